Background: an optimization exercise with open tools, aiming at small area and few clock cycles. Do not read the settings as production practice. In this exercise RTL edits were held to simulation tests only and were not proved equivalent to the original. Runs are listed by start time; runs that overlapped did not see each other's results, and the first one shown may already differ from the original design. Some runs may be left out. An edit can pass the tests and still lose a function that they never use. No activity file was given, so power comes from the tool's default toggle rates.

===== design/flow/run.sh =====
#!/bin/bash
# synth_recipe.tcl (not shown) runs the flow's synth.tcl, then flattens the netlist and writes it again
# the make line also repeats each setting of config.mk as NAME=value (left out here)
make -C /OpenROAD-flow-scripts/flow DESIGN_CONFIG=/design/flow/config.mk WORK_HOME=/design/flow/orfs CLKGATE_MAP_FILE= SYNTH_SCRIPT=/design/flow/synth_recipe.tcl finish

===== design/flow/config.mk =====
export PLATFORM = sky130hd
export DESIGN_NAME = snpe
export DESIGN_NICKNAME = snpe
export VERILOG_FILES = /design/flow/design.v
export SDC_FILE = /design/flow/constraint.sdc
export NUM_CORES = 4
export LEC_CHECK = 0
export CAP_MARGIN = 20
export CORE_MARGIN = 2
export CORE_UTILIZATION = 40
export SLEW_MARGIN = 20

===== design/flow/constraint.sdc =====
create_clock -name core_clock -period 10.0 [get_ports {clk}]
set_input_delay 2.0000 -clock core_clock [delete_from_list [all_inputs] [get_ports {clk}]]
set_output_delay 2.0000 -clock core_clock [all_outputs]
set_load 0.01 [all_outputs]

===== design/flow/design.v =====
module snpe (
    input  wire        clk,
    input  wire        rst,
    input  wire        cmd_valid,
    output wire        cmd_ready,
    input  wire [7:0]  cmd_data,
    input  wire        cmd_last,
    output wire        rsp_valid,
    input  wire        rsp_ready,
    output wire [7:0]  rsp_data,
    output wire        rsp_last,
    input  wire [31:0] now,
    input  wire [15:0] rnd
);
    localparam N_SLOTS = 5;
    localparam [15:0] CK_INIT = 16'h1021;
    localparam [31:0] TTL = 32'd1000;
    localparam [7:0] MAX_PAYLOAD = 8'd29;
    localparam [7:0] SMALL_MAX   = 8'd13;
    localparam RBUF_N = 33;                
    localparam [7:0] OP_SYS_RESET = 8'h00;
    localparam [7:0] OP_CRC_INIT  = 8'h10;
    localparam [7:0] OP_CRC_BYTE  = 8'h11;
    localparam [7:0] OP_CRC_READ  = 8'h12;
    localparam [7:0] OP_CRC_GEN   = 8'h13;
    localparam [7:0] OP_CRC_CHK   = 8'h14;
    localparam [7:0] OP_FRM_ENC   = 8'h20;
    localparam [7:0] OP_FRM_DEC   = 8'h21;
    localparam [7:0] OP_CAM_REQ   = 8'h30;
    localparam [7:0] OP_CAM_CHK   = 8'h31;
    localparam [7:0] OP_CAM_RD    = 8'h32;
    localparam [7:0] OP_CAM_CNT   = 8'h33;
    localparam [7:0] S_OK      = 8'h00;
    localparam [7:0] S_E_OP    = 8'h01;
    localparam [7:0] S_E_FMT   = 8'h02;
    localparam [7:0] S_E_LEN   = 8'h03;
    localparam [7:0] S_E_ALIGN = 8'h04;
    localparam [7:0] S_E_SIZE  = 8'h05;
    localparam [7:0] S_E_FIT   = 8'h06;
    localparam [7:0] S_E_CKSUM = 8'h07;
    localparam [7:0] S_E_FULL  = 8'h08;
    localparam [7:0] S_E_MISS  = 8'h09;
    localparam [7:0] S_E_IDX   = 8'h0D;
    localparam [1:0] ST_RECV = 2'd0;
    localparam [1:0] ST_EXEC = 2'd1;
    localparam [1:0] ST_RESP = 2'd2;
    function [15:0] ck_step(input [15:0] acc, input [7:0] b);
        ck_step = {acc[14:0], acc[15]} ^ {8'h00, b};
    endfunction
    reg [15:0] acc;
    reg        slot_valid [0:N_SLOTS-1];
    reg [15:0] slot_chal  [0:N_SLOTS-1];
    reg [15:0] slot_iss   [0:N_SLOTS-1];
    reg [31:0] slot_t     [0:N_SLOTS-1];
    reg [1:0]  state;
    reg [7:0]  op;
    reg [8:0]  cnt;        
    reg [7:0]  b1, b2, b3;
    reg [15:0] tacc;       
    reg [7:0]  dbuf [0:31];  
    reg [7:0]  fn;         
    reg [7:0]  rbuf [0:RBUF_N-1];
    reg [5:0]  rlen;       
    reg [5:0]  ridx;
    wire cmd_fire = cmd_valid && cmd_ready;
    wire rsp_fire = rsp_valid && rsp_ready;
    assign cmd_ready = (state == ST_RECV);
    assign rsp_valid = (state == ST_RESP);
    assign rsp_data  = rbuf[ridx];
    assign rsp_last  = (ridx == rlen - 6'd1);
    wire [7:0] cur_op   = (cnt == 9'd0) ? cmd_data : op;
    wire [8:0] len_idx  = (cur_op == OP_CRC_CHK) ? 9'd3 :
                          (cur_op == OP_FRM_DEC) ? 9'd4 : 9'd1;
    wire [8:0] dec_end  = 9'd4 + {1'b0, fn};
    wire [8:0] didx     = cnt - 9'd2;
    always @(posedge clk) begin
        if (rst) begin
            state <= ST_RECV;
            op    <= 8'h00;
            cnt   <= 9'd0;
            b1    <= 8'h00;
            b2    <= 8'h00;
            b3    <= 8'h00;
            tacc  <= CK_INIT;
            ridx  <= 6'd0;
            fn    <= 8'h00;
        end else begin
            case (state)
                ST_RECV: if (cmd_fire) begin
                    if (cnt == 9'd0) op <= cmd_data;
                    if (cnt == 9'd1) b1 <= cmd_data;
                    if (cnt == 9'd2) b2 <= cmd_data;
                    if (cnt == 9'd3) b3 <= cmd_data;
                    if (cnt == 9'd4) fn <= cmd_data;
                    if (cnt >= 9'd2 && cnt <= 9'd33) dbuf[didx[4:0]] <= cmd_data;
                    if (cnt == len_idx)
                        tacc <= ck_step(CK_INIT, cmd_data);
                    else if (cnt > len_idx && (cur_op != OP_FRM_DEC || cnt <= dec_end))
                        tacc <= ck_step(tacc, cmd_data);
                    if (cnt != 9'h1FF) cnt <= cnt + 9'd1;
                    if (cmd_last) state <= ST_EXEC;
                end
                ST_EXEC: begin
                    state <= ST_RESP;
                    ridx  <= 6'd0;
                end
                ST_RESP: if (rsp_fire) begin
                    if (rsp_last) begin
                        state <= ST_RECV;
                        cnt   <= 9'd0;
                    end else begin
                        ridx <= ridx + 6'd1;
                    end
                end
                default: state <= ST_RECV;
            endcase
        end
    end
    wire [8:0] rec_len = cnt;
    reg op_legal, fmt_ok;
    always @(*) begin
        op_legal = 1'b1;
        fmt_ok   = 1'b0;
        case (op)
            OP_SYS_RESET, OP_CRC_INIT, OP_CRC_READ, OP_CAM_CNT:
                fmt_ok = (rec_len == 9'd1);
            OP_CRC_BYTE, OP_CAM_RD:
                fmt_ok = (rec_len == 9'd2);
            OP_CAM_REQ, OP_CAM_CHK:
                fmt_ok = (rec_len == 9'd3);
            OP_CRC_GEN, OP_FRM_ENC, OP_FRM_DEC:
                fmt_ok = (rec_len >= 9'd2) && (rec_len == 9'd2 + {1'b0, b1});
            OP_CRC_CHK:
                fmt_ok = (rec_len >= 9'd4) && (rec_len == 9'd4 + {1'b0, b3});
            default:
                op_legal = 1'b0;
        endcase
    end
    wire [15:0] v16 = {b1, b2};
    reg [N_SLOTS-1:0] live;
    reg [N_SLOTS-1:0] chal_match;
    reg [N_SLOTS-1:0] iss_match;
    integer i;
    always @(*) begin
        for (i = 0; i < N_SLOTS; i = i + 1) begin
            live[i]       = slot_valid[i] && ((now - slot_t[i]) < TTL);
            chal_match[i] = live[i] && (slot_chal[i] == v16);
            iss_match[i]  = live[i] && (slot_iss[i] == v16);
        end
    end
    reg        chal_hit, iss_hit, have_free;
    reg [2:0]  chal_idx, iss_idx, free_idx;
    reg [2:0]  live_cnt;
    integer j;
    always @(*) begin
        chal_hit = 1'b0; chal_idx = 3'd0;
        iss_hit  = 1'b0; iss_idx  = 3'd0;
        have_free = 1'b0; free_idx = 3'd0;
        live_cnt = 3'd0;
        for (j = N_SLOTS - 1; j >= 0; j = j - 1) begin
            if (chal_match[j]) begin chal_hit = 1'b1; chal_idx = j[2:0]; end
            if (iss_match[j])  begin iss_hit  = 1'b1; iss_idx  = j[2:0]; end
            if (!live[j])      begin have_free = 1'b1; free_idx = j[2:0]; end
            live_cnt = live_cnt + {2'b00, live[j]};
        end
    end
    wire       rd_ok  = (b1 < N_SLOTS);
    wire [2:0] rd_idx = b1[2:0];
    integer k;
    always @(posedge clk) begin
        if (rst) begin
            acc  <= CK_INIT;
            rlen <= 6'd1;
            for (k = 0; k < N_SLOTS; k = k + 1) begin
                slot_valid[k] <= 1'b0;
                slot_chal[k]  <= 16'h0000;
                slot_iss[k]   <= 16'h0000;
                slot_t[k]     <= 32'h0000_0000;
            end
            for (k = 0; k < RBUF_N; k = k + 1) rbuf[k] <= 8'h00;
        end else if (state == ST_EXEC) begin
            for (k = 0; k < RBUF_N; k = k + 1) rbuf[k] <= 8'h00;
            rlen <= 6'd1;
            if (!op_legal) begin
                rbuf[0] <= S_E_OP;
            end else if (!fmt_ok) begin
                rbuf[0] <= S_E_FMT;
            end else begin
                rbuf[0] <= S_OK;
                case (op)
                    OP_SYS_RESET: begin
                        acc <= CK_INIT;
                        for (k = 0; k < N_SLOTS; k = k + 1) begin
                            slot_valid[k] <= 1'b0;
                            slot_chal[k]  <= 16'h0000;
                            slot_iss[k]   <= 16'h0000;
                            slot_t[k]     <= 32'h0000_0000;
                        end
                    end
                    OP_CRC_INIT: acc <= CK_INIT;
                    OP_CRC_BYTE: acc <= ck_step(acc, b1);
                    OP_CRC_READ: begin
                        rbuf[1] <= acc[15:8];
                        rbuf[2] <= acc[7:0];
                        rlen    <= 6'd3;
                    end
                    OP_CRC_GEN: begin
                        if (b1 > MAX_PAYLOAD) begin
                            rbuf[0] <= S_E_LEN;
                        end else begin
                            acc     <= tacc;
                            rbuf[1] <= tacc[15:8];
                            rbuf[2] <= tacc[7:0];
                            rlen    <= 6'd3;
                        end
                    end
                    OP_CRC_CHK: begin
                        if (b3 > MAX_PAYLOAD) begin
                            rbuf[0] <= S_E_LEN;
                        end else begin
                            acc     <= tacc;
                            rbuf[0] <= (tacc == {b1, b2}) ? S_OK : S_E_CKSUM;
                            rbuf[1] <= tacc[15:8];
                            rbuf[2] <= tacc[7:0];
                            rlen    <= 6'd3;
                        end
                    end
                    OP_FRM_ENC: begin
                        if (b1 > MAX_PAYLOAD) begin
                            rbuf[0] <= S_E_LEN;
                        end else begin
                            rbuf[1] <= tacc[15:8];
                            rbuf[2] <= tacc[7:0];
                            rbuf[3] <= b1;
                            for (k = 0; k < 29; k = k + 1)
                                rbuf[4 + k] <= (k < b1) ? dbuf[k] : 8'h00;
                            rlen    <= (b1 <= SMALL_MAX) ? 6'd17 : 6'd33;
                        end
                    end
                    OP_FRM_DEC: begin
                        if (b1[3:0] != 4'd0)
                            rbuf[0] <= S_E_ALIGN;
                        else if (b1 == 8'd0 || b1 > 8'd32)
                            rbuf[0] <= S_E_SIZE;
                        else if (fn > MAX_PAYLOAD)
                            rbuf[0] <= S_E_LEN;
                        else if ({1'b0, fn} + 9'd3 > {1'b0, b1})
                            rbuf[0] <= S_E_FIT;
                        else if (tacc != {dbuf[0], dbuf[1]})
                            rbuf[0] <= S_E_CKSUM;
                        else begin
                            rbuf[1] <= fn;
                            for (k = 0; k < 29; k = k + 1)
                                rbuf[2 + k] <= (k < fn) ? dbuf[3 + k] : 8'h00;
                            rlen    <= 6'd2 + fn[5:0];
                        end
                    end
                    OP_CAM_REQ: begin
                        if (chal_hit) begin
                            rbuf[1] <= 8'h00;
                            rbuf[2] <= slot_iss[chal_idx][15:8];
                            rbuf[3] <= slot_iss[chal_idx][7:0];
                            rbuf[4] <= {5'd0, chal_idx};
                            rlen    <= 6'd5;
                        end else if (have_free) begin
                            slot_valid[free_idx] <= 1'b1;
                            slot_chal[free_idx]  <= v16;
                            slot_iss[free_idx]   <= rnd;
                            slot_t[free_idx]     <= now;
                            rbuf[1] <= 8'h01;
                            rbuf[2] <= rnd[15:8];
                            rbuf[3] <= rnd[7:0];
                            rbuf[4] <= {5'd0, free_idx};
                            rlen    <= 6'd5;
                        end else begin
                            rbuf[0] <= S_E_FULL;
                        end
                    end
                    OP_CAM_CHK: begin
                        if (iss_hit) begin
                            rbuf[1] <= {5'd0, iss_idx};
                            rlen    <= 6'd2;
                        end else begin
                            rbuf[0] <= S_E_MISS;
                        end
                    end
                    OP_CAM_RD: begin
                        if (rd_ok) begin
                            rbuf[1]  <= {7'd0, slot_valid[rd_idx]};
                            rbuf[2]  <= {7'd0, live[rd_idx]};
                            rbuf[3]  <= slot_chal[rd_idx][15:8];
                            rbuf[4]  <= slot_chal[rd_idx][7:0];
                            rbuf[5]  <= slot_iss[rd_idx][15:8];
                            rbuf[6]  <= slot_iss[rd_idx][7:0];
                            rbuf[7]  <= slot_t[rd_idx][31:24];
                            rbuf[8]  <= slot_t[rd_idx][23:16];
                            rbuf[9]  <= slot_t[rd_idx][15:8];
                            rbuf[10] <= slot_t[rd_idx][7:0];
                            rlen     <= 6'd11;
                        end else begin
                            rbuf[0] <= S_E_IDX;
                        end
                    end
                    OP_CAM_CNT: begin
                        rbuf[1] <= {5'd0, live_cnt};
                        rlen    <= 6'd2;
                    end
                    default: ;
                endcase
            end
        end
    end
endmodule

==> summary.md, run 1 <==
| Metric | Value |
|---|---|
| CP startpoint kind | input port |
| Share of final-layout standard cells stronger than drive strength 1 | a little under a tenth |
| Number of buffers on the longest clock path | 3 |
| Hpwl dp | 200000 µm |
| Core occupancy in the finished layout | between 40% and 50% |
| Max-capacitance violation count | 0 |
| Max Clock Skew | about 37 ps |
| Switching Share | 27.9% |
| DRC marker count from the first detailed-route iteration | approximately 7800 |
| Critical-path cell list | clkdlybuf4s50_1 > ha_1 > a21oi_1 > o21ai_1 > nor3_1 > a21oi_2 > nor2_1 > mux2_1 > o311ai_0 > nand4_1 > nor4_2 > fa_1 > fa_1 > a222oi_1 > o21ai_0 > a21oi_1 > o21ai_0 > a21o_1 > a32o_1 |
| Most frequently used flop master after synthesis | sky130_fd_sc_hd__edfxtp_1 |
| Final #Nets | ~6600 |
| Number of register bits inferred by synthesis | 1134 |
| ANT nets after route | 0 |
| Pins over their slew limit | 0 |
| Data required time of the critical path | roughly 11000 ps |
| Die outline width | ~400 µm |
| Pin count of the biggest net entering global routing | between 100 and 150 |
| Power density normalized to cell area | ~160 nW/µm² |
| FFs w/ async S/R, synth | 0% |
| Comb power frac | between 10 and 15% |
| Quantity of hold-fixing buffers added after cts | 0 |
| Core Rows | approximately 150 |
| Number of gates given a new drive strength after cts | 0 |
| Part of the total power dissipated in sequential elements | around 45% |
| Cell area after synthesis | about 64000 µm² |
| Via count of the first global-routing pass | 50900 |
| Global-route wire length before repair | around 380000 µm |
| Total iterations of the first detailed-routing run | 8 |
| Maximum cell stage delay along the critical path | ~850 ps |
| Outcome | no timing/DRC/antenna violations |
| Final weighted congestion in routability-driven placement | roughly 1.1 |
| Psw | about 3.3 mW |
| Standard cell with the maximum stage delay on the critical path | sky130_fd_sc_hd__clkdlybuf4s50_1 |
| Clock network latency to the later pin of the worst-skew pair | 800 ps |
| Final routed wirelength across all metal layers | 273000 µm |
| Sum Neg Setup Slack | 0 ps |
| Root Buffer | sky130_fd_sc_hd__clkbuf_16 |
| Worst path buffer plus inverter count | 1 |
| Number of synthesized flops with an enable pin | 768 |
| Sequential share of the synthesized area | between 40% and 50% |
| Commonest cells after routing, fill and taps aside | sky130_fd_sc_hd__edfxtp_1, sky130_fd_sc_hd__nand2_1, sky130_fd_sc_hd__nor2_1 |
| Average vias per placed instance | between 6 and 7 |
| IO Pins | a little over 70 |
| Relative max-transition margin | between 10% and 20% |
| Setup violators final | 0 |
| H-tree depth reported by CTS | 4 |
| Shortest period the worst path allows | ~8500 ps |
| Internal power component | 8.43 mW |
| Crit-path max FO | 13 |
| Type of destination of the critical path | flip-flop |
| Number of failing hold endpoints at the final stage | 0 |
| RSZ-0062 raised after global routing | false |
| Class of the most critical hold timing path | flip-flop to flip-flop |
| DRC viols | 0 |
| Slew @ Worst Pin | approximately 1200 ps |
| Fill cell count | approximately 15000 |
| LEAKAGE | 25.4 nW |
| All-layer global routing usage | 32.7% |
| DIE HEIGHT | between 400 and 500 µm |
| Hold Slack | 352 ps |
| Clock edge transition at the registers on the reported setup and hold paths | ~60 ps |
| Commonest non-fill, non-tap cell in the layout | sky130_fd_sc_hd__edfxtp_1 |
| Synthesis-to-layout area growth | 12.4% |
| Highest attainable clock frequency | roughly 0.12 GHz |
| Count of yosys warnings during synthesis | 2 |
| Number of unique standard cell types used by synthesis | about 120 |
| Synthesized instance count | ~6200 |
| CTS tree | built |
| Port-buffer cells | just over 70 |
| Congestion Overflow GR | 0 |
| Number of CTS-inserted buffers | between 100 and 150 |
| Initial standard-cell utilization of the core | about two fifths |
| Minimum setup slack among reg-to-reg paths | around 3300 ps |
| Average instance area after synthesis | 10.3 µm² |
| Proportion of power drawn by the clock network | 41.8% |
| Final period util | around 85% |
| TritonCTS Sinks | between 1000 and 1500 |
| Number of post-CTS setup repair buffers | 0 |
| Category of the critical setup timing path | input port to flip-flop |
| Peak supply drop | between 0.15 and 0.2 mV |
| Data arrival time of the worst path | 9140 ps |
| Routed wirelength normalized by instance count | roughly 32 µm |
| Core region area | ~160000 µm² |
| Vias post-DR | 54500 |
| Antenna violations before repair | 18 |
| Overall die area | between 150000 and 200000 µm² |
| Top delay family on crit path | compound AO/OA/AOI/OAI gates |
[power by group through the flow]
stage,Sequential [mW],Combinational [mW],Clock (mW)
after floorplan,5.28,0.964,0
after global placement,5.33,1.53,0
after detailed placement,5.34,1.52,0
after CTS,5.24,1.53,4.93
after global routing,5.25,1.65,5.11
final,5.24,1.56,4.89
[layout make-up]
cell class                 count  area (µm²)  area share [%]
antenna                        6        15.0          0.0209
inverter                     233         875            1.22
multi-input combinational   4623       32000            44.5
clock buffer                 172        3550            4.93
timing repair buffer         201        1740            2.42
tap                         2072        2590            3.61
sequential                  1134       30400            42.3
clock inverter                69         724            1.01
[final timing paths]
check                      from       endpoint  cells past startpoint
setup / recovery         now[6]     rbuf[1][0]                     19
hold / removal    slot_valid[6]  slot_valid[6]                      0
setup reg to reg   slot_t[3][6]     rbuf[1][0]                     19
hold reg to reg   slot_valid[6]  slot_valid[6]                      0
[state kept, by name (all words and copies together) (netlist names), named ones only]
register / flops
b2: 8
rbuf: 260
acc: 16
state: 2
rlen: 6
b1: 8
dbuf: 256
cnt: 9
tacc: 16
fn: 8
ridx: 6
slot_valid: 8
op: 8
slot_chal: 128
b3: 8
slot_t: 256
slot_iss: 128
[cells in the mapped netlist, drive strengths merged (64+ instances only)]
master,instances,area share (%)
nor3,103,0.86
a22oi,264,3.1
and3,160,1.6
mux2i,102,1.6
buf,64,0.55
clkbuf,339,2.0
nand4,143,1.4
a221oi,72,1.0
dfxtp,366,11
nor4,85,0.91
xor2,178,2.4
ha,202,4.0
nor2,419,2.5
nand2,485,2.8
and2,243,2.4
edfxtp,768,36
inv,232,1.4
o21ai,327,2.6
a21oi,391,3.1
xnor2,162,2.2
nand3,126,0.99
mux4,130,4.6
[per-stage QoR]
stage               setup slack, ps  power (mW)  instance area, µm²  std cells
finish                         1550        11.7               71900       8510
global route                   1200        12.0               71800       8504
CTS                            1820        11.7               71800       8504
detailed placement              990        6.86               67500       8263
global placement               1030        6.86               67500       8261
floorplan                      2700        6.24               64700       6393
[per-layer routing]
metal	global-route usage [%]	wire length (µm)
met4	15.0	14600
met5	0	88
met1	45.0	111000
met2	48.9	117000
met3	7.44	29400
[kinds of logic after synthesis]
kind of cell	Yosys count	share of synthesized area, %
AOI/OAI and AO/OA	1647	17.4
xor gates and xnor gates	340	4.66
adders and majority gates	204	4.01
buffers and inverters	636	3.91
DFF	1134	47.5
muxes	242	6.35
other	1	0.00586
and+or+nand+nor	1998	16.1
Testbench counts, summed over its fixed seeds: cycles 69,317.
==> inputs of run 2 (changes only) <==
==> design/flow/design.v (replaced) <==
module snpe (
    input  wire        clk,
    input  wire        rst,
    input  wire        cmd_valid,
    output wire        cmd_ready,
    input  wire [7:0]  cmd_data,
    input  wire        cmd_last,
    output wire        rsp_valid,
    input  wire        rsp_ready,
    output wire [7:0]  rsp_data,
    output wire        rsp_last,
    input  wire [31:0] now,
    input  wire [15:0] rnd
);
    localparam N_SLOTS = 5;
    localparam NBUF    = 29;
    localparam [15:0] CK_INIT = 16'h1021;
    localparam [3:0] C_ILL  = 4'd0;
    localparam [3:0] C_RST  = 4'd1;
    localparam [3:0] C_INIT = 4'd2;
    localparam [3:0] C_BYTE = 4'd3;
    localparam [3:0] C_READ = 4'd4;
    localparam [3:0] C_GEN  = 4'd5;
    localparam [3:0] C_CHK  = 4'd6;
    localparam [3:0] C_ENC  = 4'd7;
    localparam [3:0] C_DEC  = 4'd8;
    localparam [3:0] C_REQ  = 4'd9;
    localparam [3:0] C_CCHK = 4'd10;
    localparam [3:0] C_RD   = 4'd11;
    localparam [3:0] C_CNT  = 4'd12;
    localparam [3:0] S_OK      = 4'h0;
    localparam [3:0] S_E_OP    = 4'h1;
    localparam [3:0] S_E_FMT   = 4'h2;
    localparam [3:0] S_E_LEN   = 4'h3;
    localparam [3:0] S_E_ALIGN = 4'h4;
    localparam [3:0] S_E_SIZE  = 4'h5;
    localparam [3:0] S_E_FIT   = 4'h6;
    localparam [3:0] S_E_CKSUM = 4'h7;
    localparam [3:0] S_E_FULL  = 4'h8;
    localparam [3:0] S_E_MISS  = 4'h9;
    localparam [3:0] S_E_IDX   = 4'hD;
    function [15:0] ck_step(input [15:0] a, input [7:0] b);
        ck_step = {a[14:0], a[15]} ^ {8'h00, b};
    endfunction
    function [3:0] op_class(input [7:0] op);
        case (op)
            8'h00: op_class = C_RST;
            8'h10: op_class = C_INIT;
            8'h11: op_class = C_BYTE;
            8'h12: op_class = C_READ;
            8'h13: op_class = C_GEN;
            8'h14: op_class = C_CHK;
            8'h20: op_class = C_ENC;
            8'h21: op_class = C_DEC;
            8'h30: op_class = C_REQ;
            8'h31: op_class = C_CCHK;
            8'h32: op_class = C_RD;
            8'h33: op_class = C_CNT;
            default: op_class = C_ILL;
        endcase
    endfunction
    reg [15:0] acc;
    reg [N_SLOTS-1:0] valid;
    reg [15:0] chal [0:N_SLOTS-1];
    reg [15:0] iss  [0:N_SLOTS-1];
    reg [31:0] ts   [0:N_SLOTS-1];
    reg        resp;         
    reg [2:0]  pos;          
    reg [8:0]  rem;          
    reg [4:0]  pc;           
    reg [3:0]  cls;          
    reg [15:0] kk;           
    reg [4:0]  n5;           
    reg        nbig;         
    reg        d_align, d_size, d_small;  
    reg [15:0] tacc;         
    reg [7:0]  pbuf [0:NBUF-1];
    reg [N_SLOTS-1:0] live_r;
    reg [3:0]  st;
    reg [2:0]  idx;
    reg        newf;
    wire cmd_fire = cmd_valid && !resp;
    wire rsp_fire = rsp_ready && resp;
    wire exec     = cmd_fire && cmd_last;
    assign cmd_ready = !resp;
    assign rsp_valid = resp;
    wire [3:0] c = (pos == 3'd0) ? op_class(cmd_data) : cls;
    wire is_ck1 = (c == C_GEN) || (c == C_ENC);
    wire is_chk = (c == C_CHK);
    wire is_dec = (c == C_DEC);
    wire at_len = (is_ck1 || is_dec) ? (pos == 3'd1) :
                  is_chk             ? (pos == 3'd3) : 1'b0;
    wire at_n   = is_dec ? (pos == 3'd4) : at_len;    
    wire pos_ge2 = (pos >= 3'd2);
    wire pos_ge4 = (pos >= 3'd4);
    wire pos_ge5 = (pos == 3'd5);
    wire after_len = (is_ck1 || is_dec) ? pos_ge2 : is_chk ? pos_ge4 : 1'b0;
    wire pay_byte = ((c == C_ENC) && pos_ge2) || (is_dec && pos_ge5);
    wire ck_more  = (is_ck1 && pos_ge2) || (is_chk && pos_ge4) ||
                    (is_dec && pos_ge5 && (pc < n5));
    wire [15:0] tacc_nx = at_n    ? ck_step(CK_INIT, cmd_data) :
                          ck_more ? ck_step(tacc, cmd_data) : tacc;
    reg [N_SLOTS-1:0] live_c;
    integer i;
    always @(*) begin
        for (i = 0; i < N_SLOTS; i = i + 1)
            live_c[i] = valid[i] && ((now - ts[i]) < 32'd1000);
    end
    wire [15:0] v16 = {kk[7:0], cmd_data};
    reg [N_SLOTS-1:0] cm, im;
    reg        chal_hit, iss_hit, have_free;
    reg [2:0]  chal_idx, iss_idx, free_idx;
    reg [N_SLOTS-1:0] free_oh;
    integer j;
    always @(*) begin
        for (j = 0; j < N_SLOTS; j = j + 1) begin
            cm[j] = live_r[j] && (chal[j] == v16);
            im[j] = live_r[j] && (iss[j] == v16);
        end
        chal_hit = 1'b0; chal_idx = 3'd0;
        iss_hit  = 1'b0; iss_idx  = 3'd0;
        have_free = 1'b0; free_idx = 3'd0;
        for (j = N_SLOTS - 1; j >= 0; j = j - 1) begin
            if (cm[j]) begin chal_hit = 1'b1; chal_idx = j[2:0]; end
            if (im[j]) begin iss_hit  = 1'b1; iss_idx  = j[2:0]; end
            if (!live_r[j]) begin have_free = 1'b1; free_idx = j[2:0]; end
        end
        for (j = 0; j < N_SLOTS; j = j + 1)
            free_oh[j] = (free_idx == j[2:0]) && have_free;
    end
    reg       fmt;
    reg [3:0] st_x;
    reg [8:0] rem_x;
    always @(*) begin
        case (c)
            C_RST, C_INIT, C_READ, C_CNT: fmt = (pos == 3'd0);
            C_BYTE, C_RD:                 fmt = (pos == 3'd1);
            C_REQ, C_CCHK:                fmt = (pos == 3'd2);
            C_GEN, C_ENC, C_DEC:
                fmt = (pos == 3'd1) ? (cmd_data == 8'd0) : (pos_ge2 && rem == 9'd1);
            C_CHK:
                fmt = (pos == 3'd3) ? (cmd_data == 8'd0) : (pos_ge4 && rem == 9'd1);
            default: fmt = 1'b0;
        endcase
        st_x  = S_OK;
        rem_x = 9'd0;
        if (c == C_ILL)
            st_x = S_E_OP;
        else if (!fmt)
            st_x = S_E_FMT;
        else begin
            case (c)
                C_READ: rem_x = 9'd2;
                C_GEN: begin
                    if (nbig && pos_ge2) st_x = S_E_LEN;
                    else rem_x = 9'd2;
                end
                C_CHK: begin
                    if (nbig && pos_ge4) st_x = S_E_LEN;
                    else begin
                        rem_x = 9'd2;
                        if (tacc_nx != kk) st_x = S_E_CKSUM;
                    end
                end
                C_ENC: begin
                    if (nbig && pos_ge2) st_x = S_E_LEN;
                    else rem_x = (pos_ge2 && n5 > 5'd13) ? 9'd32 : 9'd16;
                end
                C_DEC: begin
                    if (pos == 3'd1)      st_x = S_E_SIZE;
                    else if (d_align)     st_x = S_E_ALIGN;
                    else if (d_size)      st_x = S_E_SIZE;
                    else if (nbig)        st_x = S_E_LEN;
                    else if (d_small && n5 > 5'd13) st_x = S_E_FIT;
                    else if (tacc_nx != kk) st_x = S_E_CKSUM;
                    else rem_x = {4'd0, n5} + 9'd1;
                end
                C_REQ: begin
                    if (chal_hit || have_free) rem_x = 9'd4;
                    else st_x = S_E_FULL;
                end
                C_CCHK: begin
                    if (iss_hit) rem_x = 9'd1;
                    else st_x = S_E_MISS;
                end
                C_RD: begin
                    if (cmd_data >= 8'd5) st_x = S_E_IDX;
                    else rem_x = 9'd10;
                end
                C_CNT: rem_x = 9'd1;
                default: ;
            endcase
        end
    end
    wire ok_x   = fmt && (c != C_ILL);
    wire do_rst = exec && ok_x && (c == C_RST);
    wire do_req = exec && ok_x && (c == C_REQ) && !chal_hit;
    wire [N_SLOTS-1:0] we = do_req ? free_oh : {N_SLOTS{1'b0}};
    integer k;
    always @(posedge clk) begin
        live_r <= live_c;
        for (k = 0; k < N_SLOTS; k = k + 1) if (we[k]) begin
            chal[k] <= v16;
            iss[k]  <= rnd;
            ts[k]   <= now;
        end
        for (k = 0; k < NBUF; k = k + 1)
            if (cmd_fire && pay_byte && pc == k[4:0]) pbuf[k] <= cmd_data;
        if (cmd_fire) begin
            if (pos == 3'd0) cls <= op_class(cmd_data);
            if (pos != 3'd5) pos <= pos + 3'd1;
            if (pos == 3'd0) pc <= 5'd0;
            else if (pay_byte) pc <= pc + 5'd1;
            if (at_len) rem <= {1'b0, cmd_data};
            else rem <= rem - 9'd1;
            if ((pos < 3'd3) || (is_dec && pos == 3'd3)) kk <= {kk[7:0], cmd_data};
            if (at_n) begin
                n5   <= cmd_data[4:0];
                nbig <= (cmd_data > 8'd29);
            end
            if (is_dec && pos == 3'd1) begin
                d_align <= (cmd_data[3:0] != 4'd0);
                d_size  <= (cmd_data == 8'd0) || (cmd_data > 8'd32);
                d_small <= (cmd_data == 8'd16);
            end
            tacc <= tacc_nx;
        end
        if (exec) begin
            resp <= 1'b1;
            pos  <= 3'd0;
            st   <= st_x;
            rem  <= rem_x;
            pc   <= (c == C_ENC) ? 5'd28 : 5'd30;
            newf <= !chal_hit;
            case (c)
                C_REQ:  idx <= chal_hit ? chal_idx : free_idx;
                C_CCHK: idx <= iss_idx;
                default: idx <= cmd_data[2:0];
            endcase
        end
        if (rsp_fire) begin
            pc  <= pc + 5'd1;
            rem <= rem - 9'd1;
            if (rem == 9'd0) begin
                resp <= 1'b0;
                pos  <= 3'd0;
            end else if (pos != 3'd5) begin
                pos <= pos + 3'd1;
            end
        end
        if (rst || do_rst) begin
            acc   <= CK_INIT;
            valid <= {N_SLOTS{1'b0}};
        end else begin
            valid <= valid | we;
            if (exec && ok_x) begin
                case (c)
                    C_INIT: acc <= CK_INIT;
                    C_BYTE: acc <= ck_step(acc, cmd_data);
                    C_GEN, C_CHK: if (st_x == S_OK || st_x == S_E_CKSUM) acc <= tacc_nx;
                    default: ;
                endcase
            end
        end
        if (rst) begin
            resp <= 1'b0;
            pos  <= 3'd0;
        end
    end
    wire [2:0] live_cnt = {2'b00, live_r[0]} + {2'b00, live_r[1]} + {2'b00, live_r[2]} +
                          {2'b00, live_r[3]} + {2'b00, live_r[4]};
    wire [2:0] fs = (cls == C_RD) ? rem[2:0] : {2'b10, rem[1]};
    reg  [7:0] slot_byte;
    reg  [63:0] fld;
    integer s;
    always @(*) begin
        slot_byte = 8'h00;
        for (s = 0; s < N_SLOTS; s = s + 1) begin
            fld = {chal[s], iss[s], ts[s]};
            if (idx == s[2:0] && valid[s])
                slot_byte = slot_byte | fld[{fs, 3'b000} +: 8];
        end
    end
    reg [7:0] pay_byte_r;
    integer p;
    always @(*) begin
        pay_byte_r = 8'h00;
        for (p = 0; p < NBUF; p = p + 1)
            if (pc == p[4:0]) pay_byte_r = pay_byte_r | pbuf[p];
    end
    wire [N_SLOTS-1:0] idx_oh = 5'b00001 << idx;
    wire v_at = |(valid & idx_oh);
    wire l_at = |(live_r & idx_oh);
    reg [7:0] rd;
    always @(*) begin
        rd = 8'h00;
        if (pos == 3'd0)
            rd = {4'd0, st};
        else case (cls)
            C_READ, C_GEN, C_CHK: rd = rem[0] ? acc[15:8] : acc[7:0];
            C_ENC: begin
                if (pc == 5'd29)      rd = tacc[15:8];
                else if (pc == 5'd30) rd = tacc[7:0];
                else if (pc == 5'd31) rd = {3'd0, n5};
                else if (pc < n5)     rd = pay_byte_r;
            end
            C_DEC:  rd = (pc == 5'd31) ? {3'd0, n5} : pay_byte_r;
            C_REQ: begin
                if (rem == 9'd3)      rd = {7'd0, newf};
                else if (rem == 9'd0) rd = {5'd0, idx};
                else                  rd = slot_byte;
            end
            C_CCHK: rd = {5'd0, idx};
            C_RD: begin
                if (rem == 9'd9)      rd = {7'd0, v_at};
                else if (rem == 9'd8) rd = {7'd0, l_at};
                else                  rd = slot_byte;
            end
            C_CNT:  rd = {5'd0, live_cnt};
            default: ;
        endcase
    end
    assign rsp_data = rd;
    assign rsp_last = (rem == 9'd0);
endmodule
==> summary.md, run 2 <==
| Metric | Value |
|---|---|
| Cell type contributing the most total cell area after synthesis | sky130_fd_sc_hd__edfxtp_1 |
| Hold Slack | 475 ps (+123 ps) |
| Commonest non-fill, non-tap cell in the layout | sky130_fd_sc_hd__edfxtp_1 |
| Synthesized instance count | 3126 (-50%) |
| RSZ-0062 raised after global routing | false |
| Shortest period the worst path allows | 7940 ps (-511 ps) |
| Power density normalized to cell area | 163 nW/µm² (+0.24%) |
| Slew @ Worst Pin | 1180 ps (-30.4 ps) |
| Final routed wirelength across all metal layers | 124000 µm (-55%) |
| H-tree depth reported by CTS | 3 (-1) |
| Max-capacitance violation count | 0 (unchanged) |
| Biggest area contributors in the synthesized netlist | sky130_fd_sc_hd__edfxtp_1, sky130_fd_sc_hd__ha_1, sky130_fd_sc_hd__xnor2_1 |
| Core Rows | 110 (-25%) |
| Quantity of hold-fixing buffers added after cts | 0 (unchanged) |
| Final weighted congestion in routability-driven placement | 0.966 (-8.4%) |
| Antenna violations before repair | 7 (-11) |
| Synthesis-to-layout area growth | 13.6% |
| Commonest cells after routing, fill and taps aside | sky130_fd_sc_hd__edfxtp_1, sky130_fd_sc_hd__inv_1, sky130_fd_sc_hd__nor2_1 |
| Category of the critical setup timing path | flip-flop to primary output |
| Register with the most flip-flops | pbuf |
| Type of destination of the critical path | primary output |
| CTS tree | built |
| Average vias per placed instance | 6.18 (-3.6%) |
| Setup violators final | 0 (unchanged) |
| Port-buffer cells | 71 (unchanged) |
| Number of CTS-inserted buffers | 77 (-42%) |
| Root Buffer | sky130_fd_sc_hd__clkbuf_16 |
| Global-route wire length before repair | 178000 µm (-53%) |
| Most frequently used flop master after synthesis | sky130_fd_sc_hd__edfxtp_1 |
| Routed wirelength normalized by instance count | 27.6 µm (-14%) |
| CP startpoint kind | flip-flop |
| ANT nets after route | 0 (unchanged) |
| Total iterations of the first detailed-routing run | 8 (unchanged) |
| Final period util | 79.4% (-5.1 points) |
| Sequential share of the synthesized area | 52.9% (+5.4 points) |
| Number of failing hold endpoints at the final stage | 0 (unchanged) |
| Data required time of the critical path | 8000 ps (-2690 ps) |
| Final std cells w/o fill | 4489 (-47%) |
| Initial standard-cell utilization of the core | 40.4% (about the same) |
| Pins over their slew limit | 0 (unchanged) |
| Max Clock Skew | 36.1 ps (-0.830 ps) |
| Final #Nets | 3482 (-47%) |
| Multi-input logic area | 15900 µm² (-50%) |
| LEAKAGE | 14.6 nW (-43%) |
| Vias post-DR | 27700 (-49%) |
| Via count of the first global-routing pass | 25600 (-50%) |
| DRC marker count from the first detailed-route iteration | 3962 (-49%) |
| Peak supply drop | 0.122 mV (-33%) |
| Data arrival time of the worst path | 5940 ps (-3200 ps) |
| Clock edge transition at the registers on the reported setup and hold paths | 70 ps (about the same) |
| Number of post-CTS setup repair buffers | 0 (unchanged) |
| Share of Yosys cell area claimed by the top area cell type | 51.2% (+15 points) |
| Class of the most critical hold timing path | flip-flop to flip-flop |
| TritonCTS Sinks | 649 (-43%) |
| Number of synthesized flops with an enable pin | 619 (-19%) |
| Hpwl dp | 89300 µm (-55%) |
| Number of gates given a new drive strength after cts | 0 (unchanged) |
| Cell area after synthesis | 36300 µm² (-43%) |
| Die outline width | 305 µm (-24%) |
| Most frequent cell after synthesis | sky130_fd_sc_hd__edfxtp_1 |
| Fill cell count | 8236 (-45%) |
| Count of yosys warnings during synthesis | 5 (+3) |
| Share of final-layout standard cells stronger than drive strength 1 | 9.16% (+0.036 points) |
| Core region area | 89900 µm² (-43%) |
| DIE HEIGHT | 305 µm (-24%) |
| Placed Instance Area | 38700 µm² (-43%) |
| Storage cell area | 19200 µm² (-37%) |
| Overall die area | 93100 µm² (-43%) |
| Crit-path max FO | 41 (+28) |
| Highest attainable clock frequency | 0.126 GHz (+6.4%) |
| Most used standard cells in the synthesized netlist | sky130_fd_sc_hd__edfxtp_1, sky130_fd_sc_hd__inv_1, sky130_fd_sc_hd__nor2_1 |
| Pin count of the biggest net entering global routing | 66 (-43%) |
| Average instance area after synthesis | 11.6 µm² (+13%) |
| Outcome | no timing/DRC/antenna violations |
| IO Pins | 72 (unchanged) |
| Number of register bits inferred by synthesis | 649 (-43%) |
| Number of unique standard cell types used by synthesis | 95 (-23%) |
| All-layer global routing usage | 26.0% (-6.7 points) |
| Relative max-transition margin | 20.6% (+1.6 points) |
| Flip-flop count of the largest register after layout | 232 (-11%) |
| FFs w/ async S/R, synth | 0% (unchanged) |
| Clock network latency to the later pin of the worst-skew pair | 650 ps (-150 ps) |
| Number of cells after detailed placement | 4343 (-47%) |
| Sum Neg Setup Slack | 0 ps (unchanged) |
| Congestion Overflow GR | 0 (unchanged) |
| Post-route cell area | 41200 µm² (-43%) |
| Number of buffers on the longest clock path | 3 (unchanged) |
| DRC viols | 0 (unchanged) |
## run 2: cell count changes in the layout (fill, tap and decap cells not counted), moves of 63 or more
cell | previous run | this run
sky130_fd_sc_hd__mux4_2 | 130 | 41
sky130_fd_sc_hd__a21oi_1 | 385 | 117
sky130_fd_sc_hd__and2_1 | 241 | 20
sky130_fd_sc_hd__dfxtp_1 | 360 | 30
sky130_fd_sc_hd__nand4_1 | 142 | 59
sky130_fd_sc_hd__edfxtp_1 | 768 | 619
sky130_fd_sc_hd__conb_1 | 192 | 0
sky130_fd_sc_hd__o21ai_0 | 309 | 141
sky130_fd_sc_hd__nor2_1 | 414 | 204
sky130_fd_sc_hd__xor2_1 | 178 | 86
sky130_fd_sc_hd__and3_1 | 158 | 15
sky130_fd_sc_hd__nand2_1 | 485 | 174
sky130_fd_sc_hd__nand3_1 | 125 | 62
sky130_fd_sc_hd__a22oi_1 | 264 | 32
## run 2: worst paths after layout
kind / depth (start not counted) / end / from / slack (ps)
hold / removal: 0 / kk[11] / kk[3] / 470
setup / recovery: 13 / rsp_data[7] / cls[3] / 2060
setup reg to reg: 16 / rem[0] / pos[1] / 3600
hold reg to reg: 0 / kk[11] / kk[3] / 470
## run 2: routing by layer
metal / GRT usage [%] / share of wire (%) / vias to the layer above
met4: 9.71 / 4.0 / 2
met5: 0 / 0.011 / -
li1: - / - / 12300
met2: 38.9 / 43 / 1522
met3: 5.30 / 9.9 / 232
met1: 37.1 / 43 / 13700
## run 2: cell families after synthesis
kind of cell	count (synthesis)	synth area share, %
and+or+nand+nor	818	11.2
DFF	649	52.9
AOI/OAI and AO/OA	765	15.0
xor gates and xnor gates	238	5.75
muxes	143	5.39
buffers and inverters	338	3.69
adders and majority gates	175	6.07
## run 2: stage by stage
stage                     setup slack, ps  utilization, %  total power, mW
final                                2060            45.8             6.72
after global routing                 1770            45.8             6.91
after CTS                            2210            45.8             6.73
after detailed placement             2650            43.1             3.99
after global placement               2690            43.1             3.98
after floorplan                       513               -             3.64
## run 2: where the power goes
group	total, mW	internal [mW]	switching [mW]
Sequential	3.05	3.01	0.0423
Clock	2.77	1.60	1.17
Combinational	0.902	0.311	0.591
Total	6.72	4.92	1.80
## run 2: worst max-delay path, stage by stage (launching register included)
cell and delay, ps:
sky130_fd_sc_hd__edfxtp_1 500, sky130_fd_sc_hd__nor2b_1 380, sky130_fd_sc_hd__nand3_1 330, sky130_fd_sc_hd__nor2_1 260
sky130_fd_sc_hd__a21o_4 480, sky130_fd_sc_hd__buf_4 560, sky130_fd_sc_hd__mux4_2 590, sky130_fd_sc_hd__mux2i_1 150
sky130_fd_sc_hd__o22ai_1 90, sky130_fd_sc_hd__nor3_1 580, sky130_fd_sc_hd__nor2_1 100, sky130_fd_sc_hd__a311oi_1 630
sky130_fd_sc_hd__nor2_1 80, sky130_fd_sc_hd__clkdlybuf4s50_1 510
## run 2: cell type report
| cell class | instances | area share (%) |
|---|---|---|
| Antenna cell | 6 | 0.0364 |
| Clock buffer | 99 | 5.14 |
| Clock inverter | 40 | 0.793 |
| Inverter | 223 | 2.05 |
| Multi-Input combinational cell | 2139 | 38.6 |
| Sequential cell | 649 | 46.6 |
| Tap cell | 1176 | 3.57 |
| Timing Repair Buffer | 157 | 3.20 |
Testbench counts for the RTL of run 2, summed over its fixed seeds: cycles 66,117.
==> inputs of run 3 (changes only) <==
--- a/design/flow/design.v
+++ b/design/flow/design.v
@@ -77,3 +77,4 @@
     reg [7:0]  pbuf [0:NBUF-1];
-    reg [N_SLOTS-1:0] live_r;
+    reg [3:0]  live_r;       
+    reg [1:0]  lph;          
     reg [3:0]  st;
@@ -102,8 +103,24 @@
                           ck_more ? ck_step(tacc, cmd_data) : tacc;
-    reg [N_SLOTS-1:0] live_c;
-    integer i;
-    always @(*) begin
-        for (i = 0; i < N_SLOTS; i = i + 1)
-            live_c[i] = valid[i] && ((now - ts[i]) < 32'd1000);
-    end
+    function live_of(input [31:0] tn, input [21:0] tn_hm1, input [31:0] t);
+        reg [9:0]  d;
+        reg [10:0] c;
+        integer    q;
+        begin
+            c[0] = 1'b0;
+            for (q = 0; q < 10; q = q + 1) begin
+                d[q]   = tn[q] ^ t[q] ^ c[q];
+                c[q+1] = (~tn[q] & t[q]) | (~(tn[q] ^ t[q]) & c[q]);
+            end
+            live_of = ~(d[9] & d[8] & d[7] & d[6] & d[5] & (d[4] | d[3])) &&
+                      (c[10] ? (t[31:10] == tn_hm1) : (t[31:10] == tn[31:10]));
+        end
+    endfunction
+    wire [21:0] now_hm1 = now[31:10] - 22'd1;
+    wire [31:0] tx = (lph == 2'd0) ? ts[0] : (lph == 2'd1) ? ts[2] : ts[4];
+    wire        vx = (lph == 2'd0) ? valid[0] : (lph == 2'd1) ? valid[2] : valid[4];
+    wire [31:0] ty = (lph == 2'd0) ? ts[1] : ts[3];
+    wire        vy = (lph == 2'd0) ? valid[1] : valid[3];
+    wire        lx = vx && live_of(now, now_hm1, tx);
+    wire        ly = vy && live_of(now, now_hm1, ty);
+    wire [N_SLOTS-1:0] live = {lx, live_r};
     wire [15:0] v16 = {kk[7:0], cmd_data};
@@ -116,4 +133,4 @@
         for (j = 0; j < N_SLOTS; j = j + 1) begin
-            cm[j] = live_r[j] && (chal[j] == v16);
-            im[j] = live_r[j] && (iss[j] == v16);
+            cm[j] = live[j] && (chal[j] == v16);
+            im[j] = live[j] && (iss[j] == v16);
         end
@@ -125,3 +142,3 @@
             if (im[j]) begin iss_hit  = 1'b1; iss_idx  = j[2:0]; end
-            if (!live_r[j]) begin have_free = 1'b1; free_idx = j[2:0]; end
+            if (!live[j]) begin have_free = 1'b1; free_idx = j[2:0]; end
         end
@@ -200,3 +217,13 @@
     always @(posedge clk) begin
-        live_r <= live_c;
+        if (lph == 2'd0) begin
+            live_r[0] <= lx;
+            live_r[1] <= ly;
+        end
+        if (lph == 2'd1) begin
+            live_r[2] <= lx;
+            live_r[3] <= ly;
+        end
+        if (lph != 2'd0 || cmd_fire) begin
+            if (lph != 2'd2) lph <= lph + 2'd1;
+        end
         for (k = 0; k < N_SLOTS; k = k + 1) if (we[k]) begin
@@ -246,2 +273,3 @@
                 pos  <= 3'd0;
+                lph  <= 2'd0;
             end else if (pos != 3'd5) begin
@@ -267,10 +295,34 @@
             pos  <= 3'd0;
+            lph  <= 2'd0;
         end
     end
-    wire [2:0] live_cnt = {2'b00, live_r[0]} + {2'b00, live_r[1]} + {2'b00, live_r[2]} +
-                          {2'b00, live_r[3]} + {2'b00, live_r[4]};
+    wire [2:0] live_cnt = {2'b00, live[0]} + {2'b00, live[1]} + {2'b00, live[2]} +
+                          {2'b00, live[3]} + {2'b00, live[4]};
+    wire first  = (pos == 3'd0);
+    wire k_crc  = !first && ((cls == C_READ) || (cls == C_GEN) || (cls == C_CHK));
+    wire k_enc  = !first && (cls == C_ENC);
+    wire k_dec  = !first && (cls == C_DEC);
+    wire k_req  = !first && (cls == C_REQ);
+    wire k_rd   = !first && (cls == C_RD);
+    wire rem0   = (rem == 9'd0);
+    wire rem1   = (rem == 9'd1);
+    wire s_acch = k_crc && rem1;
+    wire s_accl = k_crc && rem0;
+    wire s_tch  = k_enc && (pc == 5'd29);
+    wire s_tcl  = k_enc && (pc == 5'd30);
+    wire s_n    = (k_enc || k_dec) && (pc == 5'd31);
+    wire s_pay  = (k_enc && (pc < n5)) || k_dec;
+    wire s_newf = k_req && (rem == 9'd3);
+    wire s_idx  = (k_req && rem0) || (!first && (cls == C_CCHK));
+    wire s_slot = (k_req && (rem == 9'd1 || rem == 9'd2)) || (k_rd && rem < 9'd8);
+    wire s_v    = k_rd && (rem == 9'd9);
+    wire s_l    = k_rd && (rem == 9'd8);
+    wire s_cnt  = !first && (cls == C_CNT);
     wire [2:0] fs = (cls == C_RD) ? rem[2:0] : {2'b10, rem[1]};
+    wire [7:0] fs_oh = 8'd1 << fs;
+    wire [N_SLOTS-1:0] idx_oh = 5'b00001 << idx;
+    wire [N_SLOTS-1:0] slot_oh = idx_oh & valid & {N_SLOTS{s_slot}};
     reg  [7:0] slot_byte;
     reg  [63:0] fld;
-    integer s;
+    integer s, b;
     always @(*) begin
@@ -279,4 +331,4 @@
             fld = {chal[s], iss[s], ts[s]};
-            if (idx == s[2:0] && valid[s])
-                slot_byte = slot_byte | fld[{fs, 3'b000} +: 8];
+            for (b = 0; b < 8; b = b + 1)
+                slot_byte = slot_byte | ({8{slot_oh[s] & fs_oh[b]}} & fld[8*b +: 8]);
         end
@@ -288,36 +340,18 @@
         for (p = 0; p < NBUF; p = p + 1)
-            if (pc == p[4:0]) pay_byte_r = pay_byte_r | pbuf[p];
+            pay_byte_r = pay_byte_r | ({8{s_pay && (pc == p[4:0])}} & pbuf[p]);
     end
-    wire [N_SLOTS-1:0] idx_oh = 5'b00001 << idx;
     wire v_at = |(valid & idx_oh);
-    wire l_at = |(live_r & idx_oh);
-    reg [7:0] rd;
-    always @(*) begin
-        rd = 8'h00;
-        if (pos == 3'd0)
-            rd = {4'd0, st};
-        else case (cls)
-            C_READ, C_GEN, C_CHK: rd = rem[0] ? acc[15:8] : acc[7:0];
-            C_ENC: begin
-                if (pc == 5'd29)      rd = tacc[15:8];
-                else if (pc == 5'd30) rd = tacc[7:0];
-                else if (pc == 5'd31) rd = {3'd0, n5};
-                else if (pc < n5)     rd = pay_byte_r;
-            end
-            C_DEC:  rd = (pc == 5'd31) ? {3'd0, n5} : pay_byte_r;
-            C_REQ: begin
-                if (rem == 9'd3)      rd = {7'd0, newf};
-                else if (rem == 9'd0) rd = {5'd0, idx};
-                else                  rd = slot_byte;
-            end
-            C_CCHK: rd = {5'd0, idx};
-            C_RD: begin
-                if (rem == 9'd9)      rd = {7'd0, v_at};
-                else if (rem == 9'd8) rd = {7'd0, l_at};
-                else                  rd = slot_byte;
-            end
-            C_CNT:  rd = {5'd0, live_cnt};
-            default: ;
-        endcase
-    end
+    wire l_at = |(live & idx_oh);
+    wire [7:0] rd = ({8{first}}  & {4'd0, st})
+                  | ({8{s_acch}} & acc[15:8])
+                  | ({8{s_accl}} & acc[7:0])
+                  | ({8{s_tch}}  & tacc[15:8])
+                  | ({8{s_tcl}}  & tacc[7:0])
+                  | ({8{s_n}}    & {3'd0, n5})
+                  | ({8{s_newf}} & {7'd0, newf})
+                  | ({8{s_idx}}  & {5'd0, idx})
+                  | ({8{s_v}}    & {7'd0, v_at})
+                  | ({8{s_l}}    & {7'd0, l_at})
+                  | ({8{s_cnt}}  & {5'd0, live_cnt})
+                  | slot_byte | pay_byte_r;
     assign rsp_data = rd;
==> summary.md, run 3 <==
| Metric | Value |
|---|---|
| Outcome | finished with violations |
| Failed layout checks | setup timing |
| Worst r2r src | lph[1] |
| Average vias per placed instance | 6.66 (+7.8%) |
| Data required time of the critical path | 8000 ps (about the same) |
| Die outline width | 285 µm (-6.5%) |
| Highest attainable clock frequency | 0.0910 GHz (-28%) |
| Number of unique standard cell types used by synthesis | 88 (-7.4%) |
| Number of register bits inferred by synthesis | 650 (+0.15%) |
| RSZ-0062 raised after global routing | true |
| Port-buffer cells | 71 (unchanged) |
| CTS tree | built |
| Commonest cells after routing, fill and taps aside | sky130_fd_sc_hd__edfxtp_1, sky130_fd_sc_hd__nand2_1, sky130_fd_sc_hd__xnor2_1 |
| Maximum cell stage delay along the critical path | 390 ps (-240 ps) |
| R2R Path End | acc[8] |
| Final period util | 110% (+31 points) |
| Via count of the first global-routing pass | 23600 (-7.8%) |
| Most frequent cell after synthesis | sky130_fd_sc_hd__edfxtp_1 |
| Final #Nets | 2827 (-19%) |
| Worst setup path start | now[1] |
| All-layer global routing usage | 33.1% (+7.1 points) |
| Sequential share of the synthesized area | 60.8% (+7.9 points) |
| Cell area after synthesis | 31700 µm² (-13%) |
| Max Clock Skew | 24.4 ps (-11.6 ps) |
| Depth of the worst register-to-register path | 34 (+18) |
| Clock edge transition at the registers on the reported setup and hold paths | 60 ps (about the same) |
| Number of cells after detailed placement | 3691 (-15%) |
| Shortest period the worst path allows | 10990 ps (+3050 ps) |
| Synthesis-to-layout area growth | 17.1% |
| Initial standard-cell utilization of the core | 40.2% (-0.13 points) |
| Final routed wirelength across all metal layers | 137000 µm (+11%) |
| Share of final-layout standard cells stronger than drive strength 1 | 12.6% (+3.5 points) |
| Synthesized instance count | 2519 (-19%) |
| Commonest non-fill, non-tap cell in the layout | sky130_fd_sc_hd__edfxtp_1 |
| Pin count of the biggest net entering global routing | 93 (+41%) |
| Final std cells w/o fill | 3824 (-15%) |
| Antenna violations before repair | 13 (+6) |
| Data arrival time of the worst path | 8990 ps (+3050 ps) |
| ANT nets after route | 0 (unchanged) |
| Number of synthesized flops with an enable pin | 623 (+0.65%) |
| Crit-path max FO | 4 (-90%) |
| DIE HEIGHT | 285 µm (-6.5%) |
| Pins over their slew limit | 0 (unchanged) |
| Core region area | 78700 µm² (-12%) |
| Power density normalized to cell area | 193 nW/µm² (+18%) |
| Overall die area | 81500 µm² (-13%) |
| Core Rows | 103 (-6.4%) |
| Slew @ Worst Pin | 1280 ps (+100 ps) |
| DRC marker count from the first detailed-route iteration | 4405 (+11%) |
| Global-route wire length before repair | 190000 µm (+6.2%) |
| Vias post-DR | 25500 (-8.1%) |
| FFs w/ async S/R, synth | 0% (unchanged) |
| Type of destination of the critical path | primary output |
| Count of yosys warnings during synthesis | 5 (unchanged) |
| Most used standard cells in the synthesized netlist | sky130_fd_sc_hd__edfxtp_1, sky130_fd_sc_hd__nor2_1, sky130_fd_sc_hd__nand2_1 |
| Quantity of hold-fixing buffers added after cts | 0 (unchanged) |
| Number of failing hold endpoints at the final stage | 0 (unchanged) |
| Total iterations of the first detailed-routing run | 7 (-1) |
| Peak supply drop | 0.132 mV (+8.5%) |
| Root Buffer | sky130_fd_sc_hd__clkbuf_16 |
| H-tree depth reported by CTS | 3 (unchanged) |
| Final weighted congestion in routability-driven placement | 1.00 (+3.7%) |
| DRC viols | 0 (unchanged) |
| Standard cell with the maximum stage delay on the critical path | sky130_fd_sc_hd__fa_2 |
| Least setup slack across all paths after layout | -993 ps (-3050 ps) |
| Average instance area after synthesis | 12.6 µm² (+8.4%) |
| Share of Yosys cell area claimed by the top area cell type | 59.1% (+7.8 points) |
| Number of buffers on the longest clock path | 3 (unchanged) |
| Library cell appearing most often on the critical path | sky130_fd_sc_hd__fa_2 |
| TritonCTS Sinks | 650 (+0.15%) |
| Hpwl dp | 101000 µm (+13%) |
| Max-capacitance violation count | 0 (unchanged) |
| Register with the most flip-flops | pbuf |
| IO Pins | 72 (unchanged) |
| Fill cell count | 7040 (-15%) |
| Sum Neg Setup Slack | -2400 ps (-2400 ps) |
| Endpoint of the worst setup timing path | rsp_data[1] |
| LEAKAGE | 12.0 nW (-17%) |
| Setup violators final | 3 (+3) |
| Flip-flop count of the largest register after layout | 232 (unchanged) |
| Cell type contributing the most total cell area after synthesis | sky130_fd_sc_hd__edfxtp_1 |
| Number of CTS-inserted buffers | 72 (-6.5%) |
| Most frequently used flop master after synthesis | sky130_fd_sc_hd__edfxtp_1 |
| Relative max-transition margin | 14.2% (-6.4 points) |
| Clock network latency to the later pin of the worst-skew pair | 650 ps (about the same) |
| Minimum setup slack among reg-to-reg paths | 2120 ps (-1480 ps) |
| Congestion Overflow GR | 0 (unchanged) |
| Routed wirelength normalized by instance count | 35.9 µm (+30%) |
| Category of the critical setup timing path | input port to primary output |
| CP startpoint kind | input port |
| Class of the most critical hold timing path | flip-flop to flip-flop |
| Biggest area contributors in the synthesized netlist | sky130_fd_sc_hd__edfxtp_1, sky130_fd_sc_hd__xnor2_1, sky130_fd_sc_hd__a22oi_1 |
## run 3: cell count changes in the layout (fill, tap and decap cells not counted), sizes merged, moves of 40 or more
cell,change
ha,-141
inv,-154
a21o,-40
o21ai,-67
a22oi,+81
buf,+70
a21oi,-45
nor3,-62
mux4,-40
## run 3: logic make-up after synthesis
group                    share of synthesized area (%)
AND/OR/NAND/NOR                                   11.6
flip-flops                                        60.8
AO/OA/AOI/OAI                                     13.3
XOR/XNOR                                          6.96
buffers and inverters                             2.17
multiplexers                                      3.03
adder cells (fa/ha/maj)                           2.24
## run 3: worst min path at each step
stage / startpoint / end / slack, ps / cells past startpoint
global placement: acc[14] / acc[14] / 460 / 2
finish: acc[13] / acc[13] / 490 / 2
global route: acc[13] / acc[13] / 500 / 2
CTS: acc[13] / acc[13] / 480 / 2
detailed placement: acc[13] / acc[13] / 470 / 2
floorplan: acc[14] / acc[14] / 450 / 2
## run 3: layout make-up
| type | count | area [µm²] | area share [%] |
|---|---|---|---|
| sequential | 650 | 19200 | 51.9 |
| clock buffer | 95 | 1950 | 5.25 |
| inverter | 69 | 262 | 0.705 |
| timing repair buffer | 224 | 1930 | 5.20 |
| tap | 1050 | 1310 | 3.54 |
| clock inverter | 33 | 397 | 1.07 |
| multi-input combinational | 1702 | 12000 | 32.3 |
| antenna | 1 | 2.50 | 0.00675 |
## run 3: through the flow
step | hold slack [ps] | cell area (µm²) | power (mW) | utilization (%) | setup WS (ps)
after floorplan | 448 | 31800 | 3.98 | - | 11.7
after global placement | 461 | 34600 | 4.42 | 43.9 | -1970
after detailed placement | 472 | 34600 | 4.44 | 43.9 | -2000
after CTS | 481 | 37100 | 7.14 | 47.1 | -991
after global routing | 497 | 37100 | 7.36 | 47.1 | -1240
final | 487 | 37100 | 7.17 | 47.1 | -993
## run 3: report_power, final
part,switching [mW],leakage [nW],internal (mW)
sequential,0.0652,5.86,3.03
clock,1.15,1.14,1.56
combinational,0.847,5.02,0.518
## run 3: worst max-delay path, delay by kind of cell
kind,cells,cell delay (ps)
AOI/OAI and AO/OA,5,1100
xor gates and xnor gates,1,150
adders and majority gates,10,3150
buffers and inverters,9,1000
muxes,1,210
and+or+nand+nor,7,1360
## run 3: layer usage
layer	GRT usage [%]	up-vias	part of all wire, %
li1	-	10300	-
met1	46.4	12800	39
met2	48.7	1982	43
met3	9.32	341	13
met4	12.5	16	4.4
met5	0	-	0.069
## run 3: repair_timing
action / 4_1_cts / 5_1_grt
setup endpoints to repair: 3 / 3
pin swaps: 28 / 19
setup buffers: 2 / 1
gates resized for setup: 44 / 3
Testbench counts for the RTL of run 3, summed over its fixed seeds: cycles 66,117.
==> inputs of run 4 (changes only) <==
--- a/design/flow/design.v
+++ b/design/flow/design.v
@@ -67,2 +67,3 @@
     reg        resp;         
+    reg        wait1;        
     reg [2:0]  pos;          
@@ -77,3 +78,3 @@
     reg [7:0]  pbuf [0:NBUF-1];
-    reg [3:0]  live_r;       
+    reg [4:0]  live_r;       
     reg [1:0]  lph;          
@@ -82,6 +83,6 @@
     reg        newf;
-    wire cmd_fire = cmd_valid && !resp;
+    wire cmd_fire = cmd_valid && !resp && !wait1;
     wire rsp_fire = rsp_ready && resp;
     wire exec     = cmd_fire && cmd_last;
-    assign cmd_ready = !resp;
+    assign cmd_ready = !resp && !wait1;
     assign rsp_valid = resp;
@@ -118,9 +119,12 @@
     wire [21:0] now_hm1 = now[31:10] - 22'd1;
-    wire [31:0] tx = (lph == 2'd0) ? ts[0] : (lph == 2'd1) ? ts[2] : ts[4];
-    wire        vx = (lph == 2'd0) ? valid[0] : (lph == 2'd1) ? valid[2] : valid[4];
-    wire [31:0] ty = (lph == 2'd0) ? ts[1] : ts[3];
-    wire        vy = (lph == 2'd0) ? valid[1] : valid[3];
+    wire l0 = (lph == 2'd0);
+    wire l1 = (lph == 2'd1);
+    wire l2 = (lph == 2'd2);
+    wire [31:0] tx = ({32{l0}} & ts[0]) | ({32{l1}} & ts[2]) | ({32{l2}} & ts[4]);
+    wire        vx = (l0 & valid[0]) | (l1 & valid[2]) | (l2 & valid[4]);
+    wire [31:0] ty = ({32{l0}} & ts[1]) | ({32{!l0}} & ts[3]);
+    wire        vy = (l0 & valid[1]) | (!l0 & valid[3]);
     wire        lx = vx && live_of(now, now_hm1, tx);
     wire        ly = vy && live_of(now, now_hm1, ty);
-    wire [N_SLOTS-1:0] live = {lx, live_r};
+    wire [N_SLOTS-1:0] live = {lx, live_r[3:0]};
     wire [15:0] v16 = {kk[7:0], cmd_data};
@@ -221,2 +225,3 @@
         end
+        if (lph == 2'd2) live_r[4] <= lx;
         if (lph == 2'd1) begin
@@ -255,3 +260,4 @@
         if (exec) begin
-            resp <= 1'b1;
+            if (c == C_CNT && ok_x) wait1 <= 1'b1;
+            else resp <= 1'b1;
             pos  <= 3'd0;
@@ -267,2 +273,6 @@
         end
+        if (wait1) begin
+            wait1 <= 1'b0;
+            resp  <= 1'b1;
+        end
         if (rsp_fire) begin
@@ -294,2 +304,3 @@
             resp <= 1'b0;
+            wait1 <= 1'b0;
             pos  <= 3'd0;
@@ -298,4 +309,4 @@
     end
-    wire [2:0] live_cnt = {2'b00, live[0]} + {2'b00, live[1]} + {2'b00, live[2]} +
-                          {2'b00, live[3]} + {2'b00, live[4]};
+    wire [2:0] live_cnt = {2'b00, live_r[0]} + {2'b00, live_r[1]} + {2'b00, live_r[2]} +
+                          {2'b00, live_r[3]} + {2'b00, live_r[4]};
     wire first  = (pos == 3'd0);
@@ -343,3 +354,3 @@
     wire v_at = |(valid & idx_oh);
-    wire l_at = |(live & idx_oh);
+    wire l_at = |(live_r & idx_oh);
     wire [7:0] rd = ({8{first}}  & {4'd0, st})
--- a/design/flow/config.mk
+++ b/design/flow/config.mk
@@ -10,2 +10,3 @@
 export CORE_UTILIZATION = 40
+export CTS_BUF_LIST = sky130_fd_sc_hd__clkbuf_8
 export SLEW_MARGIN = 20
==> summary.md, run 4 <==
| Metric | Value |
|---|---|
| Outcome | no timing/DRC/antenna violations |
| Quantity of hold-fixing buffers added after cts | 0 (unchanged) |
| Max Clock Skew | 54.5 ps (+30.1 ps) |
| Final #Nets | 2668 (-5.6%) |
| Overall die area | 80400 µm² (-1.3%) |
| Core region area | 77500 µm² (-1.6%) |
| Synthesis-to-layout area growth | 14.8% |
| RSZ-0062 raised after global routing | false |
| Part of the total power dissipated in sequential elements | 48.5% (+5.4 points) |
| Number of register bits inferred by synthesis | 652 (+0.31%) |
| Number of failing hold endpoints at the final stage | 0 (unchanged) |
| Core Rows | 102 (-0.97%) |
| Crit-path max FO | 65 (+61) |
| Type of destination of the critical path | flip-flop |
| TritonCTS Sinks | 652 (+0.31%) |
| Highest attainable clock frequency | 0.109 GHz (+19%) |
| Power density normalized to cell area | 177 nW/µm² (-8.3%) |
| Max-capacitance violation count | 0 (unchanged) |
| Hpwl dp | 93600 µm (-7.0%) |
| Number of post-CTS setup repair buffers | 0 (-2) |
| Count of yosys warnings during synthesis | 5 (unchanged) |
| Initial standard-cell utilization of the core | 40.3% (+0.11 points) |
| Root Buffer | sky130_fd_sc_hd__clkbuf_8 |
| Routed wirelength normalized by instance count | 35.2 µm (-2.0%) |
| Number of cells after detailed placement | 3491 (-5.4%) |
| Number of unique standard cell types used by synthesis | 92 (+4.5%) |
| Pins over their slew limit | 0 (unchanged) |
| Setup violators final | 0 (-3) |
| Psw | 1.71 mW (-17%) |
| Least setup slack across all paths after layout | 793 ps (+1790 ps) |
| Fill cell count | 6981 (-0.84%) |
| Number of synthesized flops with an enable pin | 624 (+0.16%) |
| Final std cells w/o fill | 3691 (-3.5%) |
| Average vias per placed instance | 6.56 (-1.4%) |
| Share of Yosys cell area claimed by the top area cell type | 60.0% (+0.90 points) |
| Via count of the first global-routing pass | 23100 (-2.2%) |
| DRC marker count from the first detailed-route iteration | 4364 (-0.93%) |
| Commonest cells after routing, fill and taps aside | sky130_fd_sc_hd__edfxtp_1, sky130_fd_sc_hd__nor2_1, sky130_fd_sc_hd__xnor2_1 |
| Share of final-layout standard cells stronger than drive strength 1 | 12.0% (-0.61 points) |
| Most frequently used flop master after synthesis | sky130_fd_sc_hd__edfxtp_1 |
| Total iterations of the first detailed-routing run | 9 (+2) |
| DIE HEIGHT | 284 µm (-0.66%) |
| DRC viols | 0 (unchanged) |
| Vias post-DR | 24200 (-4.9%) |
| LEAKAGE | 11.5 nW (-4.6%) |
| Commonest non-fill, non-tap cell in the layout | sky130_fd_sc_hd__edfxtp_1 |
| Core occupancy in the finished layout | 46.3% (-0.81 points) |
| Clock network latency to the later pin of the worst-skew pair | 780 ps (+130 ps) |
| Sum Neg Setup Slack | 0 ps (+2400 ps) |
| Most used standard cells in the synthesized netlist | sky130_fd_sc_hd__edfxtp_1, sky130_fd_sc_hd__nor2_1, sky130_fd_sc_hd__xnor2_1 |
| Most frequent cell after synthesis | sky130_fd_sc_hd__edfxtp_1 |
| Die outline width | 284 µm (-0.66%) |
| Pin count of the biggest net entering global routing | 66 (-29%) |
| Peak supply drop | 0.132 mV (+0.20%) |
| Final weighted congestion in routability-driven placement | 1.02 (+1.7%) |
| Comb power frac | 11.6% (-7.4 points) |
| Congestion Overflow GR | 0 (unchanged) |
| Final routed wirelength across all metal layers | 130000 µm (-5.4%) |
| Data arrival time of the worst path | 9590 ps (+600 ps) |
| H-tree depth reported by CTS | 3 (unchanged) |
| Class of the most critical hold timing path | flip-flop to flip-flop |
| Slew @ Worst Pin | 1180 ps (-99.7 ps) |
| FFs w/ async S/R, synth | 0% (unchanged) |
| IO Pins | 72 (unchanged) |
| Switching Share | 26.9% (-1.9 points) |
| Number of CTS-inserted buffers | 107 (+49%) |
| Proportion of power drawn by the clock network | 39.9% (+2.1 points) |
| Global-route wire length before repair | 180000 µm (-4.8%) |
| Internal power component | 4.65 mW (-9.0%) |
| Data required time of the critical path | 10380 ps (+2380 ps) |
| Biggest area contributors in the synthesized netlist | sky130_fd_sc_hd__edfxtp_1, sky130_fd_sc_hd__xnor2_1, sky130_fd_sc_hd__a22oi_1 |
| Shortest period the worst path allows | 9210 ps (-1790 ps) |
| Register with the most flip-flops | pbuf |
| Sequential share of the synthesized area | 61.8% (+0.99 points) |
| CP startpoint kind | input port |
| Setup Slack @ Placement | 64.5 ps (+2060 ps) |
| Category of the critical setup timing path | input port to flip-flop |
| Antenna violations before repair | 6 (-7) |
| Clock edge transition at the registers on the reported setup and hold paths | 60 ps (about the same) |
| Number of buffers on the longest clock path | 3 (unchanged) |
| Synthesized instance count | 2385 (-5.3%) |
| Final period util | 92.1% (-18 points) |
| ANT nets after route | 0 (unchanged) |
| Average instance area after synthesis | 13.1 µm² (+4.2%) |
| Relative max-transition margin | 20.8% (+6.7 points) |
| Number of gates given a new drive strength after cts | 0 (-100%) |
| Flip-flop count of the largest register after layout | 232 (unchanged) |
| CTS tree | built |
| Cell area after synthesis | 31300 µm² (-1.3%) |
| Cell type contributing the most total cell area after synthesis | sky130_fd_sc_hd__edfxtp_1 |
| All-layer global routing usage | 31.6% (-1.5 points) |
| Port-buffer cells | 71 (unchanged) |
[run 4: cell types whose count changed after synthesis, moves of 16 or more]
cell and change:
sky130_fd_sc_hd__nand2_1 -60, sky130_fd_sc_hd__a221oi_1 -16, sky130_fd_sc_hd__mux2i_1 -40, sky130_fd_sc_hd__a22oi_1 +25, sky130_fd_sc_hd__o21ai_0 -25, sky130_fd_sc_hd__a222oi_1 +32, sky130_fd_sc_hd__a22o_1 -20
[run 4: power groups by stage]
| stage | clock network [mW] | registers, mW | logic (mW) |
|---|---|---|---|
| after floorplan | 0 | 3.11 | 0.452 |
| after global placement | 0 | 3.14 | 0.711 |
| after detailed placement | 0 | 3.14 | 0.717 |
| after CTS | 2.56 | 3.08 | 0.721 |
| after global routing | 2.67 | 3.08 | 0.780 |
| final | 2.54 | 3.08 | 0.736 |
[run 4: worst max-delay path, cell delays in order]
cell,delay [ps]
sky130_fd_sc_hd__clkdlybuf4s50_1,560
sky130_fd_sc_hd__inv_1,90
sky130_fd_sc_hd__ha_1,290
sky130_fd_sc_hd__nor3b_1,140
sky130_fd_sc_hd__o21a_1,180
sky130_fd_sc_hd__nor2_1,160
sky130_fd_sc_hd__fa_1,210
sky130_fd_sc_hd__inv_1,60
sky130_fd_sc_hd__fa_1,420
sky130_fd_sc_hd__fa_1,450
sky130_fd_sc_hd__fa_1,430
sky130_fd_sc_hd__fa_1,430
sky130_fd_sc_hd__fa_1,400
sky130_fd_sc_hd__inv_1,80
sky130_fd_sc_hd__fa_1,310
sky130_fd_sc_hd__nor3_2,110
sky130_fd_sc_hd__nand4_1,200
sky130_fd_sc_hd__nor4_2,70
sky130_fd_sc_hd__a211oi_1,290
sky130_fd_sc_hd__o31ai_1,130
sky130_fd_sc_hd__o2111ai_1,210
sky130_fd_sc_hd__a2111oi_4,60
sky130_fd_sc_hd__buf_4,220
sky130_fd_sc_hd__and4_1,210
sky130_fd_sc_hd__or4_1,680
sky130_fd_sc_hd__nor4_2,460
sky130_fd_sc_hd__nor3b_4,300
sky130_fd_sc_hd__buf_12,380
[run 4: cell families (layout without fill, tap and decap cells)]
logic type | count (synthesis) | after routing | share of synthesized area (%)
other | 0 | 4 | 0
multiplexers | 52 | 52 | 1.77
XOR/XNOR | 251 | 251 | 7.03
adder cells (fa/ha/maj) | 47 | 47 | 2.27
AO/OA/AOI/OAI | 560 | 560 | 14.2
flip-flops | 652 | 652 | 61.8
buffers and inverters | 151 | 413 | 2.16
AND/OR/NAND/NOR | 672 | 672 | 10.8
[run 4: final timing paths]
| kind | slack, ps | end | startpoint | cells past startpoint |
|---|---|---|---|---|
| min | 520 | valid[3] | valid[3] | 2 |
| max | 790 | ts[3][25] | now[1] | 28 |
| min reg2reg | 520 | valid[3] | valid[3] | 2 |
| max reg2reg | 1250 | ts[3][25] | lph[1] | 30 |
[run 4: layout make-up]
class / instances / area [µm²] / area share [%]
Antenna cell: 4 / 10.0 / 0.0279
Inverter: 62 / 235 / 0.656
Timing Repair Buffer: 155 / 1390 / 3.88
Clock inverter: 86 / 763 / 2.13
Multi-Input combinational cell: 1582 / 11400 / 31.7
Clock buffer: 110 / 1510 / 4.22
Tap cell: 1040 / 1300 / 3.63
Sequential cell: 652 / 19300 / 53.8
[run 4: routing by layer]
metal  vias up  track usage (%)  share of wire, %  routed length [µm]
met5         -                0            0.0077                  10
met4         2             17.2               6.1                7920
met3       329             7.50                12               15800
met2      1873             46.3                43               55700
met1     12200             43.4                39               50500
li1       9859                -                 -                   -
[run 4: metrics by stage]
| step | area [µm²] | hold WS [ps] | power (mW) |
|---|---|---|---|
| finish | 35900 | 524 | 6.36 |
| global route | 35900 | 538 | 6.53 |
| CTS | 35900 | 516 | 6.36 |
| detailed placement | 33600 | 505 | 3.86 |
| global placement | 33600 | 513 | 3.85 |
| floorplan | 31300 | 464 | 3.56 |
Testbench counts for the RTL of run 4, summed over its fixed seeds: cycles 66,251.
==> inputs of run 5 (changes only) <==
==> design/flow/flow/run.sh (new file) <==
#!/bin/bash
# The standard layout (standard.sh), with one change to clock tree
# synthesis: clkbuf_8 buffers, sink clusters of up to 16 flip-flops within
# 45 um, and no dummy loads for balancing. Each tool's output goes to the
# ORFS logs under orfs/logs; make's own output goes to standard.log.
set -o pipefail
echo "export CTS_ARGS = -sink_clustering_enable -repair_clock_nets -dont_use_dummy_load -buf_list sky130_fd_sc_hd__clkbuf_8 -sink_clustering_size 16 -sink_clustering_max_diameter 45" >> config.mk
bash standard.sh > standard.log 2>&1
==> design/flow/standard.sh (new file) <==
#!/bin/bash
# synth_recipe.tcl (not shown) runs the flow's synth.tcl, then flattens the netlist and writes it again
# the make line also repeats each setting of config.mk as NAME=value (left out here)
make -C /OpenROAD-flow-scripts/flow DESIGN_CONFIG=/design/flow/config.mk WORK_HOME=/design/flow/orfs CLKGATE_MAP_FILE= SYNTH_SCRIPT=/design/flow/synth_recipe.tcl "${@:-finish}"
--- a/design/flow/config.mk
+++ b/design/flow/config.mk
@@ -9,4 +9,4 @@
 export CORE_MARGIN = 2
-export CORE_UTILIZATION = 40
-export CTS_BUF_LIST = sky130_fd_sc_hd__clkbuf_8
+export CORE_UTILIZATION = 60
 export SLEW_MARGIN = 20
+export CTS_ARGS = -sink_clustering_enable -repair_clock_nets -dont_use_dummy_load -buf_list sky130_fd_sc_hd__clkbuf_8 -sink_clustering_size 16 -sink_clustering_max_diameter 45
removed: design/flow/run.sh
==> summary.md, run 5 <==
| Metric | Value |
|---|---|
| Slew @ Worst Pin | 1220 ps (+38.8 ps) |
| Top delay family on crit path | adder cells |
| All-layer global routing usage | 43.7% (+12 points) |
| Final period util | 90.0% (-2.0 points) |
| Type of destination of the critical path | flip-flop |
| Class of the most critical hold timing path | flip-flop to flip-flop |
| Pins over their slew limit | 0 (unchanged) |
| Synthesis-to-layout area growth | 8.93% |
| Count of yosys warnings during synthesis | 5 (unchanged) |
| Number of buffers on the longest clock path | 3 (unchanged) |
| Commonest cells after routing, fill and taps aside | sky130_fd_sc_hd__edfxtp_1, sky130_fd_sc_hd__nor2_1, sky130_fd_sc_hd__xnor2_1 |
| WL met1 | 43200 µm (-14%) |
| Number of cells after detailed placement | 3110 (-11%) |
| Final #Nets | 2617 (-1.9%) |
| Initial standard-cell utilization of the core | 60.8% (+20 points) |
| Routed wirelength normalized by instance count | 36.8 µm (+4.6%) |
| Standard cell with the maximum stage delay on the critical path | sky130_fd_sc_hd__a2111oi_4 |
| Number of synthesized flops with an enable pin | 624 (unchanged) |
| Final std cells w/o fill | 3195 (-13%) |
| Final weighted congestion in routability-driven placement | 1.06 (+4.0%) |
| Total iterations of the first detailed-routing run | 8 (-1) |
| Cell area after synthesis | 31300 µm² (unchanged) |
| Sequential share of the synthesized area | 61.8% (unchanged) |
| Max-capacitance violation count | 0 (unchanged) |
| Antenna violations before repair | 13 (+7) |
| Root Buffer | sky130_fd_sc_hd__clkbuf_8 |
| Core Rows | 83 (-19%) |
| DRC viols | 0 (unchanged) |
| Quantity of hold-fixing buffers added after cts | 0 (unchanged) |
| Library cell appearing most often on the critical path | sky130_fd_sc_hd__fa_1 |
| Peak supply drop | 0.145 mV (+9.9%) |
| Highest attainable clock frequency | 0.111 GHz (+2.2%) |
| Least setup slack across all paths after layout | 995 ps (+202 ps) |
| Crit-path max FO | 65 (unchanged) |
| CTS tree | built |
| Number of gates given a new drive strength after cts | 0 (unchanged) |
| Pin count of the biggest net entering global routing | 66 (unchanged) |
| Clock network latency to the later pin of the worst-skew pair | 710 ps (-70 ps) |
| Routed wl met3 | 18400 µm (+16%) |
| Maximum cell stage delay along the critical path | 640 ps (-40 ps) |
| Flip-flop count of the largest register after layout | 232 (unchanged) |
| Overall Power | 5.42 mW (-15%) |
| Number of failing hold endpoints at the final stage | 0 (unchanged) |
| Outcome | no timing/DRC/antenna violations |
| Max Clock Skew | 83.4 ps (+28.9 ps) |
| H-tree depth reported by CTS | 3 (unchanged) |
| Relative max-transition margin | 18.5% (-2.3 points) |
| Overall die area | 53900 µm² (-33%) |
| Port-buffer cells | 71 (unchanged) |
| Die outline width | 232 µm (-18%) |
| Number of CTS-inserted buffers | 76 (-29%) |
| Core region area | 51400 µm² (-34%) |
| IO Pins | 72 (unchanged) |
| Most frequently used flop master after synthesis | sky130_fd_sc_hd__edfxtp_1 |
| DRC marker count from the first detailed-route iteration | 4797 (+9.9%) |
| Share of final-layout standard cells stronger than drive strength 1 | 8.82% (-3.2 points) |
| Setup Slack @ Placement | 452 ps (+387 ps) |
| TritonCTS Sinks | 652 (unchanged) |
| Data required time of the critical path | 10330 ps (-50 ps) |
| Number of post-CTS setup repair buffers | 0 (unchanged) |
| Number of register bits inferred by synthesis | 652 (unchanged) |
| Category of the critical setup timing path | input port to flip-flop |
| Final routed wirelength across all metal layers | 118000 µm (-9.5%) |
| Via count of the first global-routing pass | 22500 (-2.7%) |
| CP startpoint kind | input port |
| RSZ-0062 raised after global routing | false |
| Cell type contributing the most total cell area after synthesis | sky130_fd_sc_hd__edfxtp_1 |
| Worst path buffer plus inverter count | 7 (+1) |
| Congestion Overflow GR | 0 (unchanged) |
| Share of Yosys cell area claimed by the top area cell type | 60.0% (unchanged) |
| Storage cell area | 19300 µm² (unchanged) |
| Average instance area after synthesis | 13.1 µm² (unchanged) |
| Shortest period the worst path allows | 9000 ps (-202 ps) |
| Most used standard cells in the synthesized netlist | sky130_fd_sc_hd__edfxtp_1, sky130_fd_sc_hd__nor2_1, sky130_fd_sc_hd__xnor2_1 |
| Most frequent cell after synthesis | sky130_fd_sc_hd__edfxtp_1 |
| DIE HEIGHT | 232 µm (-18%) |
| Data arrival time of the worst path | 9340 ps (-250 ps) |
| Biggest area contributors in the synthesized netlist | sky130_fd_sc_hd__edfxtp_1, sky130_fd_sc_hd__xnor2_1, sky130_fd_sc_hd__a22oi_1 |
| Vias post-DR | 24200 (-0.025%) |
| Multi-input logic area | 11400 µm² (about the same) |
| Fill cell count | 3836 (-45%) |
| Sum Neg Setup Slack | 0 ps (unchanged) |
| Average vias per placed instance | 7.58 (+15%) |
| Synthesized instance count | 2385 (unchanged) |
| Commonest non-fill, non-tap cell in the layout | sky130_fd_sc_hd__edfxtp_1 |
| Sum of met2 wire segment lengths after detailed routing | 50300 µm (-9.7%) |
| Register with the most flip-flops | pbuf |
| FFs w/ async S/R, synth | 0% (unchanged) |
| Setup violators final | 0 (unchanged) |
| Power density normalized to cell area | 159 nW/µm² (-10%) |
| Hpwl dp | 84900 µm (-9.4%) |
| Global-route wire length before repair | 165000 µm (-8.8%) |
| Number of unique standard cell types used by synthesis | 92 (unchanged) |
| Clock edge transition at the registers on the reported setup and hold paths | 80 ps (+20 ps) |
| Top routing layer in use | met5 |
| LEAKAGE | 10.7 nW (-7.1%) |
| ANT nets after route | 0 (unchanged) |
-- run 5: cell counts after synthesis --
No cell type changed its count.
-- run 5: final timing paths --
| kind | slack [ps] | end | cells after the start | start |
|---|---|---|---|---|
| worst max register to register | 1600 | ts[1][4] | 31 | lph[1] |
| worst min-delay path | 520 | valid[4] | 2 | valid[4] |
| worst max-delay path | 1000 | ts[1][4] | 29 | now[1] |
| worst min register to register | 520 | valid[4] | 2 | valid[4] |
-- run 5: power by group --
| group | total (mW) | switching [mW] | internal [mW] |
|---|---|---|---|
| logic | 0.749 | 0.491 | 0.258 |
| clock network | 1.59 | 0.915 | 0.673 |
| registers | 3.08 | 0.0507 | 3.03 |
| total | 5.42 | 1.46 | 3.96 |
-- run 5: metal layers --
metal,GRT usage [%],vias to the layer above
met2,63.5,2136
met4,17.8,12
met5,0,-
li1,-,9666
met3,14.1,355
met1,61.0,12100
-- run 5: final cells by class --
class / instances / share of cell area [%]
flip-flops and latches: 652 / 56.7
repair buffers: 135 / 3.64
inverters: 62 / 0.691
well taps: 680 / 2.50
diodes: 8 / 0.0588
clock buffers: 76 / 3.07
multi-input cells: 1582 / 33.4
-- run 5: kinds of logic after synthesis --
family	count (synthesis)	synth area share (%)
adders and majority gates	47	2.27
muxes	52	1.77
DFF	652	61.8
and+or+nand+nor	672	10.8
buffers and inverters	151	2.16
AOI/OAI and AO/OA	560	14.2
xor gates and xnor gates	251	7.03
-- run 5: tightest hold or removal path, cell delays in order, from the launching register on --
cell	delay, ps
sky130_fd_sc_hd__dfxtp_1	340
sky130_fd_sc_hd__nor2_1	100
sky130_fd_sc_hd__nor2_1	40
-- run 5: through the flow --
step | cell area (µm²) | util, % | hold slack [ps]
floorplan | 31300 | - | 464
global placement | 33000 | 64.1 | 511
detailed placement | 33000 | 64.1 | 506
CTS | 34000 | 66.2 | 519
global route | 34000 | 66.2 | 534
finish | 34000 | 66.2 | 518
==> inputs of run 6 (changes only) <==
==> design/flow/flow/run.sh (replaced) <==
#!/bin/bash
# The standard layout (standard.sh) with two changes:
#  - port buffers use sky130_fd_sc_hd__buf_1 (every port still gets one);
#  - clock tree synthesis uses clkbuf_8 buffers, sink clusters of up to 16
#    flip-flops within 45 um, and no dummy loads for balancing.
# Each tool's output goes to the ORFS logs under orfs/logs; make's own output
# goes to standard.log.
set -o pipefail
cat >> config.mk <<'EOC'
export BUFFER_PORTS_ARGS = -buffer_cell sky130_fd_sc_hd__buf_1
export CTS_ARGS = -sink_clustering_enable -repair_clock_nets -dont_use_dummy_load -buf_list sky130_fd_sc_hd__clkbuf_8 -sink_clustering_size 16 -sink_clustering_max_diameter 45
EOC
bash standard.sh > standard.log 2>&1
--- a/design/flow/config.mk
+++ b/design/flow/config.mk
@@ -11,2 +11,3 @@
 export SLEW_MARGIN = 20
+export BUFFER_PORTS_ARGS = -buffer_cell sky130_fd_sc_hd__buf_1
 export CTS_ARGS = -sink_clustering_enable -repair_clock_nets -dont_use_dummy_load -buf_list sky130_fd_sc_hd__clkbuf_8 -sink_clustering_size 16 -sink_clustering_max_diameter 45
==> summary.md, run 6 <==
| Metric | Value |
|---|---|
| Storage cell area | 19300 µm² (unchanged) |
| Commonest non-fill, non-tap cell in the layout | sky130_fd_sc_hd__edfxtp_1 |
| Commonest cells after routing, fill and taps aside | sky130_fd_sc_hd__edfxtp_1, sky130_fd_sc_hd__nor2_1, sky130_fd_sc_hd__xnor2_1 |
| Count of yosys warnings during synthesis | 5 (unchanged) |
| Sum Neg Setup Slack | 0 ps (unchanged) |
| Port-buffer cells | 71 (unchanged) |
| Maximum cell stage delay along the critical path | 710 ps (+70 ps) |
| Class of the most critical hold timing path | flip-flop to flip-flop |
| Vias post-DR | 24300 (+0.22%) |
| Outcome | no timing/DRC/antenna violations |
| Data arrival time of the worst path | 9370 ps (+30 ps) |
| Top delay family on crit path | adder cells |
| IO Pins | 72 (unchanged) |
| H-tree depth reported by CTS | 3 (unchanged) |
| Final #Nets | 2628 (+0.42%) |
| Max-capacitance violation count | 0 (unchanged) |
| Least setup slack across all paths after layout | 967 ps (-27.9 ps) |
| Total iterations of the first detailed-routing run | 10 (+2) |
| Synthesis-to-layout area growth | 7.96% |
| Max Clock Skew | 94.0 ps (+10.6 ps) |
| ANT nets after route | 0 (unchanged) |
| Setup violators final | 0 (unchanged) |
| Via count of the first global-routing pass | 22300 (-0.69%) |
| Number of gates given a new drive strength after cts | 0 (unchanged) |
| Number of register bits inferred by synthesis | 652 (unchanged) |
| Hpwl dp | 85000 µm (+0.13%) |
| Power density normalized to cell area | 159 nW/µm² (+0.16%) |
| Data required time of the critical path | 10340 ps (about the same) |
| Average vias per placed instance | 7.57 (-0.18%) |
| Library cell appearing most often on the critical path | sky130_fd_sc_hd__fa_1 |
| Highest attainable clock frequency | 0.111 GHz (-0.31%) |
| Relative max-transition margin | 20.2% (+1.7 points) |
| Shortest period the worst path allows | 9030 ps (+27.9 ps) |
| DRC viols | 0 (unchanged) |
| Antenna violations before repair | 13 (unchanged) |
| Hold Slack | 498 ps (-20.3 ps) |
| Die outline width | 232 µm (unchanged) |
| Register with the most flip-flops | pbuf |
| LEAKAGE | 10.6 nW (-0.98%) |
| Multi-input logic area | 11400 µm² (about the same) |
| Share of Yosys cell area claimed by the top area cell type | 60.0% (unchanged) |
| Cell type contributing the most total cell area after synthesis | sky130_fd_sc_hd__edfxtp_1 |
| Worst path buffer plus inverter count | 6 (-1) |
| FFs w/ async S/R, synth | 0% (unchanged) |
| Standard cell with the maximum stage delay on the critical path | sky130_fd_sc_hd__nor3b_4 |
| Quantity of hold-fixing buffers added after cts | 0 (unchanged) |
| Final period util | 90.3% (+0.28 points) |
| All-layer global routing usage | 43.6% (-0.13 points) |
| Routed wirelength normalized by instance count | 36.6 µm (-0.73%) |
| Pins over their slew limit | 0 (unchanged) |
| Number of failing hold endpoints at the final stage | 0 (unchanged) |
| Initial standard-cell utilization of the core | 60.8% (unchanged) |
| Number of synthesized flops with an enable pin | 624 (unchanged) |
| Sequential share of the synthesized area | 61.8% (unchanged) |
| DRC marker count from the first detailed-route iteration | 4679 (-2.5%) |
| Final weighted congestion in routability-driven placement | 1.03 (-3.1%) |
| Clock network latency to the later pin of the worst-skew pair | 710 ps (about the same) |
| TritonCTS Sinks | 652 (unchanged) |
| Number of post-CTS setup repair buffers | 0 (unchanged) |
| Core Rows | 83 (unchanged) |
| Biggest area contributors in the synthesized netlist | sky130_fd_sc_hd__edfxtp_1, sky130_fd_sc_hd__xnor2_1, sky130_fd_sc_hd__a22oi_1 |
| Peak supply drop | 0.160 mV (+10%) |
| Flip-flop count of the largest register after layout | 232 (unchanged) |
| Synthesized instance count | 2385 (unchanged) |
| Most frequently used flop master after synthesis | sky130_fd_sc_hd__edfxtp_1 |
| Overall die area | 53900 µm² (unchanged) |
| Fill cell count | 3898 (+1.6%) |
| Crit-path max FO | 26 (-60%) |
| Category of the critical setup timing path | input port to flip-flop |
| Share of final-layout standard cells stronger than drive strength 1 | 9.25% (+0.44 points) |
| RSZ-0062 raised after global routing | false |
| Type of destination of the critical path | flip-flop |
| CTS tree | built |
| Slew @ Worst Pin | 1190 ps (-29.9 ps) |
| Clock edge transition at the registers on the reported setup and hold paths | 90 ps (about the same) |
| Congestion Overflow GR | 0 (unchanged) |
| Most used standard cells in the synthesized netlist | sky130_fd_sc_hd__edfxtp_1, sky130_fd_sc_hd__nor2_1, sky130_fd_sc_hd__xnor2_1 |
| Pin count of the biggest net entering global routing | 66 (unchanged) |
| Most frequent cell after synthesis | sky130_fd_sc_hd__edfxtp_1 |
| Root Buffer | sky130_fd_sc_hd__clkbuf_8 |
| CP startpoint kind | input port |
| DIE HEIGHT | 232 µm (unchanged) |
| Average instance area after synthesis | 13.1 µm² (unchanged) |
| Global-route wire length before repair | 164000 µm (-0.39%) |
| Cell area after synthesis | 31300 µm² (unchanged) |
| Final routed wirelength across all metal layers | 117000 µm (-0.33%) |
| Number of CTS-inserted buffers | 75 (-1.3%) |
| Setup Slack @ Placement | 436 ps (-16.0 ps) |
| Number of unique standard cell types used by synthesis | 92 (unchanged) |
| Number of buffers on the longest clock path | 3 (unchanged) |
| Core occupancy in the finished layout | 65.6% (-0.59 points) |
| Core region area | 51400 µm² (unchanged) |
run 6: cell counts after synthesis:
Identical to the previous run, type by type.
run 6: worst register-to-register path: cells and delay by family, from the launching register on:
family,cells,cell delay (ps)
simple gates,9,2650
flops,1,370
buf+inv,6,820
fa+ha+maj,9,3300
compound gates,6,1340
run 6: logic make-up after synthesis:
family	share of synthesized area, %
AOI/OAI and AO/OA	14.2
muxes	1.77
xor gates and xnor gates	7.03
DFF	61.8
adders and majority gates	2.27
buffers and inverters	2.16
and+or+nand+nor	10.8
run 6: final timing paths:
kind / startpoint / end / slack, ps / cells past startpoint
worst max-delay path: now[1] / iss[3][10] / 970 / 28
worst min-delay path: kk[5] / kk[13] / 500 / 0
worst max register to register: lph[0] / iss[3][10] / 1160 / 30
worst min register to register: kk[5] / kk[13] / 500 / 0
run 6: metal layers:
layer | GRT usage [%] | vias to the layer above | routed length [µm]
li1 | - | 9686 | -
met1 | 60.8 | 11900 | 42100
met2 | 61.4 | 2278 | 48900
met3 | 14.8 | 393 | 19500
met4 | 20.3 | 12 | 6660
met5 | 0 | - | 71
run 6: power by group:
group	switching [mW]	total (mW)	leakage [nW]	internal, mW
Combinational	0.487	0.729	4.14	0.242
Clock	0.905	1.57	0.539	0.665
Sequential	0.0490	3.08	5.88	3.03
run 6: layout make-up:
cell class	instances	area share, %
diodes	10	0.0742
clock buffers	75	3.06
inverters	62	0.697
multi-input cells	1582	33.7
flip-flops and latches	652	57.2
well taps	680	2.52
repair buffers	147	2.78
run 6: stage by stage:
step                area (µm²)  instances  total power [mW]
floorplan                31300       2385              3.56
global placement         32700       3122              3.82
detailed placement       32700       3122              3.83
CTS                      33700       3197              5.34
global route             33700       3198              5.50
finish                   33700       3208              5.38
==> inputs of run 7 (changes only) <==
--- a/design/flow/flow/run.sh
+++ b/design/flow/flow/run.sh
@@ -1,3 +1,7 @@
 #!/bin/bash
-# The standard layout (standard.sh) with two changes:
+# The standard layout (standard.sh: standard synthesis, floorplan, place,
+# CTS, route, finish) with three changes:
+#  - after floorplanning, OpenROAD's restructure re-maps the combinational
+#    logic for area (flow/restructure.tcl, two passes, with a liberty copy
+#    that leaves out the platform's don't-use cells); registers are not touched;
 #  - port buffers use sky130_fd_sc_hd__buf_1 (every port still gets one);
@@ -8,3 +12,5 @@
 set -o pipefail
-cat >> config.mk <<'EOC'
+HERE=$(pwd)
+cat >> config.mk <<EOC
+export POST_FLOORPLAN_TCL = $HERE/flow/restructure.tcl
 export BUFFER_PORTS_ARGS = -buffer_cell sky130_fd_sc_hd__buf_1
==> design/flow/flow/restructure.tcl (new file) <==
# Area-oriented re-synthesis of the combinational logic with OpenROAD's
# restructure (ABC); registers are not touched. restructure does not honour
# set_dont_use, so it gets a copy of the platform liberty without the
# platform's don't-use cells.
set rmp_dir $::env(OBJECTS_DIR)/rmp
file mkdir $rmp_dir
set src_lib $::env(PLATFORM_DIR)/lib/sky130_fd_sc_hd__tt_025C_1v80.lib
set dst_lib $rmp_dir/restructure.lib
set dont_use {}
foreach c $::env(DONT_USE_CELLS) { dict set dont_use $c 1 }
set fi [open $src_lib r]
set fo [open $dst_lib w]
set skip 0
set depth 0
while {[gets $fi line] >= 0} {
  if {!$skip && [regexp {^\s*cell\s*\(\s*"?([A-Za-z0-9_]+)"?\s*\)} $line -> name]} {
    if {[dict exists $dont_use $name]} {
      set skip 1
      set depth 0
    }
  }
  if {$skip} {
    incr depth [expr {[regexp -all {\{} $line] - [regexp -all {\}} $line]}]
    if {$depth <= 0 && [regexp {\}} $line]} { set skip 0 }
    continue
  }
  puts $fo $line
}
close $fi
close $fo
foreach pass {1 2} {
  restructure -target area -liberty_file $dst_lib \
    -tielo_port sky130_fd_sc_hd__conb_1/LO -tiehi_port sky130_fd_sc_hd__conb_1/HI \
    -work_dir $rmp_dir
}
--- a/design/flow/config.mk
+++ b/design/flow/config.mk
@@ -9,4 +9,5 @@
 export CORE_MARGIN = 2
-export CORE_UTILIZATION = 60
+export CORE_UTILIZATION = 70
 export SLEW_MARGIN = 20
+export POST_FLOORPLAN_TCL = /design/flow/flow/restructure.tcl
 export BUFFER_PORTS_ARGS = -buffer_cell sky130_fd_sc_hd__buf_1
==> summary.md, run 7 <==
| Metric | Value |
|---|---|
| Multi-input logic area | 9750 µm² (-14%) |
| IO Pins | 72 (unchanged) |
| DRC marker count from the first detailed-route iteration | 7995 (+71%) |
| Pin count of the biggest net entering global routing | 66 (unchanged) |
| Share of final-layout standard cells stronger than drive strength 1 | 6.21% (-3.0 points) |
| Core Rows | 77 (-7.2%) |
| Count of yosys warnings during synthesis | 5 (unchanged) |
| Congestion Overflow GR | 0 (unchanged) |
| All-layer global routing usage | 54.5% (+11 points) |
| Maximum cell stage delay along the critical path | 690 ps (-20 ps) |
| Highest attainable clock frequency | 0.105 GHz (-4.7%) |
| Sequential share of the synthesized area | 61.8% (unchanged) |
| Storage cell area | 19300 µm² (unchanged) |
| Number of gates given a new drive strength after cts | 0 (unchanged) |
| Comb power frac | 10.7% (-2.9 points) |
| Die outline width | 215 µm (-7.3%) |
| Total iterations of the first detailed-routing run | 14 (+4) |
| Data required time of the critical path | 10230 ps (-110 ps) |
| Number of CTS-inserted buffers | 67 (-11%) |
| Switching Share | 26.1% (-0.70 points) |
| Core region area | 44100 µm² (-14%) |
| Initial standard-cell utilization of the core | 70.8% (+10 points) |
| Shortest period the worst path allows | 9480 ps (+448 ps) |
| Number of unique standard cell types used by synthesis | 92 (unchanged) |
| Final weighted congestion in routability-driven placement | 1.17 (+14%) |
| Final routed wirelength across all metal layers | 128000 µm (+8.9%) |
| Library cell appearing most often on the critical path | sky130_fd_sc_hd__o21ai_0 |
| Standard cell with the maximum stage delay on the critical path | sky130_fd_sc_hd__o21ai_0 |
| Most frequent cell after synthesis | sky130_fd_sc_hd__edfxtp_1 |
| Final #Nets | 2672 (+1.7%) |
| Setup violators final | 0 (unchanged) |
| H-tree depth reported by CTS | 3 (unchanged) |
| Sum Neg Setup Slack | 0 ps (unchanged) |
| Class of the most critical hold timing path | flip-flop to flip-flop |
| Pins over their slew limit | 0 (unchanged) |
| Antenna violations before repair | 11 (-2) |
| CP startpoint kind | input port |
| Part of the total power dissipated in sequential elements | 60.1% (+2.9 points) |
| Commonest cells after routing, fill and taps aside | sky130_fd_sc_hd__edfxtp_1, sky130_fd_sc_hd__nor2_1, sky130_fd_sc_hd__clkinv_1 |
| Commonest non-fill, non-tap cell in the layout | sky130_fd_sc_hd__edfxtp_1 |
| Cell area after synthesis | 31300 µm² (unchanged) |
| Most used standard cells in the synthesized netlist | sky130_fd_sc_hd__edfxtp_1, sky130_fd_sc_hd__nor2_1, sky130_fd_sc_hd__xnor2_1 |
| Number of synthesized flops with an enable pin | 624 (unchanged) |
| Routed wirelength normalized by instance count | 39.8 µm (+8.9%) |
| Synthesized instance count | 2385 (unchanged) |
| Internal power component | 3.78 mW (-4.1%) |
| Register with the most flip-flops | pbuf |
| Data arrival time of the worst path | 9710 ps (+340 ps) |
| Root Buffer | sky130_fd_sc_hd__clkbuf_8 |
| Final period util | 94.8% (+4.5 points) |
| Number of buffers on the longest clock path | 3 (unchanged) |
| Max Clock Skew | 77.0 ps (-17.0 ps) |
| Type of destination of the critical path | flip-flop |
| Psw | 1.33 mW (-7.5%) |
| Power density normalized to cell area | 158 nW/µm² (-1.1%) |
| DIE HEIGHT | 215 µm (-7.3%) |
| Most frequently used flop master after synthesis | sky130_fd_sc_hd__edfxtp_1 |
| Biggest area contributors in the synthesized netlist | sky130_fd_sc_hd__edfxtp_1, sky130_fd_sc_hd__xnor2_1, sky130_fd_sc_hd__a22oi_1 |
| Cell type contributing the most total cell area after synthesis | sky130_fd_sc_hd__edfxtp_1 |
| Overall Power | 5.11 mW (-5.0%) |
| Synthesis-to-layout area growth | 3.71% |
| Vias post-DR | 27600 (+14%) |
| Number of post-CTS setup repair buffers | 0 (unchanged) |
| Via count of the first global-routing pass | 24900 (+11%) |
| FFs w/ async S/R, synth | 0% (unchanged) |
| Global-route wire length before repair | 179000 µm (+9.0%) |
| Outcome | no timing/DRC/antenna violations |
| Max-capacitance violation count | 0 (unchanged) |
| Slew @ Worst Pin | 1230 ps (+39.1 ps) |
| Hpwl dp | 88300 µm (+3.9%) |
| Crit-path max FO | 65 (+150%) |
| Fill cell count | 2890 (-26%) |
| Clock network latency to the later pin of the worst-skew pair | 710 ps (about the same) |
| RSZ-0062 raised after global routing | false |
| Overall die area | 46400 µm² (-14%) |
| CTS tree | built |
| LEAKAGE | 9.65 nW (-8.5%) |
| Average vias per placed instance | 8.62 (+14%) |
| DRC viols | 0 (unchanged) |
| Average instance area after synthesis | 13.1 µm² (unchanged) |
| Relative max-transition margin | 16.8% (-3.5 points) |
| ANT nets after route | 0 (unchanged) |
| Peak supply drop | 0.218 mV (+36%) |
| Proportion of power drawn by the clock network | 29.2% (about the same) |
| Clock edge transition at the registers on the reported setup and hold paths | 80 ps (about the same) |
| Number of register bits inferred by synthesis | 652 (unchanged) |
| Port-buffer cells | 71 (unchanged) |
| Quantity of hold-fixing buffers added after cts | 0 (unchanged) |
| TritonCTS Sinks | 652 (unchanged) |
| Share of Yosys cell area claimed by the top area cell type | 60.0% (unchanged) |
| Flip-flop count of the largest register after layout | 232 (unchanged) |
| Number of failing hold endpoints at the final stage | 0 (unchanged) |
| Category of the critical setup timing path | input port to flip-flop |
## run 7: stage by stage
stage / hold slack [ps] / instances / setup WS (ps) / cell area (µm²) / util [%]
after floorplan: 464 / 2385 / 44.6 / 31300 / -
after global placement: 465 / 3123 / 638 / 31300 / 71.0
after detailed placement: 463 / 3124 / 216 / 31300 / 71.0
after CTS: 480 / 3191 / 735 / 32300 / 73.1
after global routing: 521 / 3202 / 10.6 / 32400 / 73.4
final: 494 / 3207 / 519 / 32400 / 73.5
## run 7: cells by family after synthesis
kind of cell | count (synthesis) | share of synthesized area, %
flip-flops | 652 | 61.8
AO/OA/AOI/OAI | 560 | 14.2
adder cells (fa/ha/maj) | 47 | 2.27
buffers and inverters | 151 | 2.16
multiplexers | 52 | 1.77
AND/OR/NAND/NOR | 672 | 10.8
XOR/XNOR | 251 | 7.03
## run 7: critical path, delay by kind of cell
kind            cells  cell delay, ps
buf+inv             6            1380
compound gates     13            3740
simple gates       15            2330
xor+xnor            1             120
## run 7: layout make-up
| type | instances | share of cell area [%] |
|---|---|---|
| antenna | 6 | 0.0463 |
| clock buffer | 67 | 2.85 |
| inverter | 207 | 2.40 |
| multi-input combinational | 1539 | 30.1 |
| sequential | 652 | 59.5 |
| tap | 592 | 2.29 |
| timing repair buffer | 144 | 2.79 |
## run 7: metal layers
| metal | share of wire (%) | vias to the layer above | track usage [%] |
|---|---|---|---|
| met4 | 11 | 8 | 40.9 |
| li1 | - | 10400 | - |
| met1 | 30 | 12700 | 67.3 |
| met2 | 40 | 3595 | 75.9 |
| met3 | 19 | 984 | 23.7 |
| met5 | 0.18 | - | 1.35 |
## run 7: worst paths after layout
| check | from | to | slack, ps | cells past startpoint |
|---|---|---|---|---|
| hold / removal | acc[14] | acc[14] | 490 | 2 |
| setup reg to reg | lph[1] | ts[1][27] | 1120 | 36 |
| setup / recovery | now[1] | ts[1][27] | 520 | 35 |
| hold reg to reg | acc[14] | acc[14] | 490 | 2 |
## run 7: power groups by stage
stage / registers (mW) / clock network, mW / logic, mW
after detailed placement: 3.13 / 0 / 0.506
after floorplan: 3.11 / 0 / 0.452
after global routing: 3.07 / 1.55 / 0.563
after global placement: 3.13 / 0 / 0.489
final: 3.07 / 1.49 / 0.546
after CTS: 3.07 / 1.46 / 0.509
==> inputs of run 8 (changes only) <==
--- a/design/flow/config.mk
+++ b/design/flow/config.mk
@@ -9,3 +9,3 @@
 export CORE_MARGIN = 2
-export CORE_UTILIZATION = 70
+export CORE_UTILIZATION = 60
 export SLEW_MARGIN = 20
==> summary.md, run 8 <==
| Metric | Value |
|---|---|
| Comb power frac | 10.6% (about the same) |
| Proportion of power drawn by the clock network | 30.0% (+0.8 points) |
| Critical hold path startpoint | acc[14] |
| CP startpoint kind | input port |
| Number of register bits inferred by synthesis | 652 (unchanged) |
| Overall Power | 5.17 mW (+1.3%) |
| Biggest area contributors in the synthesized netlist | sky130_fd_sc_hd__edfxtp_1, sky130_fd_sc_hd__xnor2_1, sky130_fd_sc_hd__a22oi_1 |
| Synthesis-to-layout area growth | 4.12% |
| Average vias per placed instance | 8.16 (-5.3%) |
| Synthesized instance count | 2385 (unchanged) |
| Final period util | 92.2% (-2.6 points) |
| Congestion Overflow GR | 0 (unchanged) |
| Standard cell with the maximum stage delay on the critical path | sky130_fd_sc_hd__buf_4 |
| CTS tree | built |
| Type of destination of the critical path | flip-flop |
| Number of gates given a new drive strength after cts | 0 (unchanged) |
| Sum Neg Setup Slack | 0 ps (unchanged) |
| Top routing layer in use | met5 |
| Root Buffer | sky130_fd_sc_hd__clkbuf_8 |
| Final weighted congestion in routability-driven placement | 1.08 (-8.0%) |
| Commonest non-fill, non-tap cell in the layout | sky130_fd_sc_hd__edfxtp_1 |
| Relative max-transition margin | 17.0% (+0.25 points) |
| Category of the critical setup timing path | input port to flip-flop |
| Count of yosys warnings during synthesis | 5 (unchanged) |
| Cell area after synthesis | 31300 µm² (unchanged) |
| Sequential share of the synthesized area | 61.8% (unchanged) |
| Highest attainable clock frequency | 0.109 GHz (+2.9%) |
| Total iterations of the first detailed-routing run | 10 (-4) |
| Max Clock Skew | 105 ps (+28.1 ps) |
| IO Pins | 72 (unchanged) |
| Overall die area | 53900 µm² (+16%) |
| Final std cells w/o fill | 3302 (+3.0%) |
| Number of post-CTS setup repair buffers | 0 (unchanged) |
| Average instance area after synthesis | 13.1 µm² (unchanged) |
| Switching Share | 26.0% (-0.065 points) |
| Quantity of hold-fixing buffers added after cts | 0 (unchanged) |
| Routed wl met3 | 21000 µm (-12%) |
| LEAKAGE | 9.68 nW (+0.30%) |
| Setup violators final | 0 (unchanged) |
| Data arrival time of the worst path | 9460 ps (-250 ps) |
| R2R Path End | ts[2][3] |
| Psw | 1.35 mW (+1.0%) |
| Sum of met2 wire segment lengths after detailed routing | 56600 µm (+11%) |
| Clock edge transition at the registers on the reported setup and hold paths | 70 ps (about the same) |
| Depth of the worst register-to-register path | 39 (+8.3%) |
| Commonest cells after routing, fill and taps aside | sky130_fd_sc_hd__edfxtp_1, sky130_fd_sc_hd__nor2_1, sky130_fd_sc_hd__clkinv_1 |
| TritonCTS Sinks | 652 (unchanged) |
| ANT nets after route | 0 (unchanged) |
| Initial standard-cell utilization of the core | 60.8% (-10 points) |
| Maximum cell stage delay along the critical path | 790 ps (+100 ps) |
| Pins over their slew limit | 0 (unchanged) |
| Number of cells after detailed placement | 3222 (+3.1%) |
| Final #Nets | 2678 (+0.22%) |
| Data required time of the critical path | 10240 ps (about the same) |
| DRC marker count from the first detailed-route iteration | 6379 (-20%) |
| Number of unique standard cell types used by synthesis | 92 (unchanged) |
| Least setup slack across all paths after layout | 784 ps (+265 ps) |
| Hold Path Depth | 2 (unchanged) |
| Setup Slack @ Placement | 514 ps (+298 ps) |
| Worst r2r src | lph[1] |
| Core region area | 51400 µm² (+17%) |
| H-tree depth reported by CTS | 3 (unchanged) |
| DIE HEIGHT | 232 µm (+7.9%) |
| Number of synthesized flops with an enable pin | 624 (unchanged) |
| RSZ-0062 raised after global routing | false |
| Number of CTS-inserted buffers | 73 (+9.0%) |
| Pin count of the biggest net entering global routing | 66 (unchanged) |
| Minimum setup slack among reg-to-reg paths | 1030 ps (-90 ps) |
| Share of Yosys cell area claimed by the top area cell type | 60.0% (unchanged) |
| WL met1 | 42800 µm (+11%) |
| Most frequent cell after synthesis | sky130_fd_sc_hd__edfxtp_1 |
| Shortest period the worst path allows | 9220 ps (-265 ps) |
| Core Rows | 83 (+7.8%) |
| Part of the total power dissipated in sequential elements | 59.4% (-0.7 points) |
| Final routed wirelength across all metal layers | 132000 µm (+3.5%) |
| Internal power component | 3.83 mW (+1.4%) |
| Outcome | no timing/DRC/antenna violations |
| Slew @ Worst Pin | 1240 ps (+13.6 ps) |
| Peak supply drop | 0.154 mV (-29%) |
| Clock network latency to the later pin of the worst-skew pair | 720 ps (about the same) |
| Most frequently used flop master after synthesis | sky130_fd_sc_hd__edfxtp_1 |
| Crit-path max FO | 65 (unchanged) |
| Antenna violations before repair | 15 (+4) |
| Most used standard cells in the synthesized netlist | sky130_fd_sc_hd__edfxtp_1, sky130_fd_sc_hd__nor2_1, sky130_fd_sc_hd__xnor2_1 |
| Power density normalized to cell area | 159 nW/µm² (+0.87%) |
| Vias post-DR | 26900 (-2.5%) |
| FFs w/ async S/R, synth | 0% (unchanged) |
| Hold Slack | 469 ps (-25.6 ps) |
| Hpwl dp | 94600 µm (+7.2%) |
| Routed wirelength normalized by instance count | 40.0 µm (+0.56%) |
| Endpoint with the worst hold slack | acc[14] |
| Via count of the first global-routing pass | 24400 (-2.0%) |
| Register with the most flip-flops | pbuf |
| Class of the most critical hold timing path | flip-flop to flip-flop |
| Flip-flop count of the largest register after layout | 232 (unchanged) |
| Number of failing hold endpoints at the final stage | 0 (unchanged) |
| Die outline width | 232 µm (+7.9%) |
| Share of final-layout standard cells stronger than drive strength 1 | 6.42% (+0.22 points) |
| Max-capacitance violation count | 0 (unchanged) |
| All-layer global routing usage | 48.8% (-5.7 points) |
| Global-route wire length before repair | 183000 µm (+2.5%) |
| Cell type contributing the most total cell area after synthesis | sky130_fd_sc_hd__edfxtp_1 |
| Number of buffers on the longest clock path | 3 (unchanged) |
| DRC viols | 0 (unchanged) |
| Port-buffer cells | 71 (unchanged) |
==> run 8: cell count changes in the layout (fill, tap and decap cells not counted), sizes merged <==
cell    change
diode       +1
clkbuf      +6
==> run 8: power by group through the flow <==
stage | logic [mW] | clock network [mW] | registers [mW]
2_1_floorplan | 0.452 | 0 | 3.11
3_3_place_gp | 0.505 | 0 | 3.13
3_5_place_dp | 0.516 | 0 | 3.13
4_1_cts | 0.519 | 1.53 | 3.07
6_report | 0.550 | 1.55 | 3.07
5_1_grt | 0.571 | 1.63 | 3.07
==> run 8: worst max-delay path, delay by kind of cell <==
kind	cells	cell delay (ps)
compound gates	13	2820
buf+inv	7	1870
simple gates	18	2660
==> run 8: layout make-up <==
class                           instances  area (µm²)
Sequential cell                       652       19300
Inverter                              207         777
Antenna cell                            7        17.5
Clock buffer                           73        1000
Fill cell                            3866       18900
Tap cell                              680         851
Multi-Input combinational cell       1539        9760
Timing Repair Buffer                  144         835
==> run 8: kinds of logic after synthesis <==
group                      synth area share [%]
xor gates and xnor gates                   7.03
buffers and inverters                      2.16
AOI/OAI and AO/OA                          14.2
adders and majority gates                  2.27
muxes                                      1.77
and+or+nand+nor                            10.8
DFF                                        61.8
==> run 8: how the worst max path moves through the flow <==
stage	startpoint	to	cells after the start
finish	now[1]	ts[2][3]	38
global route	now[1]	ts[2][3]	38
CTS	now[1]	ts[2][3]	38
detailed placement	now[1]	ts[2][19]	38
global placement	now[1]	ts[2][10]	38
floorplan	lph[0]	chal[0][0]	34
==> run 8: routing by layer <==
metal | global-route usage (%) | vias up
li1 | - | 10400
met1 | 62.3 | 12700
met2 | 72.9 | 3151
met3 | 13.9 | 706
met4 | 32.5 | 12
met5 | 0 | -
==> run 8: stage by stage <==
step	instance area, µm²	util (%)
after floorplan	31300	-
after global placement	31500	61.3
after detailed placement	31500	61.3
after CTS	32500	63.3
after global routing	32500	63.3
final	32500	63.3
==> inputs of run 9 (changes only) <==
--- a/design/flow/design.v
+++ b/design/flow/design.v
@@ -104,3 +104,3 @@
                           ck_more ? ck_step(tacc, cmd_data) : tacc;
-    function live_of(input [31:0] tn, input [21:0] tn_hm1, input [31:0] t);
+    function live_of(input [31:0] tn, input [21:0] hmask, input [31:0] t);
         reg [9:0]  d;
@@ -115,6 +115,6 @@
             live_of = ~(d[9] & d[8] & d[7] & d[6] & d[5] & (d[4] | d[3])) &&
-                      (c[10] ? (t[31:10] == tn_hm1) : (t[31:10] == tn[31:10]));
+                      ((t[31:10] ^ tn[31:10]) == ({22{c[10]}} & hmask));
         end
     endfunction
-    wire [21:0] now_hm1 = now[31:10] - 22'd1;
+    wire [21:0] now_hmask = now[31:10] ^ (now[31:10] - 22'd1);
     wire l0 = (lph == 2'd0);
@@ -126,4 +126,4 @@
     wire        vy = (l0 & valid[1]) | (!l0 & valid[3]);
-    wire        lx = vx && live_of(now, now_hm1, tx);
-    wire        ly = vy && live_of(now, now_hm1, ty);
+    wire        lx = vx && live_of(now, now_hmask, tx);
+    wire        ly = vy && live_of(now, now_hmask, ty);
     wire [N_SLOTS-1:0] live = {lx, live_r[3:0]};
@@ -280,3 +280,3 @@
             rem <= rem - 9'd1;
-            if (rem == 9'd0) begin
+            if (rsp_last) begin
                 resp <= 1'b0;
@@ -297,3 +297,4 @@
                     C_BYTE: acc <= ck_step(acc, cmd_data);
-                    C_GEN, C_CHK: if (st_x == S_OK || st_x == S_E_CKSUM) acc <= tacc_nx;
+                    C_GEN: if (!(nbig && pos_ge2)) acc <= tacc_nx;
+                    C_CHK: if (!(nbig && pos_ge4)) acc <= tacc_nx;
                     default: ;
@@ -317,4 +318,5 @@
     wire k_rd   = !first && (cls == C_RD);
-    wire rem0   = (rem == 9'd0);
-    wire rem1   = (rem == 9'd1);
+    wire [5:0] rr = rem[5:0];
+    wire rem0   = (rr == 6'd0);
+    wire rem1   = (rr == 6'd1);
     wire s_acch = k_crc && rem1;
@@ -325,7 +327,7 @@
     wire s_pay  = (k_enc && (pc < n5)) || k_dec;
-    wire s_newf = k_req && (rem == 9'd3);
+    wire s_newf = k_req && (rr == 6'd3);
     wire s_idx  = (k_req && rem0) || (!first && (cls == C_CCHK));
-    wire s_slot = (k_req && (rem == 9'd1 || rem == 9'd2)) || (k_rd && rem < 9'd8);
-    wire s_v    = k_rd && (rem == 9'd9);
-    wire s_l    = k_rd && (rem == 9'd8);
+    wire s_slot = (k_req && (rr == 6'd1 || rr == 6'd2)) || (k_rd && rr < 6'd8);
+    wire s_v    = k_rd && (rr == 6'd9);
+    wire s_l    = k_rd && (rr == 6'd8);
     wire s_cnt  = !first && (cls == C_CNT);
@@ -368,3 +370,3 @@
     assign rsp_data = rd;
-    assign rsp_last = (rem == 9'd0);
+    assign rsp_last = rem0;
 endmodule
--- a/design/flow/config.mk
+++ b/design/flow/config.mk
@@ -9,3 +9,3 @@
 export CORE_MARGIN = 2
-export CORE_UTILIZATION = 60
+export CORE_UTILIZATION = 70
 export SLEW_MARGIN = 20
==> summary.md, run 9 <==
| Metric | Value |
|---|---|
| Number of cells after detailed placement | 3185 (-1.1%) |
| Final std cells w/o fill | 3259 (-1.3%) |
| Switching Share | 27.5% (+1.4 points) |
| Psw | 1.42 mW (+5.5%) |
| Highest attainable clock frequency | 0.103 GHz (-5.0%) |
| Core occupancy in the finished layout | 73.6% (+10 points) |
| Total iterations of the first detailed-routing run | 15 (+5) |
| Overall die area | 47000 µm² (-13%) |
| Final period util | 97.0% (+4.8 points) |
| Count of yosys warnings during synthesis | 5 (unchanged) |
| Most frequently used flop master after synthesis | sky130_fd_sc_hd__edfxtp_1 |
| Global-route wire length before repair | 182000 µm (-0.66%) |
| Initial standard-cell utilization of the core | 71.4% (+11 points) |
| CP startpoint kind | flip-flop |
| Number of unique standard cell types used by synthesis | 97 (+5.4%) |
| Number of failing hold endpoints at the final stage | 0 (unchanged) |
| LEAKAGE | 9.70 nW (+0.18%) |
| Vias post-DR | 28000 (+3.8%) |
| Peak supply drop | 0.167 mV (+8.9%) |
| Via count of the first global-routing pass | 25500 (+4.7%) |
| Number of buffers on the longest clock path | 3 (unchanged) |
| Power density normalized to cell area | 158 nW/µm² (-0.38%) |
| Slew @ Worst Pin | 1300 ps (+55.9 ps) |
| Root Buffer | sky130_fd_sc_hd__clkbuf_8 |
| Final routed wirelength across all metal layers | 130000 µm (-1.7%) |
| Internal power component | 3.76 mW (-1.8%) |
| Max-capacitance violation count | 0 (unchanged) |
| ANT nets after route | 0 (unchanged) |
| TritonCTS Sinks | 652 (unchanged) |
| Number of CTS-inserted buffers | 61 (-16%) |
| FFs w/ async S/R, synth | 0% (unchanged) |
| Data required time of the critical path | 8000 ps (-2240 ps) |
| Max Clock Skew | 124 ps (+18.9 ps) |
| Hpwl dp | 92900 µm (-1.8%) |
| Pins over their slew limit | 0 (unchanged) |
| Comb power frac | 13.6% (+3.0 points) |
| Commonest non-fill, non-tap cell in the layout | sky130_fd_sc_hd__edfxtp_1 |
| Setup violators final | 0 (unchanged) |
| Shortest period the worst path allows | 9700 ps (+481 ps) |
| Routed wirelength normalized by instance count | 39.9 µm (-0.38%) |
| DIE HEIGHT | 217 µm (-6.6%) |
| Final weighted congestion in routability-driven placement | 1.16 (+7.8%) |
| Most frequent cell after synthesis | sky130_fd_sc_hd__edfxtp_1 |
| Average instance area after synthesis | 12.8 µm² (-2.3%) |
| Biggest area contributors in the synthesized netlist | sky130_fd_sc_hd__edfxtp_1, sky130_fd_sc_hd__xnor2_1, sky130_fd_sc_hd__a22oi_1 |
| H-tree depth reported by CTS | 2 (-1) |
| CTS tree | built |
| DRC viols | 0 (unchanged) |
| Commonest cells after routing, fill and taps aside | sky130_fd_sc_hd__edfxtp_1, sky130_fd_sc_hd__nor2_1, sky130_fd_sc_hd__clkinv_1 |
| Antenna violations before repair | 9 (-6) |
| Crit-path max FO | 10 (-85%) |
| Number of synthesized flops with an enable pin | 624 (unchanged) |
| Sum Neg Setup Slack | 0 ps (unchanged) |
| Number of register bits inferred by synthesis | 652 (unchanged) |
| IO Pins | 72 (unchanged) |
| Port-buffer cells | 71 (unchanged) |
| Core region area | 44400 µm² (-14%) |
| Pin count of the biggest net entering global routing | 66 (unchanged) |
| Category of the critical setup timing path | flip-flop to primary output |
| Data arrival time of the worst path | 7700 ps (-1760 ps) |
| Outcome | no timing/DRC/antenna violations |
| Final #Nets | 2718 (+1.5%) |
| Core Rows | 77 (-7.2%) |
| Share of Yosys cell area claimed by the top area cell type | 59.1% (-0.84 points) |
| Die outline width | 217 µm (-6.6%) |
| Most used standard cells in the synthesized netlist | sky130_fd_sc_hd__edfxtp_1, sky130_fd_sc_hd__xnor2_1, sky130_fd_sc_hd__nor2_1 |
| Type of destination of the critical path | primary output |
| Overall Power | 5.18 mW (about the same) |
| All-layer global routing usage | 55.0% (+6.1 points) |
| Relative max-transition margin | 11.0% (-6.0 points) |
| DRC marker count from the first detailed-route iteration | 8075 (+27%) |
| Average vias per placed instance | 8.58 (+5.1%) |
| Cell type contributing the most total cell area after synthesis | sky130_fd_sc_hd__edfxtp_1 |
| Synthesized instance count | 2475 (+3.8%) |
| Congestion Overflow GR | 0 (unchanged) |
| Synthesis-to-layout area growth | 3.13% |
| Hold Slack | 480 ps (+11.2 ps) |
| Clock network latency to the later pin of the worst-skew pair | 750 ps (+30 ps) |
| Class of the most critical hold timing path | flip-flop to flip-flop |
| Share of final-layout standard cells stronger than drive strength 1 | 6.55% (+0.13 points) |
| Number of post-CTS setup repair buffers | 0 (unchanged) |
| RSZ-0062 raised after global routing | false |
| Register with the most flip-flops | pbuf |
| Sequential share of the synthesized area | 60.9% (-0.87 points) |
| Cell area after synthesis | 31700 µm² (+1.4%) |
| Part of the total power dissipated in sequential elements | 59.4% (about the same) |
| Flip-flop count of the largest register after layout | 232 (unchanged) |
| Clock edge transition at the registers on the reported setup and hold paths | 80 ps (about the same) |
| Proportion of power drawn by the clock network | 27.0% (-3.0 points) |
-- run 9: cell count changes after synthesis, sizes merged, moves of 12 or more --
cell    delta
and2      +12
a32oi     +13
xor2      -17
o211ai    +15
o22ai     +12
clkbuf    +20
inv       +15
a221o     -13
-- run 9: logic make-up after synthesis --
| logic type | after synthesis | synth area share (%) |
|---|---|---|
| multiplexers | 50 | 1.67 |
| XOR/XNOR | 245 | 6.81 |
| AND/OR/NAND/NOR | 678 | 10.7 |
| AO/OA/AOI/OAI | 612 | 15.2 |
| flip-flops | 652 | 60.9 |
| adder cells (fa/ha/maj) | 47 | 2.23 |
| buffers and inverters | 191 | 2.49 |
-- run 9: per-layer routing --
| metal | share of wire, % | vias to the layer above | track usage [%] | wire [µm] |
|---|---|---|---|---|
| met5 | 0.19 | - | 4.48 | 253 |
| met4 | 9.9 | 8 | 36.5 | 12900 |
| met3 | 20 | 958 | 26.8 | 26500 |
| met2 | 39 | 3594 | 74.9 | 51200 |
| met1 | 30 | 12900 | 69.1 | 39100 |
| li1 | - | 10500 | - | - |
-- run 9: final timing paths --
path            from          end  slack (ps)  depth (start not counted)
min reg2reg  acc[10]      acc[10]         480                          2
max reg2reg   lph[0]    live_r[3]        1140                         47
min          acc[10]      acc[10]         480                          2
max           pos[1]  rsp_data[0]         300                         27
-- run 9: stage by stage --
step	setup WS (ps)	area, µm²
6_report	303	32700
2_1_floorplan	-258	31700
3_5_place_dp	-147	31800
3_3_place_gp	313	31800
5_1_grt	26.7	32700
4_1_cts	499	32600
-- run 9: area by class of cell --
class | instances | area, µm²
Clock buffer | 61 | 840
Inverter | 249 | 935
Fill cell | 2898 | 11700
Tap cell | 592 | 741
Antenna cell | 12 | 30.0
Sequential cell | 652 | 19300
Multi-Input combinational cell | 1531 | 9830
Timing Repair Buffer | 162 | 1010
-- run 9: timing repair --
| item | 4_1_cts | 5_1_grt |
|---|---|---|
| gates resized for setup | 0 | 7 |
| endpoints found under the setup margin | 0 | 332 |
| hold buffers | 0 | 0 |
-- run 9: power by group through the flow --
| stage | Clock [mW] | Sequential [mW] | Combinational, mW |
|---|---|---|---|
| 6_report | 1.40 | 3.08 | 0.704 |
| 5_1_grt | 1.46 | 3.08 | 0.715 |
| 4_1_cts | 1.37 | 3.07 | 0.647 |
| 3_5_place_dp | 0 | 3.13 | 0.644 |
| 3_3_place_gp | 0 | 3.13 | 0.621 |
| 2_1_floorplan | 0 | 3.14 | 0.919 |
-- run 9: worst max-delay path: stages (launching register included) --
cell,delay [ps]
sky130_fd_sc_hd__dfxtp_1,340
sky130_fd_sc_hd__clkinv_1,130
sky130_fd_sc_hd__nand2_1,140
sky130_fd_sc_hd__nor2_1,170
sky130_fd_sc_hd__clkinv_1,380
sky130_fd_sc_hd__nand4_1,270
sky130_fd_sc_hd__or2_0,710
sky130_fd_sc_hd__nor2_1,200
sky130_fd_sc_hd__nand2_1,250
sky130_fd_sc_hd__o31ai_1,230
sky130_fd_sc_hd__a2111o_1,400
sky130_fd_sc_hd__a221oi_1,230
sky130_fd_sc_hd__buf_4,220
sky130_fd_sc_hd__nand3_1,170
sky130_fd_sc_hd__a21oi_1,280
sky130_fd_sc_hd__a21boi_0,200
sky130_fd_sc_hd__o211ai_1,110
sky130_fd_sc_hd__o21bai_1,160
sky130_fd_sc_hd__or4_1,580
sky130_fd_sc_hd__a21oi_1,180
sky130_fd_sc_hd__a21boi_0,220
sky130_fd_sc_hd__nand2_1,140
sky130_fd_sc_hd__nor2_1,130
sky130_fd_sc_hd__o21ai_0,190
sky130_fd_sc_hd__a21oi_1,220
sky130_fd_sc_hd__o2111ai_1,330
sky130_fd_sc_hd__nand2b_1,280
sky130_fd_sc_hd__buf_1,140
Testbench counts for the RTL of run 9, summed over its fixed seeds: cycles 66,251.
==> inputs of run 10 (changes only) <==
--- a/design/flow/flow/run.sh
+++ b/design/flow/flow/run.sh
@@ -4,3 +4,3 @@
 #  - after floorplanning, OpenROAD's restructure re-maps the combinational
-#    logic for area (flow/restructure.tcl, two passes, with a liberty copy
+#    logic for area (flow/restructure.tcl, four passes, with a liberty copy
 #    that leaves out the platform's don't-use cells); registers are not touched;
--- a/design/flow/flow/restructure.tcl
+++ b/design/flow/flow/restructure.tcl
@@ -30,3 +30,3 @@
 close $fo
-foreach pass {1 2} {
+foreach pass {1 2 3 4} {
   restructure -target area -liberty_file $dst_lib \
--- a/design/flow/config.mk
+++ b/design/flow/config.mk
@@ -9,3 +9,3 @@
 export CORE_MARGIN = 2
-export CORE_UTILIZATION = 70
+export CORE_UTILIZATION = 60
 export SLEW_MARGIN = 20
==> summary.md, run 10 <==
| Metric | Value |
|---|---|
| Max-capacitance violation count | 0 (unchanged) |
| Switching Share | 27.0% (-0.50 points) |
| Clock network latency to the later pin of the worst-skew pair | 690 ps (-60 ps) |
| Overall die area | 54700 µm² (+16%) |
| LEAKAGE | 9.89 nW (+2.0%) |
| Internal power component | 3.89 mW (+3.7%) |
| Core Rows | 84 (+9.1%) |
| DIE HEIGHT | 234 µm (+7.9%) |
| Initial standard-cell utilization of the core | 60.4% (-11 points) |
| ANT nets after route | 0 (unchanged) |
| Top delay family on crit path | simple AND/OR/NAND/NOR gates |
| Power density normalized to cell area | 162 nW/µm² (+2.0%) |
| Cell count along the critical path | 37 (+37%) |
| Type of destination of the critical path | flip-flop |
| Average vias per placed instance | 8.01 (-6.7%) |
| Average instance area after synthesis | 12.8 µm² (unchanged) |
| Critical hold path startpoint | acc[13] |
| Root Buffer | sky130_fd_sc_hd__clkbuf_8 |
| CTS tree | built |
| All-layer global routing usage | 48.5% (-6.5 points) |
| Share of final-layout standard cells stronger than drive strength 1 | 7.55% (+0.99 points) |
| Pins over their slew limit | 0 (unchanged) |
| Storage cell area | 19300 µm² (unchanged) |
| Biggest area contributors in the synthesized netlist | sky130_fd_sc_hd__edfxtp_1, sky130_fd_sc_hd__xnor2_1, sky130_fd_sc_hd__a22oi_1 |
| Multi-input logic area | 9830 µm² (about the same) |
| Peak supply drop | 0.132 mV (-21%) |
| Final std cells w/o fill | 3357 (+3.0%) |
| Via count of the first global-routing pass | 24400 (-4.7%) |
| Final weighted congestion in routability-driven placement | 1.09 (-5.9%) |
| Number of register bits inferred by synthesis | 652 (unchanged) |
| Psw | 1.44 mW (+1.1%) |
| Category of the critical setup timing path | input port to flip-flop |
| Most used standard cells in the synthesized netlist | sky130_fd_sc_hd__edfxtp_1, sky130_fd_sc_hd__xnor2_1, sky130_fd_sc_hd__nor2_1 |
| IO Pins | 72 (unchanged) |
| Most frequently used flop master after synthesis | sky130_fd_sc_hd__edfxtp_1 |
| R2R Path End | ts[3][17] |
| Cell area after synthesis | 31700 µm² (unchanged) |
| Worst setup path start | now[1] |
| TritonCTS Sinks | 652 (unchanged) |
| Commonest non-fill, non-tap cell in the layout | sky130_fd_sc_hd__edfxtp_1 |
| Proportion of power drawn by the clock network | 29.4% (+2.4 points) |
| H-tree depth reported by CTS | 3 (+1) |
| Worst path buffer plus inverter count | 5 (+1) |
| Hpwl dp | 97600 µm (+5.1%) |
| Library cell appearing most often on the critical path | sky130_fd_sc_hd__nor2_1 |
| Slew @ Worst Pin | 1240 ps (-60.7 ps) |
| Routed wirelength normalized by instance count | 39.7 µm (-0.39%) |
| Final routed wirelength across all metal layers | 133000 µm (+2.6%) |
| Synthesis-to-layout area growth | 4.14% |
| Minimum setup slack among reg-to-reg paths | 1380 ps (+240 ps) |
| Total iterations of the first detailed-routing run | 17 (+2) |
| Core region area | 52400 µm² (+18%) |
| Antenna violations before repair | 14 (+5) |
| Port-buffer cells | 71 (unchanged) |
| Setup violators final | 0 (unchanged) |
| Pin count of the biggest net entering global routing | 66 (unchanged) |
| Depth of the worst register-to-register path | 38 (-19%) |
| Count of yosys warnings during synthesis | 5 (unchanged) |
| Sum Neg Setup Slack | 0 ps (unchanged) |
| Crit-path max FO | 46 (+36) |
| Vias post-DR | 26900 (-3.9%) |
| Number of cells after detailed placement | 3274 (+2.8%) |
| Number of post-CTS setup repair buffers | 0 (unchanged) |
| Class of the most critical hold timing path | flip-flop to flip-flop |
| Congestion Overflow GR | 0 (unchanged) |
| Flip-flop count of the largest register after layout | 232 (unchanged) |
| Highest attainable clock frequency | 0.109 GHz (+5.8%) |
| FFs w/ async S/R, synth | 0% (unchanged) |
| Standard cell with the maximum stage delay on the critical path | sky130_fd_sc_hd__or4_1 |
| Comb power frac | 12.9% (-0.7 points) |
| RSZ-0062 raised after global routing | false |
| Quantity of hold-fixing buffers added after cts | 0 (unchanged) |
| Worst r2r src | lph[0] |
| Maximum cell stage delay along the critical path | 490 ps (-220 ps) |
| Share of Yosys cell area claimed by the top area cell type | 59.1% (unchanged) |
| Data required time of the critical path | 10310 ps (+2310 ps) |
| Shortest period the worst path allows | 9170 ps (-530 ps) |
| Final period util | 91.7% (-5.3 points) |
| DRC viols | 0 (unchanged) |
| Number of unique standard cell types used by synthesis | 97 (unchanged) |
| Most frequent cell after synthesis | sky130_fd_sc_hd__edfxtp_1 |
| Commonest cells after routing, fill and taps aside | sky130_fd_sc_hd__edfxtp_1, sky130_fd_sc_hd__nor2_1, sky130_fd_sc_hd__clkinv_1 |
| Overall Power | 5.33 mW (+3.0%) |
| Number of gates given a new drive strength after cts | 0 (unchanged) |
| Relative max-transition margin | 15.2% (+4.1 points) |
| Max Clock Skew | 72.4 ps (-51.6 ps) |
| Global-route wire length before repair | 183000 µm (+0.68%) |
| DRC marker count from the first detailed-route iteration | 6191 (-23%) |
| Synthesized instance count | 2475 (unchanged) |
| Die outline width | 234 µm (+7.9%) |
| Number of synthesized flops with an enable pin | 624 (unchanged) |
| Outcome | no timing/DRC/antenna violations |
| Cell type contributing the most total cell area after synthesis | sky130_fd_sc_hd__edfxtp_1 |
| CP startpoint kind | input port |
| Register with the most flip-flops | pbuf |
| Number of failing hold endpoints at the final stage | 0 (unchanged) |
| Part of the total power dissipated in sequential elements | 57.7% (-1.7 points) |
| Clock edge transition at the registers on the reported setup and hold paths | 50 ps (-30 ps) |
| Sequential share of the synthesized area | 60.9% (unchanged) |
| Endpoint of the worst setup timing path | ts[3][17] |
| Fill cell count | 4033 (+39%) |
| Number of buffers on the longest clock path | 3 (unchanged) |
| Data arrival time of the worst path | 9480 ps (+1780 ps) |
| Final #Nets | 2726 (+0.29%) |
| Number of CTS-inserted buffers | 76 (+25%) |
-- run 10: worst min path at each step --
stage,end,slack (ps),cells past startpoint
2_1_floorplan,valid[3],450,1
3_3_place_gp,acc[14],450,2
5_1_grt,acc[13],490,2
4_1_cts,acc[13],470,2
6_report,acc[13],480,2
3_5_place_dp,acc[10],460,2
-- run 10: power by group through the flow --
stage	Combinational [mW]	Clock [mW]	Sequential (mW)
global placement	0.633	0	3.13
CTS	0.647	1.56	3.07
detailed placement	0.644	0	3.13
floorplan	0.919	0	3.14
global route	0.711	1.65	3.07
finish	0.688	1.57	3.07
-- run 10: layer usage --
metal / up-vias / wire (µm) / GRT usage (%)
met5: - / 44 / 0
met4: 6 / 10600 / 29.5
met3: 595 / 22000 / 17.2
met2: 2842 / 55500 / 69.5
met1: 12900 / 45200 / 63.4
li1: 10500 / - / -
-- run 10: cell type report --
class	count	area share, %
tap	688	2.61
inverter	225	2.56
multi-input combinational	1537	29.8
clock buffer	76	3.17
sequential	652	58.5
antenna	6	0.0455
timing repair buffer	173	3.39
-- run 10: through the flow --
step	setup slack (ps)	utilization, %	hold WS (ps)	cell area [µm²]
floorplan	-258	-	455	31700
global placement	655	60.9	453	31900
detailed placement	454	60.9	459	31900
CTS	1110	62.9	471	33000
global route	119	62.9	493	33000
finish	832	62.9	479	33000
-- run 10: logic make-up (layout without fill, tap and decap cells) --
group	Yosys count	count (layout)	synth area share [%]
AND/OR/NAND/NOR	678	622	10.7
flip-flops	652	652	60.9
AO/OA/AOI/OAI	612	896	15.2
XOR/XNOR	245	19	6.81
buffers and inverters	191	474	2.49
multiplexers	50	0	1.67
adder cells (fa/ha/maj)	47	0	2.23
other	0	6	0
-- run 10: worst min-delay path: stages, from the launching register on --
cell and delay [ps]:
sky130_fd_sc_hd__dfxtp_1 300, sky130_fd_sc_hd__clkinv_1 70, sky130_fd_sc_hd__a21oi_1 60

afterwards: timing with drivers on the ports:
How much do the figures lean on ideal ports? The routed layouts below were timed once more, with nothing changed but the port constraints. Step 1 (the two cells are an assumption about what drives the block):
set clk [get_ports {clk}]
set_driving_cell -lib_cell sky130_fd_sc_hd__clkbuf_16 $clk
set_driving_cell -lib_cell sky130_fd_sc_hd__buf_2 [delete_from_list [all_inputs] $clk]
Step 2 moves the port delays by t, midway between the first and last clock arrival at a register: inputs arrive t later, outputs are due t later. That takes back most of the time a late clock gives input paths. a / b / c = ideal ports / drivers / drivers and shift; a / b = the first two.
| run | shift t [ns] | slack for setup (ns) | worst hold slack (ns) |
|---|---|---|---|
| run 1 | 0.879 | 1.549 / 1.621 / 0.742 | 0.352 / 0.352 / 0.352 |
| run 2 | 0.696 | 2.060 / 1.995 / 2.464 | 0.475 / 0.475 / 0.475 |
| run 3 | 0.708 | -0.993 / -1.023 / -1.023 | 0.487 / 0.487 / 0.487 |
| run 4 | 0.809 | 0.793 / 0.834 / 0.025 | 0.524 / 0.524 / 0.524 |
| run 5 | 0.734 | 0.995 / 1.031 / 0.297 | 0.518 / 0.518 / 0.518 |
| run 6 | 0.725 | 0.967 / 1.003 / 0.278 | 0.498 / 0.498 / 0.498 |
| run 7 | 0.734 | 0.519 / 0.560 / -0.173 | 0.494 / 0.494 / 0.494 |
| run 8 | 0.732 | 0.784 / 0.825 / 0.093 | 0.469 / 0.469 / 0.469 |
| run 9 | 0.751 | 0.303 / 0.242 / -0.014 | 0.480 / 0.480 / 0.480 |
| run 10 | 0.719 | 0.832 / 0.873 / 0.155 | 0.479 / 0.479 / 0.479 |
Met with ideal ports but missed after step 2: setup timing in run 7 and run 9. The setup slack of run 1, which loses most, moves by +0.072 ns with the drivers and by -0.807 ns with both steps.
